What follows belongs to an exercise in optimizing a design on an open flow for small area, a short achievable clock period and few clock cycles; a production flow would make more cautious choices.
Where RTL was checked, it was by simulation tests only, not by an equivalence proof against the original.
The runs stand in the order in which they began. Some may have run side by side, so a run need not build on the results above it, and the first need not be the original design.
Some runs may be left out. An edit can pass the tests and still lose a function that they never use.
For run 1, only the layout was checked, not whether the RTL still works.
No activity file was given, so power comes from the tool's default toggle rates.

==> design.v <==
module sha512_engine (
  input  wire        clk,
  input  wire        rst,           
  input  wire        req_valid,
  input  wire        req_we,
  input  wire [6:0]  req_addr,
  input  wire [63:0] req_wdata,
  output wire        req_ready,
  output reg         rsp_valid,
  output reg  [63:0] rsp_rdata
);
  reg [63:0] H  [0:7];      
  reg [63:0] hs [0:7];      
  reg [63:0] M  [0:31];
  reg [63:0] w  [0:15];     
  reg        busy;
  reg        done;
  reg        rnd;           
  reg        two;           
  reg        blk;           
  reg [5:0]  cnt;           
  function automatic [63:0] rotr(input [63:0] x, input integer n);
    rotr = (x >> n) | (x << (64 - n));
  endfunction
  function automatic [63:0] bsig0(input [63:0] x);
    bsig0 = rotr(x, 28) ^ rotr(x, 34) ^ rotr(x, 39);
  endfunction
  function automatic [63:0] bsig1(input [63:0] x);
    bsig1 = rotr(x, 14) ^ rotr(x, 18) ^ rotr(x, 41);
  endfunction
  function automatic [63:0] ssig0(input [63:0] x);
    ssig0 = rotr(x, 1) ^ rotr(x, 8) ^ (x >> 7);
  endfunction
  function automatic [63:0] ssig1(input [63:0] x);
    ssig1 = rotr(x, 19) ^ rotr(x, 61) ^ (x >> 6);
  endfunction
  function automatic [63:0] ch(input [63:0] x, input [63:0] y, input [63:0] z);
    ch = (x & y) ^ (~x & z);
  endfunction
  function automatic [63:0] maj(input [63:0] x, input [63:0] y, input [63:0] z);
    maj = (x & y) ^ (x & z) ^ (y & z);
  endfunction
  function automatic [63:0] iv_rom(input [2:0] idx);
    case (idx)
      3'd0: iv_rom = 64'h6a09e667f3bcc908;
      3'd1: iv_rom = 64'hbb67ae8584caa73b;
      3'd2: iv_rom = 64'h3c6ef372fe94f82b;
      3'd3: iv_rom = 64'ha54ff53a5f1d36f1;
      3'd4: iv_rom = 64'h510e527fade682d1;
      3'd5: iv_rom = 64'h9b05688c2b3e6c1f;
      3'd6: iv_rom = 64'h1f83d9abfb41bd6b;
      default: iv_rom = 64'h5be0cd19137e2179;
    endcase
  endfunction
  reg [63:0] k0, k1;
  reg [63:0] kn0, kn1;
  always @* begin
    case (cnt)
      6'd0: kn0 = 64'hb5c0fbcfec4d3b2f;
      6'd1: kn0 = 64'h3956c25bf348b538;
      6'd2: kn0 = 64'h923f82a4af194f9b;
      6'd3: kn0 = 64'hd807aa98a3030242;
      6'd4: kn0 = 64'h243185be4ee4b28c;
      6'd5: kn0 = 64'h72be5d74f27b896f;
      6'd6: kn0 = 64'h9bdc06a725c71235;
      6'd7: kn0 = 64'he49b69c19ef14ad2;
      6'd8: kn0 = 64'h0fc19dc68b8cd5b5;
      6'd9: kn0 = 64'h2de92c6f592b0275;
      6'd10: kn0 = 64'h5cb0a9dcbd41fbd4;
      6'd11: kn0 = 64'h983e5152ee66dfab;
      6'd12: kn0 = 64'hb00327c898fb213f;
      6'd13: kn0 = 64'hc6e00bf33da88fc2;
      6'd14: kn0 = 64'h06ca6351e003826f;
      6'd15: kn0 = 64'h27b70a8546d22ffc;
      6'd16: kn0 = 64'h4d2c6dfc5ac42aed;
      6'd17: kn0 = 64'h650a73548baf63de;
      6'd18: kn0 = 64'h81c2c92e47edaee6;
      6'd19: kn0 = 64'ha2bfe8a14cf10364;
      6'd20: kn0 = 64'hc24b8b70d0f89791;
      6'd21: kn0 = 64'hd192e819d6ef5218;
      6'd22: kn0 = 64'hf40e35855771202a;
      6'd23: kn0 = 64'h19a4c116b8d2d0c8;
      6'd24: kn0 = 64'h2748774cdf8eeb99;
      6'd25: kn0 = 64'h391c0cb3c5c95a63;
      6'd26: kn0 = 64'h5b9cca4f7763e373;
      6'd27: kn0 = 64'h748f82ee5defb2fc;
      6'd28: kn0 = 64'h84c87814a1f0ab72;
      6'd29: kn0 = 64'h90befffa23631e28;
      6'd30: kn0 = 64'hbef9a3f7b2c67915;
      6'd31: kn0 = 64'hca273eceea26619c;
      6'd32: kn0 = 64'heada7dd6cde0eb1e;
      6'd33: kn0 = 64'h06f067aa72176fba;
      6'd34: kn0 = 64'h113f9804bef90dae;
      6'd35: kn0 = 64'h28db77f523047d84;
      6'd36: kn0 = 64'h3c9ebe0a15c9bebc;
      6'd37: kn0 = 64'h4cc5d4becb3e42b6;
      6'd38: kn0 = 64'h5fcb6fab3ad6faec;
      default: kn0 = 64'h0;
    endcase
  end
  always @* begin
    case (cnt)
      6'd0: kn1 = 64'he9b5dba58189dbbc;
      6'd1: kn1 = 64'h59f111f1b605d019;
      6'd2: kn1 = 64'hab1c5ed5da6d8118;
      6'd3: kn1 = 64'h12835b0145706fbe;
      6'd4: kn1 = 64'h550c7dc3d5ffb4e2;
      6'd5: kn1 = 64'h80deb1fe3b1696b1;
      6'd6: kn1 = 64'hc19bf174cf692694;
      6'd7: kn1 = 64'hefbe4786384f25e3;
      6'd8: kn1 = 64'h240ca1cc77ac9c65;
      6'd9: kn1 = 64'h4a7484aa6ea6e483;
      6'd10: kn1 = 64'h76f988da831153b5;
      6'd11: kn1 = 64'ha831c66d2db43210;
      6'd12: kn1 = 64'hbf597fc7beef0ee4;
      6'd13: kn1 = 64'hd5a79147930aa725;
      6'd14: kn1 = 64'h142929670a0e6e70;
      6'd15: kn1 = 64'h2e1b21385c26c926;
      6'd16: kn1 = 64'h53380d139d95b3df;
      6'd17: kn1 = 64'h766a0abb3c77b2a8;
      6'd18: kn1 = 64'h92722c851482353b;
      6'd19: kn1 = 64'ha81a664bbc423001;
      6'd20: kn1 = 64'hc76c51a30654be30;
      6'd21: kn1 = 64'hd69906245565a910;
      6'd22: kn1 = 64'h106aa07032bbd1b8;
      6'd23: kn1 = 64'h1e376c085141ab53;
      6'd24: kn1 = 64'h34b0bcb5e19b48a8;
      6'd25: kn1 = 64'h4ed8aa4ae3418acb;
      6'd26: kn1 = 64'h682e6ff3d6b2b8a3;
      6'd27: kn1 = 64'h78a5636f43172f60;
      6'd28: kn1 = 64'h8cc702081a6439ec;
      6'd29: kn1 = 64'ha4506cebde82bde9;
      6'd30: kn1 = 64'hc67178f2e372532b;
      6'd31: kn1 = 64'hd186b8c721c0c207;
      6'd32: kn1 = 64'hf57d4f7fee6ed178;
      6'd33: kn1 = 64'h0a637dc5a2c898a6;
      6'd34: kn1 = 64'h1b710b35131c471b;
      6'd35: kn1 = 64'h32caab7b40c72493;
      6'd36: kn1 = 64'h431d67c49c100d4c;
      6'd37: kn1 = 64'h597f299cfc657e2a;
      6'd38: kn1 = 64'h6c44198c4a475817;
      default: kn1 = 64'h0;
    endcase
  end
  wire is_status_rd = !req_we && (req_addr == 7'h09);
  assign req_ready  = !busy || is_status_rd;
  wire acc          = req_valid && req_ready;
  wire acc_rd       = acc && !req_we;
  wire wr_idle      = req_valid && req_we && !busy;
  wire wr_h         = wr_idle && (req_addr[6:3] == 4'b0000);
  wire wr_m         = wr_idle && (req_addr[6:5] == 2'b01);
  wire wr_cmd       = wr_idle && (req_addr == 7'h08);
  wire start1       = wr_cmd && (req_wdata == 64'd1);
  wire start2       = wr_cmd && (req_wdata == 64'd2);
  wire start        = start1 || start2;
  wire       last  = rnd && (cnt == 6'd39);
  wire       feed  = busy && !rnd;
  reg  [3:0] m_sel;
  always @* begin
    if (!busy)
      m_sel = (req_addr[6:3] == 4'b0001) ? 4'd0 : req_addr[4:1];
    else if (feed)
      m_sel = 4'b1000;
    else
      m_sel = {blk, cnt[2:0] + 3'd1};
  end
  wire [63:0] m_even = M[{m_sel, 1'b0}];
  wire [63:0] m_odd  = M[{m_sel, 1'b1}];
  reg [63:0] rd_value;
  always @* begin
    if (req_addr[6:3] == 4'b0000)
      rd_value = H[req_addr[2:0]];
    else if (req_addr == 7'h09)
      rd_value = {62'd0, done, busy};
    else if (req_addr[6:5] == 2'b01)
      rd_value = req_addr[0] ? m_odd : m_even;
    else
      rd_value = 64'd0;
  end
  always @(posedge clk) begin
    if (rst)
      rsp_valid <= 1'b0;
    else
      rsp_valid <= acc_rd;
    if (acc_rd)
      rsp_rdata <= rd_value;
  end
  wire [63:0] a = H[0], b = H[1], c = H[2], d = H[3];
  wire [63:0] e = H[4], f = H[5], g = H[6], h = H[7];
  wire [63:0] a1, a2, e1, e2;
  sha512_pair u_pair (
    .a(a), .b(b), .c(c), .d(d), .e(e), .f(f), .g(g), .h(h),
    .k0(k0), .k1(k1), .w0(w[14]), .w1(w[15]),
    .a1(a1), .e1(e1), .a2(a2), .e2(e2)
  );
  wire [63:0] fp = (rnd ? hs[2] : hs[0]) + a;
  wire [63:0] fq = (rnd ? hs[3] : hs[1]) + b;
  wire [63:0] fr = (rnd ? hs[6] : hs[4]) + e;
  wire [63:0] fs = (rnd ? hs[7] : hs[5]) + f;
  wire [63:0] s0 = ssig1(w[14]) + w[9]  + ssig0(w[1]) + w[0];
  wire [63:0] s1 = ssig1(w[15]) + w[10] + ssig0(w[2]) + w[1];
  wire        from_m = (cnt < 6'd7);
  integer i;
  always @(posedge clk) begin
    for (i = 0; i < 14; i = i + 1)
      w[i] <= w[i + 2];
    if (!busy || feed || from_m) begin
      w[14] <= m_even;
      w[15] <= m_odd;
    end else begin
      w[14] <= s0;
      w[15] <= s1;
    end
    if (wr_m)
      M[req_addr[4:0]] <= req_wdata;
    if (busy && rnd) begin
      k0 <= kn0;
      k1 <= kn1;
    end else begin
      k0 <= 64'h428a2f98d728ae22;
      k1 <= 64'h7137449123ef65cd;
    end
    if (!busy) begin
      if (wr_h)
        H[req_addr[2:0]] <= req_wdata;
      if (start2)
        for (i = 0; i < 8; i = i + 1)
          H[i] <= iv_rom(i[2:0]);
      if (start)
        for (i = 0; i < 8; i = i + 1)
          hs[i] <= start2 ? iv_rom(i[2:0]) : H[i];
    end else if (rnd) begin
      H[0] <= a2;
      H[1] <= a1;
      H[4] <= e2;
      H[5] <= e1;
      if (last) begin
        H[2] <= fp;
        H[3] <= fq;
        H[6] <= fr;
        H[7] <= fs;
      end else begin
        H[2] <= a;
        H[3] <= b;
        H[6] <= e;
        H[7] <= f;
      end
    end else begin
      H[0] <= fp;
      H[1] <= fq;
      H[4] <= fr;
      H[5] <= fs;
      hs[0] <= fp;
      hs[1] <= fq;
      hs[2] <= c;
      hs[3] <= d;
      hs[4] <= fr;
      hs[5] <= fs;
      hs[6] <= g;
      hs[7] <= h;
    end
    if (rst) begin
      busy <= 1'b0;
      done <= 1'b0;
      rnd  <= 1'b0;
      two  <= 1'b0;
      blk  <= 1'b0;
      cnt  <= 6'd0;
    end else if (!busy) begin
      if (start) begin
        busy <= 1'b1;
        done <= 1'b0;
        rnd  <= 1'b1;
        two  <= start2;
        blk  <= 1'b0;
        cnt  <= 6'd0;
      end
    end else if (rnd) begin
      cnt <= cnt + 6'd1;
      if (last)
        rnd <= 1'b0;
    end else begin
      cnt <= 6'd0;
      if (two && !blk) begin
        blk <= 1'b1;
        rnd <= 1'b1;
      end else begin
        busy <= 1'b0;
        done <= 1'b1;
      end
    end
  end
endmodule
module sha512_pair (
  input  wire [63:0] a, b, c, d, e, f, g, h,
  input  wire [63:0] k0, k1, w0, w1,
  output wire [63:0] a1, e1, a2, e2
);
  function automatic [63:0] rotr(input [63:0] x, input integer n);
    rotr = (x >> n) | (x << (64 - n));
  endfunction
  function automatic [63:0] bsig0(input [63:0] x);
    bsig0 = rotr(x, 28) ^ rotr(x, 34) ^ rotr(x, 39);
  endfunction
  function automatic [63:0] bsig1(input [63:0] x);
    bsig1 = rotr(x, 14) ^ rotr(x, 18) ^ rotr(x, 41);
  endfunction
  function automatic [63:0] ch(input [63:0] x, input [63:0] y, input [63:0] z);
    ch = (x & y) ^ (~x & z);
  endfunction
  function automatic [63:0] maj(input [63:0] x, input [63:0] y, input [63:0] z);
    maj = (x & y) ^ (x & z) ^ (y & z);
  endfunction
  function automatic [127:0] csa(input [63:0] x, input [63:0] y, input [63:0] z);
    csa = {((x & y) | (x & z) | (y & z)) << 1, x ^ y ^ z};
  endfunction
  wire [63:0]  s1e = bsig1(e);
  wire [63:0]  cha = ch(e, f, g);
  wire [127:0] hkw = csa(h, w0, k0);
  wire [127:0] ea0 = csa(s1e, cha, d);
  wire [127:0] ea1 = csa(ea0[63:0], ea0[127:64], hkw[63:0]);
  wire [127:0] ea2 = csa(ea1[63:0], ea1[127:64], hkw[127:64]);
  assign e1 = ea2[63:0] + ea2[127:64];
  wire [127:0] aa0 = csa(s1e, cha, bsig0(a));
  wire [127:0] aa1 = csa(hkw[63:0], hkw[127:64], maj(a, b, c));
  wire [127:0] aa2 = csa(aa0[63:0], aa0[127:64], aa1[63:0]);
  wire [127:0] aa3 = csa(aa2[63:0], aa2[127:64], aa1[127:64]);
  assign a1 = aa3[63:0] + aa3[127:64];
  wire [127:0] gkw = csa(g, w1, k1);
  wire [127:0] eb0 = csa(gkw[63:0], gkw[127:64], c);
  wire [127:0] eb1 = csa(bsig1(e1), ch(e1, e, f), eb0[63:0]);
  wire [127:0] eb2 = csa(eb1[63:0], eb1[127:64], eb0[127:64]);
  assign e2 = eb2[63:0] + eb2[127:64];
  wire [127:0] ab0 = csa(bsig1(e1), ch(e1, e, f), gkw[63:0]);
  wire [127:0] ab1 = csa(bsig0(a1), maj(a1, a, b), gkw[127:64]);
  wire [127:0] ab2 = csa(ab0[63:0], ab0[127:64], ab1[63:0]);
  wire [127:0] ab3 = csa(ab2[63:0], ab2[127:64], ab1[127:64]);
  assign a2 = ab3[63:0] + ab3[127:64];
endmodule
==> flow/run.sh <==
#!/bin/bash
# Own flow: the standard layout (standard.sh), with two changes:
#  - synthesis runs flow/my_synth.tcl: the standard script, except that the combinational
#    two-round module is mapped for speed without adder cells (see my_synth.tcl);
#  - timing repair aims at a setup slack of SETUP_SLACK_MARGIN ns at the design's clock
#    period (constraint.sdc is not changed).
# Every tool's output goes to orfs/logs (per step) and to run_make.log here.
set -euo pipefail
W=$(pwd)
F=$W/flow
bash "$W/standard.sh" \
  SYNTH_SCRIPT="$F/my_synth.tcl" SYNTH_HIERARCHICAL=1 ABC_CLOCK_PERIOD_IN_PS=3000 \
  SETUP_SLACK_MARGIN=9 \
  finish > "$W/run_make.log" 2>&1
==> flow/abc_fast.script <==
strash
dch
map -D 5000
buffer -c
topo
upsize -c
dnsize -c
==> flow/my_synth.tcl <==
set my_dir [file dirname [file normalize [info script]]]
set my_fast_modules {sha512_pair}

proc synth {args} { yosys synth -nofsm -noshare {*}$args }

proc my_other_modules {} { return {sha512_engine} }

proc extract_fa {args} {
  foreach m [my_other_modules] { yosys extract_fa {*}$args $m }
}

proc abc {args} {
  foreach m [my_other_modules] { yosys abc {*}$args $m }
  set i [lsearch $args -script]
  if {$i >= 0} { lset args [expr {$i + 1}] [file join $::my_dir abc_fast.script] }
  foreach m $::my_fast_modules { yosys abc {*}$args $m }
}

source $::env(SCRIPTS_DIR)/synth.tcl
# left out here: clear keep_hierarchy, flatten, clean up, hide names made inside functions, write 1_2_yosys.v
==> standard.sh <==
#!/bin/bash
# synth_recipe.tcl (not shown) runs the flow's synth.tcl, then flattens the netlist and writes it again
# the make line also repeats each setting of config.mk as NAME=value (left out here)
make -C /OpenROAD-flow-scripts/flow DESIGN_CONFIG=/design/flow/config.mk WORK_HOME=/design/flow/orfs CLKGATE_MAP_FILE= SYNTH_SCRIPT=/design/flow/synth_recipe.tcl "${@:-finish}"
==> config.mk <==
export PLATFORM = sky130hd
export DESIGN_NAME = sha512_engine
export DESIGN_NICKNAME = sha512_engine
export VERILOG_FILES = /design/flow/design.v
export SDC_FILE = /design/flow/constraint.sdc
export NUM_CORES = 8
export LEC_CHECK = 0
export CAP_MARGIN = 20
export CORE_MARGIN = 2
export CORE_UTILIZATION = 45
export PLACE_DENSITY = 0.65
export SLEW_MARGIN = 20
export SYNTH_MEMORY_MAX_BITS = 16384
==> constraint.sdc <==
create_clock -name core_clock -period 16.0 [get_ports {clk}]
set_input_delay 3.2000 -clock core_clock [delete_from_list [all_inputs] [get_ports {clk}]]
set_output_delay 3.2000 -clock core_clock [all_outputs]
set_load 0.01 [all_outputs]
==> impl_metrics.json, run 1 <==
{
  "status": "finished with violations",
  "so_faults": "max-capacitance violations, max-slew violations",
  "vias": 271000,
  "gr-total-overflow": 0,
  "synth_area_um2": 260000,
  "fmax_mhz": 106,
  "syn_inst": 29200,
  "rsz0062_at_grt": "true",
  "ys_warn_count": 12,
  "die_w_um": 764,
  "avgViaCountPerCell": 6.80,
  "fin_tns_setup_ns": 0,
  "max-slew-margin-rel_pct": -142,
  "cts_htree_levels": 5,
  "yosysMostFrequentCell": "nand2_1",
  "finalSetupViolations": 0,
  "synth_top_area_share_pct": 36.3,
  "io_pins": 141,
  "yosys-top-cells-count": "nand2_1, edfxtp_1, inv_1",
  "grt_pass1_vias": 232000,
  "coreArea_um2": 576000,
  "ant_nets": 0,
  "grt_pass1_wl_mm": 2200,
  "areaGrowthSynthToFinish_pct": 27.7,
  "multiInputGateArea_um2": 154000,
  "dp_hpwl_mm": 1310,
  "yosys.area.top_type": "edfxtp_1",
  "critical_path_arrival_ns": 10.28,
  "holdWs_ns": 0.292,
  "clkSlewWorstSetupHoldPaths_ns": 0.07,
  "synth_edf_count": 3136,
  "cts.sinks": 4300,
  "clock_latency_ns": 1.21,
  "numPortBuffers": 140,
  "avgSynthCellArea_um2": 8.88,
  "wl_mm": 1730,
  "grt_max_degree": 160,
  "hold_viol_final": 0,
  "gp_congestion": 1.24,
  "critPathMaxStageDelay_ns": 0.53,
  "netlist_top_cells_area": "edfxtp_1, nand2_1, dfxtp_1, xor2_1, xnor2_1",
  "synth_flop_cell": "edfxtp_1",
  "dr.first_iter.drc_count": 49300,
  "synth-async-reset-ratio_pct": 0,
  "drive_above_1_share_pct": 23.8,
  "drc": 0,
  "rows": 279,
  "grt_util_all_layers_pct": 57.1,
  "cts_buffer_depth": 4,
  "synth_seq_cells": 4300,
  "cap_viol_max_count": 6,
  "min_path_type": "flop to flop",
  "ff_latch_area_um2": 118000,
  "crit_path_end_kind": "flop",
  "finalNetCount": 31700,
  "tritoncts": "built",
  "fin_skew_ns": 0.149,
  "fillers": 50200,
  "yosysSeqAreaShare_pct": 45.2,
  "final_core_util_pct": 57.6,
  "crit_top_cell": "nand2_1",
  "die_h_um": 764,
  "fin_crit_ns": 9.43,
  "synth_cell_type_count": 145,
  "cts_root_buf": "clkbuf_16",
  "synth_nets": 30000,
  "avgRoutedWirePerCell_um": 43.5,
  "maxSlewViolCount": 57,
  "cts_buffers": 455,
  "cp-start-kind": "flop",
  "crit_required_ns": 16.85,
  "worst-setup-path-type": "flop to flop",
  "die_area_um2": 583000,
  "fin_crit_sh_pct": 58.9,
  "antenna_found_initial": 344,
  "drt_pass1_iterations": 17,
  "crit_path_top_delay_cell": "buf_4",
  "initial_core_util_pct": 45.1,
  "worst_slew_pin_slew_ns": 3.63,
  "crit_fanout": 5
}
cells by family after synthesis:
| family | synth area share, % |
|---|---|
| mux | 2.84 |
| buf+inv | 4.93 |
| flops | 45.2 |
| compound gates | 14.8 |
| fa+ha+maj | 3.94 |
| simple gates | 19.9 |
| xor+xnor | 8.38 |
modules after synthesis, one instance, submodules excluded:
module / times used / area (um2)
sha512_engine: 1 / 198000
sha512_pair: 1 / 61600
flip-flops by register name (all words and copies together), names as in the netlist:
signal and count:
cnt 6, hs 512, blk 1, two 1, H 512, rsp_valid 1, rsp_rdata 64, rnd 1
M 2048, k0 64, busy 1, w 1024, done 1, k1 64
cells in the final DEF (no fill, tap or decap), types with 448 or more instances in the layout:
cell and instances:
a21o_1 448, a21oi_1 1372, buf_4 1715, clkbuf_16 471, dfxtp_1 1099, diode_2 926
edfxtp_1 3136, inv_1 2020, nand2_1 5938, nand2_2 517, nand3_1 1143, nor2_1 1483
o21ai_0 915, xnor2_1 918, xor2_1 711
layer usage:
layer / up-vias / part of all wire [%] / track usage [%]
li1: 105000 / - / -
met1: 132000 / 33 / 63.4
met2: 25900 / 37 / 73.2
met3: 7862 / 17 / 34.5
met4: 173 / 12 / 54.1
met5: - / 0.37 / 8.04
final timing paths:
path                            startpoint       end  depth (start not counted)  slack [ns]
worst max-delay path              H[4][40]  H[0][62]                         49        6.57
worst min-delay path              w[5][54]  w[3][54]                          0        0.29
worst max register to register    H[4][40]  H[0][62]                         49        6.57
worst min register to register    w[5][54]  w[3][54]                          0        0.29
metrics by stage:
step           worst slack (ns)  std cells  cell area [um2]
2_1_floorplan              3.21      29200           260000
3_3_place_gp               2.75      36600           273000
3_5_place_dp               3.31      36600           274000
4_1_cts                    7.31      38500           320000
5_1_grt                    6.64      39400           331000
6_report                   6.57      39900           332000
worst max-delay path: cells and delay by family (launching register included):
kind	cells	cell delay, ns
simple gates	25	3.93
buf+inv	10	1.75
compound gates	9	1.66
xor+xnor	5	1.21
flops	1	0.43
area by class of cell:
cell class / count / share of cell area (%)
antenna: 926 / 0.699
clock buffer: 579 / 3.74
clock inverter: 268 / 0.942
inverter: 2163 / 2.50
multi-input combinational: 21600 / 46.5
sequential: 4300 / 35.5
tap: 7587 / 2.86
timing repair buffer: 2464 / 7.28
timing repair:
item	CTS	global route
pin swaps	773	647
gates cloned	3	6
setup buffers	1056	412
gates resized for setup	4231	1236
hold buffers	0	0
endpoints found under the setup margin	1411	849
Power of run 1 is not shown: default switching activity piles up to over one toggle a cycle in this logic, so the estimate is an artifact.
==> run 2, diff against run 1 <==
==> design.v (replaced) <==
module sha512_engine (
  input  wire        clk,
  input  wire        rst,           
  input  wire        req_valid,
  input  wire        req_we,
  input  wire [6:0]  req_addr,
  input  wire [63:0] req_wdata,
  output wire        req_ready,
  output reg         rsp_valid,
  output reg  [63:0] rsp_rdata
);
  localparam [1:0] PH_RND  = 2'd0,    
                   PH_FEED = 2'd1,    
                   PH_LOAD = 2'd2;    
  reg [63:0] hs [0:7];      
  reg [63:0] wv [0:7];      
  reg [63:0] M  [0:31];
  reg [63:0] w  [0:15];     
  reg [63:0] k0, k1;        
  reg        busy;
  reg        done;
  reg [1:0]  ph;
  reg        two;           
  reg        blk;           
  reg [5:0]  cnt;           
  reg        spec_ok;       
  reg [4:0]  spec_n;        
  function automatic [63:0] rotr(input [63:0] x, input integer n);
    rotr = (x >> n) | (x << (64 - n));
  endfunction
  function automatic [63:0] ssig0(input [63:0] x);
    ssig0 = rotr(x, 1) ^ rotr(x, 8) ^ (x >> 7);
  endfunction
  function automatic [63:0] ssig1(input [63:0] x);
    ssig1 = rotr(x, 19) ^ rotr(x, 61) ^ (x >> 6);
  endfunction
  function automatic [63:0] iv_rom(input [2:0] idx);
    case (idx)
      3'd0: iv_rom = 64'h6a09e667f3bcc908;
      3'd1: iv_rom = 64'hbb67ae8584caa73b;
      3'd2: iv_rom = 64'h3c6ef372fe94f82b;
      3'd3: iv_rom = 64'ha54ff53a5f1d36f1;
      3'd4: iv_rom = 64'h510e527fade682d1;
      3'd5: iv_rom = 64'h9b05688c2b3e6c1f;
      3'd6: iv_rom = 64'h1f83d9abfb41bd6b;
      default: iv_rom = 64'h5be0cd19137e2179;
    endcase
  endfunction
  wire is_status_rd = !req_we && req_addr[3] && !req_addr[5];
  assign req_ready  = !busy || is_status_rd;
  wire acc          = req_valid && req_ready;
  wire acc_rd       = acc && !req_we;
  wire wr_idle      = req_valid && req_we && !busy;
  wire wr_h         = wr_idle && (req_addr[6:3] == 4'b0000);
  wire wr_m         = wr_idle && (req_addr[6:5] == 2'b01);
  wire wr_cmd       = wr_idle && (req_addr == 7'h08);
  wire start1       = wr_cmd && (req_wdata == 64'd1);
  wire start2       = wr_cmd && (req_wdata == 64'd2);
  wire       wr_m_lo    = wr_m && !req_addr[4];                    
  wire       restart    = wr_m_lo && (req_addr[3:0] == 4'd0);
  wire       in_order   = wr_m_lo && spec_ok && ({1'b0, req_addr[3:0]} == spec_n);
  wire       spec_full  = spec_ok && (spec_n == 5'd16) && (cnt[3] || (cnt[2:0] == 3'd7));
  wire       norm_start = start1 && !spec_full;
  wire       spec_pair  = !busy && spec_ok && !cnt[3] && (spec_n > {1'b0, cnt[2:0], 1'b1})
                          && !restart && !norm_start && !start2;
  wire       rnd_pair  = busy && (ph == PH_RND);
  wire       pair_edge = rnd_pair || spec_pair;
  wire       last      = rnd_pair && (cnt == 6'd39);
  wire       feed      = busy && (ph == PH_FEED);
  wire       load      = busy && (ph == PH_LOAD);
  wire       restore   = norm_start || load || restart;
  reg  [5:0] cnt_nx;
  always @* begin
    if (!busy) begin
      if (restart || norm_start || start2)
        cnt_nx = 6'd0;
      else if (spec_pair)
        cnt_nx = cnt + 6'd1;
      else
        cnt_nx = cnt;
    end else if (rnd_pair && !last)
      cnt_nx = cnt + 6'd1;
    else
      cnt_nx = 6'd0;
  end
  reg [63:0] kr0, kr1;
  always @* begin
    case (cnt_nx)
      6'd0: kr0 = 64'h428a2f98d728ae22;
      6'd1: kr0 = 64'hb5c0fbcfec4d3b2f;
      6'd2: kr0 = 64'h3956c25bf348b538;
      6'd3: kr0 = 64'h923f82a4af194f9b;
      6'd4: kr0 = 64'hd807aa98a3030242;
      6'd5: kr0 = 64'h243185be4ee4b28c;
      6'd6: kr0 = 64'h72be5d74f27b896f;
      6'd7: kr0 = 64'h9bdc06a725c71235;
      6'd8: kr0 = 64'he49b69c19ef14ad2;
      6'd9: kr0 = 64'h0fc19dc68b8cd5b5;
      6'd10: kr0 = 64'h2de92c6f592b0275;
      6'd11: kr0 = 64'h5cb0a9dcbd41fbd4;
      6'd12: kr0 = 64'h983e5152ee66dfab;
      6'd13: kr0 = 64'hb00327c898fb213f;
      6'd14: kr0 = 64'hc6e00bf33da88fc2;
      6'd15: kr0 = 64'h06ca6351e003826f;
      6'd16: kr0 = 64'h27b70a8546d22ffc;
      6'd17: kr0 = 64'h4d2c6dfc5ac42aed;
      6'd18: kr0 = 64'h650a73548baf63de;
      6'd19: kr0 = 64'h81c2c92e47edaee6;
      6'd20: kr0 = 64'ha2bfe8a14cf10364;
      6'd21: kr0 = 64'hc24b8b70d0f89791;
      6'd22: kr0 = 64'hd192e819d6ef5218;
      6'd23: kr0 = 64'hf40e35855771202a;
      6'd24: kr0 = 64'h19a4c116b8d2d0c8;
      6'd25: kr0 = 64'h2748774cdf8eeb99;
      6'd26: kr0 = 64'h391c0cb3c5c95a63;
      6'd27: kr0 = 64'h5b9cca4f7763e373;
      6'd28: kr0 = 64'h748f82ee5defb2fc;
      6'd29: kr0 = 64'h84c87814a1f0ab72;
      6'd30: kr0 = 64'h90befffa23631e28;
      6'd31: kr0 = 64'hbef9a3f7b2c67915;
      6'd32: kr0 = 64'hca273eceea26619c;
      6'd33: kr0 = 64'heada7dd6cde0eb1e;
      6'd34: kr0 = 64'h06f067aa72176fba;
      6'd35: kr0 = 64'h113f9804bef90dae;
      6'd36: kr0 = 64'h28db77f523047d84;
      6'd37: kr0 = 64'h3c9ebe0a15c9bebc;
      6'd38: kr0 = 64'h4cc5d4becb3e42b6;
      6'd39: kr0 = 64'h5fcb6fab3ad6faec;
      default: kr0 = 64'h0;
    endcase
  end
  always @* begin
    case (cnt_nx)
      6'd0: kr1 = 64'h7137449123ef65cd;
      6'd1: kr1 = 64'he9b5dba58189dbbc;
      6'd2: kr1 = 64'h59f111f1b605d019;
      6'd3: kr1 = 64'hab1c5ed5da6d8118;
      6'd4: kr1 = 64'h12835b0145706fbe;
      6'd5: kr1 = 64'h550c7dc3d5ffb4e2;
      6'd6: kr1 = 64'h80deb1fe3b1696b1;
      6'd7: kr1 = 64'hc19bf174cf692694;
      6'd8: kr1 = 64'hefbe4786384f25e3;
      6'd9: kr1 = 64'h240ca1cc77ac9c65;
      6'd10: kr1 = 64'h4a7484aa6ea6e483;
      6'd11: kr1 = 64'h76f988da831153b5;
      6'd12: kr1 = 64'ha831c66d2db43210;
      6'd13: kr1 = 64'hbf597fc7beef0ee4;
      6'd14: kr1 = 64'hd5a79147930aa725;
      6'd15: kr1 = 64'h142929670a0e6e70;
      6'd16: kr1 = 64'h2e1b21385c26c926;
      6'd17: kr1 = 64'h53380d139d95b3df;
      6'd18: kr1 = 64'h766a0abb3c77b2a8;
      6'd19: kr1 = 64'h92722c851482353b;
      6'd20: kr1 = 64'ha81a664bbc423001;
      6'd21: kr1 = 64'hc76c51a30654be30;
      6'd22: kr1 = 64'hd69906245565a910;
      6'd23: kr1 = 64'h106aa07032bbd1b8;
      6'd24: kr1 = 64'h1e376c085141ab53;
      6'd25: kr1 = 64'h34b0bcb5e19b48a8;
      6'd26: kr1 = 64'h4ed8aa4ae3418acb;
      6'd27: kr1 = 64'h682e6ff3d6b2b8a3;
      6'd28: kr1 = 64'h78a5636f43172f60;
      6'd29: kr1 = 64'h8cc702081a6439ec;
      6'd30: kr1 = 64'ha4506cebde82bde9;
      6'd31: kr1 = 64'hc67178f2e372532b;
      6'd32: kr1 = 64'hd186b8c721c0c207;
      6'd33: kr1 = 64'hf57d4f7fee6ed178;
      6'd34: kr1 = 64'h0a637dc5a2c898a6;
      6'd35: kr1 = 64'h1b710b35131c471b;
      6'd36: kr1 = 64'h32caab7b40c72493;
      6'd37: kr1 = 64'h431d67c49c100d4c;
      6'd38: kr1 = 64'h597f299cfc657e2a;
      6'd39: kr1 = 64'h6c44198c4a475817;
      default: kr1 = 64'h0;
    endcase
  end
  reg  [3:0] m_sel;
  always @* begin
    if (!busy)
      m_sel = (req_addr[6:3] == 4'b0001) ? 4'd0 : req_addr[4:1];
    else if (ph == PH_LOAD)
      m_sel = {blk, 3'd0};
    else
      m_sel = {blk, cnt[2:0] + 3'd1};
  end
  wire [63:0] m_even = M[{m_sel, 1'b0}];
  wire [63:0] m_odd  = M[{m_sel, 1'b1}];
  reg [63:0] rd_value;
  always @* begin
    if (req_addr[6:3] == 4'b0000)
      rd_value = hs[req_addr[2:0]];
    else if (req_addr == 7'h09)
      rd_value = {62'd0, done, busy};
    else if (req_addr[6:5] == 2'b01)
      rd_value = req_addr[0] ? m_odd : m_even;
    else
      rd_value = 64'd0;
  end
  always @(posedge clk) begin
    if (rst)
      rsp_valid <= 1'b0;
    else
      rsp_valid <= acc_rd;
    if (acc_rd)
      rsp_rdata <= rd_value;
  end
  wire [63:0] a = wv[0], b = wv[1], c = wv[2], d = wv[3];
  wire [63:0] e = wv[4], f = wv[5], g = wv[6], h = wv[7];
  wire [63:0] a1, a2, e1, e2;
  sha512_pair u_pair (
    .a(a), .b(b), .c(c), .d(d), .e(e), .f(f), .g(g), .h(h),
    .k0(k0), .k1(k1), .w0(w[14]), .w1(w[15]),
    .a1(a1), .e1(e1), .a2(a2), .e2(e2)
  );
  wire [63:0] fp = (last ? hs[2] : hs[0]) + a;
  wire [63:0] fq = (last ? hs[3] : hs[1]) + b;
  wire [63:0] fr = (last ? hs[6] : hs[4]) + e;
  wire [63:0] fs = (last ? hs[7] : hs[5]) + f;
  wire [63:0] s0 = ssig1(w[14]) + w[9]  + ssig0(w[1]) + w[0];
  wire [63:0] s1 = ssig1(w[15]) + w[10] + ssig0(w[2]) + w[1];
  integer i;
  always @(posedge clk) begin
    k0 <= kr0;
    k1 <= kr1;
    if (wr_m)
      M[req_addr[4:0]] <= req_wdata;
    if (pair_edge)
      for (i = 0; i < 14; i = i + 1)
        w[i] <= w[i + 2];
    if (norm_start || load) begin
      w[14] <= m_even;
      w[15] <= m_odd;
    end else if (pair_edge) begin
      if (cnt[2:0] == 3'd7 || cnt[5:3] != 3'd0) begin
        w[14] <= s0;
        w[15] <= s1;
      end else if (busy) begin
        w[14] <= m_even;
        w[15] <= m_odd;
      end else if (in_order && !req_addr[0])
        w[14] <= req_wdata;
    end else if (restart || (in_order && !req_addr[0]))
      w[14] <= req_wdata;
    else if (in_order)
      w[15] <= req_wdata;
    if (restore) begin
      for (i = 0; i < 8; i = i + 1)
        wv[i] <= hs[i];
    end else if (pair_edge) begin
      wv[0] <= a2;
      wv[1] <= a1;
      wv[2] <= a;
      wv[3] <= b;
      wv[4] <= e2;
      wv[5] <= e1;
      wv[6] <= e;
      wv[7] <= f;
    end
    if (!busy) begin
      if (wr_h)
        hs[req_addr[2:0]] <= req_wdata;
      if (start2)
        for (i = 0; i < 8; i = i + 1)
          hs[i] <= iv_rom(i[2:0]);
    end else if (last) begin
      hs[2] <= fp;
      hs[3] <= fq;
      hs[6] <= fr;
      hs[7] <= fs;
    end else if (feed) begin
      hs[0] <= fp;
      hs[1] <= fq;
      hs[4] <= fr;
      hs[5] <= fs;
    end
    cnt <= cnt_nx;
    if (rst) begin
      busy    <= 1'b0;
      done    <= 1'b0;
      ph      <= PH_RND;
      two     <= 1'b0;
      blk     <= 1'b0;
      cnt     <= 6'd0;
      spec_ok <= 1'b0;
      spec_n  <= 5'd0;
    end else if (!busy) begin
      if (restart) begin
        spec_ok <= 1'b1;
        spec_n  <= 5'd1;
      end else if (in_order)
        spec_n <= spec_n + 5'd1;
      else if (wr_m_lo || wr_h)
        spec_ok <= 1'b0;
      if (start1 || start2) begin
        busy    <= 1'b1;
        done    <= 1'b0;
        two     <= start2;
        blk     <= 1'b0;
        spec_ok <= 1'b0;
        ph      <= start2 ? PH_LOAD : PH_RND;
      end
    end else begin
      case (ph)
        PH_RND:
          if (last)
            ph <= PH_FEED;
        PH_FEED:
          if (two && !blk) begin
            blk <= 1'b1;
            ph  <= PH_LOAD;
          end else begin
            busy <= 1'b0;
            done <= 1'b1;
          end
        default:
          ph <= PH_RND;
      endcase
    end
  end
endmodule
module sha512_pair (
  input  wire [63:0] a, b, c, d, e, f, g, h,
  input  wire [63:0] k0, k1, w0, w1,
  output wire [63:0] a1, e1, a2, e2
);
  function automatic [63:0] rotr(input [63:0] x, input integer n);
    rotr = (x >> n) | (x << (64 - n));
  endfunction
  function automatic [63:0] bsig0(input [63:0] x);
    bsig0 = rotr(x, 28) ^ rotr(x, 34) ^ rotr(x, 39);
  endfunction
  function automatic [63:0] bsig1(input [63:0] x);
    bsig1 = rotr(x, 14) ^ rotr(x, 18) ^ rotr(x, 41);
  endfunction
  function automatic [63:0] ch(input [63:0] x, input [63:0] y, input [63:0] z);
    ch = (x & y) ^ (~x & z);
  endfunction
  function automatic [63:0] maj(input [63:0] x, input [63:0] y, input [63:0] z);
    maj = (x & y) ^ (x & z) ^ (y & z);
  endfunction
  function automatic [127:0] csa(input [63:0] x, input [63:0] y, input [63:0] z);
    csa = {((x & y) | (x & z) | (y & z)) << 1, x ^ y ^ z};
  endfunction
  wire [63:0]  s1e = bsig1(e);
  wire [63:0]  cha = ch(e, f, g);
  wire [127:0] hkw = csa(h, w0, k0);
  wire [127:0] ea0 = csa(s1e, cha, d);
  wire [127:0] ea1 = csa(ea0[63:0], ea0[127:64], hkw[63:0]);
  wire [127:0] ea2 = csa(ea1[63:0], ea1[127:64], hkw[127:64]);
  assign e1 = ea2[63:0] + ea2[127:64];
  wire [127:0] aa0 = csa(s1e, cha, bsig0(a));
  wire [127:0] aa1 = csa(hkw[63:0], hkw[127:64], maj(a, b, c));
  wire [127:0] aa2 = csa(aa0[63:0], aa0[127:64], aa1[63:0]);
  wire [127:0] aa3 = csa(aa2[63:0], aa2[127:64], aa1[127:64]);
  assign a1 = aa3[63:0] + aa3[127:64];
  wire [127:0] gkw = csa(g, w1, k1);
  wire [127:0] eb0 = csa(gkw[63:0], gkw[127:64], c);
  wire [127:0] eb1 = csa(bsig1(e1), ch(e1, e, f), eb0[63:0]);
  wire [127:0] eb2 = csa(eb1[63:0], eb1[127:64], eb0[127:64]);
  assign e2 = eb2[63:0] + eb2[127:64];
  wire [127:0] ab0 = csa(bsig1(e1), ch(e1, e, f), gkw[63:0]);
  wire [127:0] ab1 = csa(bsig0(a1), maj(a1, a, b), gkw[127:64]);
  wire [127:0] ab2 = csa(ab0[63:0], ab0[127:64], ab1[63:0]);
  wire [127:0] ab3 = csa(ab2[63:0], ab2[127:64], ab1[127:64]);
  assign a2 = ab3[63:0] + ab3[127:64];
endmodule
==> flow/run.sh (replaced) <==
#!/bin/bash
# Own flow: the standard layout (standard.sh), with these changes:
#  - synthesis runs flow/my_synth.tcl: the standard script, except that the combinational
#    two-round module is mapped for speed without adder cells (see my_synth.tcl);
#  - timing repair aims at a setup slack of SETUP_SLACK_MARGIN ns at the design's clock
#    period (constraint.sdc is not changed), and may resize cells to other footprints.
# Each step's full log is in orfs/logs; make's output is in run_make.log here.
set -euo pipefail
W=$(pwd)
F=$W/flow
bash "$W/standard.sh" \
  SYNTH_SCRIPT="$F/my_synth.tcl" SYNTH_HIERARCHICAL=1 ABC_CLOCK_PERIOD_IN_PS=3000 \
  SETUP_SLACK_MARGIN=9 MATCH_CELL_FOOTPRINT=0 \
  finish > "$W/run_make.log" 2>&1
==> run 2 against run 1 <==
Net effect: the layout fails its checks (antenna violations, max-capacitance violations, max-slew violations); final cell count is 0.10% higher; clock skew grew 0.027 ns; largest cell class unchanged; synthesized cell count shrank 0.42%.
==> impl_metrics.json, run 2 <==
{
  "syn_inst": 29100,
  "worst-setup-path-type": "flop to flop",
  "max-slew-margin-rel_pct": -117,
  "worst_slew_pin_slew_ns": 3.25,
  "io_pins": 141,
  "grt_pass1_wl_mm": 2360,
  "synth_edf_count": 4160,
  "cts_buffers": 459,
  "coreArea_um2": 598000,
  "cp-start-kind": "flop",
  "gp_congestion": 1.26,
  "avgRoutedWirePerCell_um": 46.7,
  "dp_hpwl_mm": 1380,
  "drc": 0,
  "synth_cell_type_count": 151,
  "cts_htree_levels": 5,
  "avgViaCountPerCell": 7.01,
  "crit_top_cell": "nand2_1",
  "drive_above_1_share_pct": 25.1,
  "cap_viol_max_count": 8,
  "grt_max_degree": 172,
  "yosysMostFrequentCell": "nand2_1",
  "maxSlewViolCount": 37,
  "swShare_pct": 34.8,
  "p_comb_share_pct": 28.7,
  "clock_power_share_pct": 33.9,
  "yosysSeqAreaShare_pct": 47.3,
  "layout_commonest_cell": "nand2_1",
  "critical_path_arrival_ns": 10.84,
  "finalPower_mw": 33.3,
  "hold_viol_final": 0,
  "seq_power_share_pct": 37.4,
  "grt_util_all_layers_pct": 59.3,
  "fin_skew_ns": 0.176,
  "cts_root_buf": "clkbuf_16",
  "so_faults": "antenna violations, max-capacitance violations, max-slew violations",
  "initial_core_util_pct": 45.2,
  "synth_flop_cell": "edfxtp_1",
  "largest_reg_flops": 2048,
  "rsz0062_at_grt": "true",
  "clock_latency_ns": 1.25,
  "yosys.area.top_type": "edfxtp_1",
  "ys_warn_count": 12,
  "mostFrequentLayoutCells": "nand2_1, edfxtp_1, inv_1, nand3_1, buf_4",
  "ant_nets": 3,
  "drt_pass1_iterations": 15,
  "cts_hold_buf": 0,
  "grt_pass1_vias": 238000,
  "fin_crit_ns": 9.97,
  "power.density_nw_per_um2": 96.8,
  "die_area_um2": 607000,
  "crit_required_ns": 16.88,
  "tritoncts": "built",
  "fmax_mhz": 100,
  "avgSynthCellArea_um2": 9.28,
  "critPathMaxStageDelay_ns": 0.88,
  "finalNetCount": 31700,
  "dr.first_iter.drc_count": 55300,
  "areaGrowthSynthToFinish_pct": 27.5,
  "wl_mm": 1860,
  "cts_buffer_depth": 4,
  "crit_path_top_delay_cell": "xor2_4",
  "switchingPower_mw": 11.6,
  "p_int_mw": 21.7,
  "antenna_found_initial": 424,
  "numPortBuffers": 140,
  "die_h_um": 779,
  "peakVddDrop_v": 0.000153,
  "synth_nets": 29900,
  "synth-async-reset-ratio_pct": 0,
  "finalSetupViolations": 0,
  "fin_tns_setup_ns": 0,
  "r2r_slack_ns": 6.03,
  "synth_area_um2": 270000,
  "yosys-top-cells-count": "nand2_1, edfxtp_1, inv_1",
  "rows": 284,
  "p_leak_nw": 135,
  "vias": 280000,
  "synth_top_area_share_pct": 46.2,
  "synth_seq_cells": 4307,
  "cp_num_buf_inv": 8,
  "gr-total-overflow": 0,
  "fin_crit_sh_pct": 62.3,
  "clkSlewWorstSetupHoldPaths_ns": 0.06,
  "critPathTopFamily": "XOR/XNOR gates",
  "min_path_type": "flop to flop",
  "crit_fanout": 6,
  "cts.sinks": 4307,
  "die_w_um": 779,
  "status": "finished with violations",
  "netlist_top_cells_area": "edfxtp_1, nand2_1, xor2_1, xnor2_1, nand3_1",
  "crit_path_end_kind": "flop"
}
==> run 2: cell types whose count changed after synthesis, sizes merged, moves of 192 or more <==
cell / change
clkbuf: -192
mux2: +326
dfxtp: -1017
nand2: +329
edfxtp: +1024
nand3: +365
==> run 2: power by group through the flow <==
stage                     clock (mW)  sequential (mW)  combinational (mW)
after floorplan                    0             12.7                3.20
after global placement             0             12.7                6.11
after detailed placement           0             12.7                6.11
after CTS                       11.1             12.4                7.96
after global routing            11.6             12.4                9.55
final                           11.3             12.4                9.58
==> run 2: area by class of cell <==
type / instances / area (um2)
Clock inverter: 292 / 3300
Fill cell: 51000 / 254000
Timing Repair Buffer: 2482 / 26200
Clock buffer: 565 / 12000
Multi-Input combinational cell: 21500 / 155000
Tap cell: 8008 / 10000
Antenna cell: 585 / 1460
Inverter: 2157 / 8390
Sequential cell: 4307 / 128000
==> run 2: repair_timing <==
item,in CTS,in global routing
pin swaps,641,711
gates resized for setup,4002,1757
gates cloned,14,14
setup endpoints to repair,2407,1151
setup buffers,919,472
==> run 2: final timing paths <==
kind,cells past startpoint,end,from
max,41,wv[0][62],wv[0][19]
max reg2reg,41,wv[0][62],wv[0][19]
min,0,w[3][5],w[5][5]
min reg2reg,0,w[3][5],w[5][5]
==> run 2: logic make-up after synthesis <==
group                    count (synthesis)  share of synthesized area (%)
adder cells (fa/ha/maj)                672                           3.82
buffers and inverters                 3316                           4.80
multiplexers                           814                           3.90
AND/OR/NAND/NOR                      12200                           19.4
AO/OA/AOI/OAI                         5424                           12.7
flip-flops                            4307                           47.3
XOR/XNOR                              2378                           8.05
==> run 2: worst register-to-register path, delay by kind of cell, from the launching register on <==
kind / cells / cell delay [ns]
buffers and inverters: 8 / 1.74
xor gates and xnor gates: 5 / 2.64
DFF: 1 / 0.53
muxes: 1 / 0.28
AOI/OAI and AO/OA: 9 / 1.83
and+or+nand+nor: 18 / 2.58
==> run 2: per-stage QoR <==
stage | util [%] | instance area, um2 | instances | setup WS [ns] | hold WS (ns)
final | 57.6 | 344000 | 39900 | 6.03 | 0.375
after global routing | 57.4 | 343000 | 39500 | 6.17 | 0.385
after CTS | 55.1 | 330000 | 38800 | 7.08 | 0.383
after detailed placement | 47.7 | 285000 | 37000 | 3.17 | 0.405
after global placement | 47.6 | 285000 | 37000 | 1.64 | 0.400
after floorplan | - | 270000 | 29100 | 6.46 | 0.400
==> run 2: modules after synthesis, one instance, submodules excluded <==
module         cells inside  copies in the design
sha512_pair           11800                     1
sha512_engine         17300                     1
==> run 2: metal layers <==
layer,vias up,share of wire (%),track usage [%]
li1,106000,-,-
met1,135000,30,61.3
met2,29400,38,77.8
met3,9897,17,37.0
met4,175,14,62.8
met5,-,0.43,7.19
Testbench counts for the RTL of run 2, summed over its fixed seeds: cycles 21,586.
==> run 3, diff against run 2 <==
--- a/design.v
+++ b/design.v
@@ -25,6 +25,7 @@
   reg [5:0]  cnt;           
   reg        spec_ok;       
   reg [4:0]  spec_n;        
+  reg        spec2;         
   function automatic [63:0] rotr(input [63:0] x, input integer n);
     rotr = (x >> n) | (x << (64 - n));
   endfunction
@@ -61,10 +62,13 @@
   wire       in_order   = wr_m_lo && spec_ok && ({1'b0, req_addr[3:0]} == spec_n);
   wire       spec_full  = spec_ok && (spec_n == 5'd16) && (cnt[3] || (cnt[2:0] == 3'd7));
   wire       norm_start = start1 && !spec_full;
+  wire       spec2_go   = wr_m && req_addr[4] && spec_ok && (spec_n == 5'd16);
   wire       spec_pair  = !busy && spec_ok && !cnt[3] && (spec_n > {1'b0, cnt[2:0], 1'b1})
-                          && !restart && !norm_start && !start2;
+                          && !restart && !norm_start && !start2 && !spec2_go;
+  wire       rd_now     = req_valid && !req_we;
+  wire       spec2_pair = !busy && spec2 && (cnt != 6'd39) && !rd_now && !start1 && !wr_m_lo;
   wire       rnd_pair  = busy && (ph == PH_RND);
-  wire       pair_edge = rnd_pair || spec_pair;
+  wire       pair_edge = rnd_pair || spec_pair || spec2_pair;
   wire       last      = rnd_pair && (cnt == 6'd39);
   wire       feed      = busy && (ph == PH_FEED);
   wire       load      = busy && (ph == PH_LOAD);
@@ -72,9 +76,9 @@
   reg  [5:0] cnt_nx;
   always @* begin
     if (!busy) begin
-      if (restart || norm_start || start2)
+      if (restart || norm_start || (start2 && !spec2) || spec2_go)
         cnt_nx = 6'd0;
-      else if (spec_pair)
+      else if (spec_pair || spec2_pair)
         cnt_nx = cnt + 6'd1;
       else
         cnt_nx = cnt;
@@ -177,7 +181,7 @@
   reg  [3:0] m_sel;
   always @* begin
     if (!busy)
-      m_sel = (req_addr[6:3] == 4'b0001) ? 4'd0 : req_addr[4:1];
+      m_sel = rd_now ? req_addr[4:1] : (spec2 && !start1) ? {1'b0, cnt[2:0] + 3'd1} : 4'd0;
     else if (ph == PH_LOAD)
       m_sel = {blk, 3'd0};
     else
@@ -227,14 +231,14 @@
     if (pair_edge)
       for (i = 0; i < 14; i = i + 1)
         w[i] <= w[i + 2];
-    if (norm_start || load) begin
+    if (norm_start || load || spec2_go) begin
       w[14] <= m_even;
       w[15] <= m_odd;
     end else if (pair_edge) begin
       if (cnt[2:0] == 3'd7 || cnt[5:3] != 3'd0) begin
         w[14] <= s0;
         w[15] <= s1;
-      end else if (busy) begin
+      end else if (busy || spec2) begin
         w[14] <= m_even;
         w[15] <= m_odd;
       end else if (in_order && !req_addr[0])
@@ -246,6 +250,9 @@
     if (restore) begin
       for (i = 0; i < 8; i = i + 1)
         wv[i] <= hs[i];
+    end else if (spec2_go) begin
+      for (i = 0; i < 8; i = i + 1)
+        wv[i] <= iv_rom(i[2:0]);
     end else if (pair_edge) begin
       wv[0] <= a2;
       wv[1] <= a1;
@@ -283,6 +290,7 @@
       cnt     <= 6'd0;
       spec_ok <= 1'b0;
       spec_n  <= 5'd0;
+      spec2   <= 1'b0;
     end else if (!busy) begin
       if (restart) begin
         spec_ok <= 1'b1;
@@ -291,13 +299,20 @@
         spec_n <= spec_n + 5'd1;
       else if (wr_m_lo || wr_h)
         spec_ok <= 1'b0;
+      if (wr_m_lo)
+        spec2 <= 1'b0;
+      if (spec2_go) begin
+        spec2   <= 1'b1;
+        spec_ok <= 1'b0;
+      end
       if (start1 || start2) begin
+        spec2   <= 1'b0;
         busy    <= 1'b1;
         done    <= 1'b0;
         two     <= start2;
         blk     <= 1'b0;
         spec_ok <= 1'b0;
-        ph      <= start2 ? PH_LOAD : PH_RND;
+        ph      <= (start2 && !spec2) ? PH_LOAD : PH_RND;
       end
     end else begin
       case (ph)
==> config.mk (replaced) <==
export PLATFORM = sky130hd
export DESIGN_NAME = sha512_engine
export DESIGN_NICKNAME = sha512_engine
export VERILOG_FILES = /design/flow/design.v
export SDC_FILE = /design/flow/constraint.sdc
export NUM_CORES = 8
export LEC_CHECK = 0
export CAP_MARGIN = 40
export CORE_MARGIN = 2
export CORE_UTILIZATION = 40
export PLACE_DENSITY = 0.6
export SLEW_MARGIN = 40
export SYNTH_MEMORY_MAX_BITS = 16384
==> run 3 against run 2 <==
Net effect: now clean on timing, DRC and antenna; die area rose by 12%; utilization is 4.3 points lower; worst hold slack lost 0.0094 ns; fmax grew 10%; critical path depth unchanged; count of clock-buffer cells in the layout grew 20; flip-flop and latch count up 1; sequential share of layout area is 1.4 points lower; critical endpoint is now wv[4][51]; largest cell class unchanged.
==> impl_metrics.json, run 3 <==
{
  "status": "finished clean",
  "synth_nets": 30700,
  "cap_viol_max_count": 0,
  "cts_buffer_depth": 4,
  "grt_util_all_layers_pct": 52.8,
  "rows": 301,
  "die_area_um2": 681000,
  "yosysMostFrequentCell": "nand2_1",
  "cts_buffers": 476,
  "fmax_mhz": 110,
  "worst_slew_pin_slew_ns": 1.21,
  "synth_seq_cells": 4308,
  "cp-start-kind": "flop",
  "cts_hold_buf": 0,
  "holdWs_ns": 0.366,
  "syn_inst": 30000,
  "ys_warn_count": 12,
  "largest_reg_flops": 2048,
  "worst-setup-path-type": "flop to flop",
  "crit_path_top_delay_cell": "o211ai_1",
  "rsz0062_at_grt": "true",
  "antenna_found_initial": 284,
  "critical_path_arrival_ns": 9.94,
  "avgSynthCellArea_um2": 8.99,
  "crit_top_cell": "nor2_4",
  "netlist_top_cells_area": "edfxtp_1, nand2_1, xor2_1, xnor2_1, nor2_1",
  "clkSlewWorstSetupHoldPaths_ns": 0.07,
  "ant_nets": 0,
  "initial_core_util_pct": 40.1,
  "yosys.area.top_type": "edfxtp_1",
  "numPortBuffers": 140,
  "hold_viol_final": 0,
  "dp_hpwl_mm": 1430,
  "gr-total-overflow": 0,
  "cts_root_buf": "clkbuf_16",
  "drt_pass1_iterations": 13,
  "crit_required_ns": 16.88,
  "grt_pass1_vias": 237000,
  "synth_cell_type_count": 148,
  "layout_commonest_cell": "nand2_1",
  "min_from": "w[6][62]",
  "die_w_um": 825,
  "crit_path_end_kind": "flop",
  "yosysSeqAreaShare_pct": 47.4,
  "synth_top_area_share_pct": 46.3,
  "avgViaCountPerCell": 6.50,
  "grt_max_degree": 193,
  "drc": 0,
  "tritoncts": "built",
  "synth_edf_count": 4160,
  "vias": 274000,
  "clock_latency_ns": 1.22,
  "finalSetupViolations": 0,
  "stdcell_area_um2": 358000,
  "io_pins": 141,
  "crit_fanout": 5,
  "maxSlewViolCount": 0,
  "synth_area_um2": 270000,
  "r2r_slack_ns": 6.94,
  "drive_above_1_share_pct": 26.4,
  "synth_flop_cell": "edfxtp_1",
  "mostFrequentLayoutCells": "nand2_1, edfxtp_1, inv_1, buf_4, nor2_1",
  "stdcell_count": 42200,
  "die_h_um": 825,
  "grt_pass1_wl_mm": 2350,
  "synth-async-reset-ratio_pct": 0,
  "cts_htree_levels": 5,
  "finalNetCount": 33100,
  "r2r-start": "wv[4][32]",
  "gp_congestion": 1.20,
  "wl_mm": 1880,
  "fin_crit_sh_pct": 56.6,
  "min_path_type": "flop to flop",
  "avgRoutedWirePerCell_um": 44.6,
  "coreArea_um2": 672000,
  "cts.sinks": 4308,
  "dr.first_iter.drc_count": 49300,
  "fin_tns_setup_ns": 0,
  "fin_crit_ns": 9.06,
  "max-slew-margin-rel_pct": 18.8,
  "worstSetupStartpoint": "wv[4][32]",
  "dpl-instance-area_um2": 290000,
  "dp_cells": 38800,
  "critPathMaxStageDelay_ns": 0.79,
  "areaGrowthSynthToFinish_pct": 32.7,
  "fin_skew_ns": 0.140,
  "yosys-top-cells-count": "nand2_1, edfxtp_1, nor2_1"
}
run 3: cell count changes in the layout (fill, tap and decap cells not counted), moves of 144 or more:
cell,delta
buf_6,+183
mux2_2,-498
nand3_1,-332
o21ai_0,+271
nand2_1,+585
buf_4,+268
nor2_1,+228
nand2_2,+144
run 3: per-stage QoR:
stage / worst slack [ns] / util (%)
floorplan: 7.19 / -
global placement: 2.88 / 42.5
detailed placement: 3.83 / 43.2
CTS: 7.33 / 51.4
global route: 6.78 / 53.2
finish: 6.94 / 53.3
run 3: cell type report:
cell class                 count  area (um2)
inverter                    2144        8290
sequential                  4308      128000
clock inverter               301        3280
tap                         8938       11200
fill                       60500      314000
multi-input combinational  22300      160000
timing repair inverter         2        22.5
clock buffer                 585       12500
antenna                      514        1290
timing repair buffer        3070       33500
run 3: critical path: cells and delay by family (launching register included):
kind / cells / cell delay, ns
buf+inv: 8 / 1.20
compound gates: 6 / 1.64
flops: 1 / 0.45
simple gates: 20 / 3.28
xor+xnor: 7 / 2.07
run 3: worst paths after layout:
path	to	depth (start not counted)
worst min-delay path	w[4][62]	0
worst max-delay path	wv[4][51]	41
worst min register to register	w[4][62]	0
worst max register to register	wv[4][51]	41
run 3: cell families (layout without fill, tap and decap cells):
group	Yosys count	after routing	share of synthesized area, %
adders and majority gates	672	672	3.82
AOI/OAI and AO/OA	5928	5931	13.7
and+or+nand+nor	13100	13100	20.6
buffers and inverters	3392	6102	4.89
xor gates and xnor gates	2383	2383	8.08
other	0	514	0
muxes	258	258	1.57
DFF	4308	4308	47.4
run 3: timing repair:
item / in CTS / in global routing
pin swaps: 1245 / 769
setup buffers: 1400 / 454
gates resized for setup: 5537 / 1396
endpoints found under the setup margin: 2424 / 733
gates cloned: 42 / 10
run 3: modules after synthesis (local to each module, per instance):
| module | copies in the design | cells | area, um2 |
|---|---|---|---|
| sha512_engine | 1 | 18200 | 208000 |
| sha512_pair | 1 | 11800 | 61600 |
run 3: metal layers:
metal	routed length [um]	part of all wire, %	vias up	track usage, %
met2	690000	37	23400	66.7
met1	656000	35	136000	63.2
li1	-	-	109000	-
met5	8630	0.46	-	7.89
met4	201000	11	160	43.6
met3	324000	17	5412	29.9
Testbench counts for the RTL of run 3, summed over its fixed seeds: cycles 20,498.
Power of run 3 is not shown: the default activity estimate is doubtful for this run.
==> run 4, diff against run 3 <==
==> run.sh (new file) <==
#!/bin/bash
# synth_recipe.tcl (not shown) runs the flow's synth.tcl, then flattens the netlist and writes it again
# the make line also repeats each setting of config.mk as NAME=value (left out here)
make -C /OpenROAD-flow-scripts/flow DESIGN_CONFIG=/design/flow/config.mk WORK_HOME=/design/flow/orfs CLKGATE_MAP_FILE= SYNTH_SCRIPT=/design/flow/synth_recipe.tcl finish
==> config.mk (replaced) <==
export PLATFORM = sky130hd
export DESIGN_NAME = sha512_engine
export DESIGN_NICKNAME = sha512_engine
export VERILOG_FILES = /design/flow/design.v
export SDC_FILE = /design/flow/constraint.sdc
export NUM_CORES = 8
export LEC_CHECK = 0
export ABC_CLOCK_PERIOD_IN_PS = 3000
export CAP_MARGIN = 30
export CORE_MARGIN = 2
export CORE_UTILIZATION = 45
export PLACE_DENSITY = 0.65
export SETUP_SLACK_MARGIN = 5
export SLEW_MARGIN = 30
export SYNTH_MEMORY_MAX_BITS = 16384
removed: flow/run.sh
removed: flow/abc_fast.script
removed: flow/my_synth.tcl
removed: standard.sh
==> run 4 against run 3 <==
Net effect: non-clock buffer count decreased by 1686; fmax decreased by 22%; register-to-register slack got worse by 2.5 ns; die area decreased by 18%; synthesized cell count decreased by 27%; sequential share of layout area increased by 8.6 points; critical endpoint is now wv[0][63]; first-iteration DRC count decreased by 24%; routed wire length decreased by 26%; critical path type unchanged; clock skew increased by 0.021 ns; design area decreased by 19%; critical path depth increased by 4.
==> impl_metrics.json, run 4 <==
{
  "status": "finished clean",
  "wl_mm": 1390,
  "synth_fa_ha_area_share_pct": 13.2,
  "yosys-top-cells-count": "edfxtp_1, nand2_1, inv_1",
  "clkSlewWorstSetupHoldPaths_ns": 0.06,
  "gp_congestion": 1.18,
  "dr.first_iter.drc_count": 37400,
  "mostFrequentLayoutCells": "edfxtp_1, nand2_1, nand3_1, inv_1, fa_1",
  "ff_latch_area_um2": 128000,
  "synth-xor-area-share_pct": 5.92,
  "cts.sinks": 4308,
  "grt_util_all_layers_pct": 48.5,
  "ys_warn_count": 6,
  "r2r_slack_ns": 4.44,
  "die_h_um": 747,
  "grtUsageMet3_pct": 20.3,
  "grt-busiest-layer": "met2",
  "max-slew-margin-rel_pct": 6.50,
  "cts_buffer_depth": 4,
  "fin_crit_sh_pct": 72.2,
  "antenna_found_initial": 224,
  "crit_fanout": 5,
  "grt_pass1_vias": 182000,
  "crit_path_end_kind": "flop",
  "synth_cell_type_count": 121,
  "grt_pass1_wl_mm": 1780,
  "synth-simple-area-share_pct": 12.0,
  "synth_seq_cells": 4308,
  "rsz0062_at_grt": "true",
  "cts_buffers": 463,
  "fillers": 47900,
  "reg2regPathDepth": 45,
  "areaGrowthSynthToFinish_pct": 16.3,
  "multiInputGateArea_um2": 118000,
  "syn_inst": 21900,
  "r2r-end": "wv[0][63]",
  "finalSetupViolations": 0,
  "drc": 0,
  "numPortBuffers": 140,
  "synth_flop_cell": "edfxtp_1",
  "gr-usage-met2_pct": 65.1,
  "rows": 272,
  "die_w_um": 747,
  "finalNetCount": 24500,
  "min_from": "w[12][8]",
  "avgRoutedWirePerCell_um": 45.3,
  "synth_nets": 23800,
  "drt_pass1_iterations": 10,
  "vias": 204000,
  "layout_commonest_cell": "edfxtp_1",
  "yosys.area.top_type": "edfxtp_1",
  "largest_reg_flops": 2048,
  "path_depth": 45,
  "crit_required_ns": 16.81,
  "maxSlewViolCount": 0,
  "gr-total-overflow": 0,
  "r2r-start": "wv[4][25]",
  "fin_skew_ns": 0.161,
  "cp_num_buf_inv": 8,
  "dp_hpwl_mm": 1060,
  "yosysSeqAreaShare_pct": 51.5,
  "io_pins": 141,
  "die_area_um2": 557000,
  "min_path_type": "flop to flop",
  "critical_path_arrival_ns": 12.37,
  "synth_area_um2": 248000,
  "synth.mux.area_fraction_pct": 2.12,
  "cts_root_buf": "clkbuf_16",
  "min_to": "w[10][8]",
  "clock_latency_ns": 1.18,
  "drive_above_1_share_pct": 14.3,
  "synth_top_area_share_pct": 50.3,
  "yosysMostFrequentCell": "edfxtp_1",
  "netlist_top_cells_area": "edfxtp_1, fa_1, nand2_1, xnor2_1, ha_1",
  "critPathTopFamily": "adder cells",
  "synth_compound_area_share_pct": 11.3,
  "cap_viol_max_count": 0,
  "avgViaCountPerCell": 6.67,
  "ant_nets": 0,
  "crit_path_top_delay_cell": "fa_1",
  "synth_edf_count": 4160,
  "initial_core_util_pct": 45.2,
  "gr-usage-met1_pct": 59.6,
  "grt_max_degree": 184,
  "fin_tns_setup_ns": 0,
  "avgSynthCellArea_um2": 11.3,
  "hold_viol_final": 0,
  "cts_hold_buf": 0,
  "fmax_mhz": 86.5,
  "min_path_cells": 0,
  "worst_slew_pin_slew_ns": 1.40,
  "tritoncts": "built",
  "worst-setup-path-type": "flop to flop",
  "critPathMaxStageDelay_ns": 0.57,
  "cts_htree_levels": 5,
  "fin_crit_ns": 11.56,
  "cp-start-kind": "flop",
  "coreArea_um2": 549000,
  "synth_comb_area_leader": "adder cells",
  "synth-async-reset-ratio_pct": 0
}
run 4: cell types whose count changed in the layout (fill, tap and decap cells not counted), moves of 273 or more:
cell     previous run  this run
nand2_1          6840      4129
nor2_4            442        47
nand2_4           278         5
nand2_2           661        16
buf_6             483        71
fa_1              256      1167
inv_1            1986      1236
nor2_1           1620       639
buf_4            1796      1034
buf_12            441       115
xor2_1            722       364
run 4: cell families after synthesis:
kind of cell             count (synthesis)
flip-flops                            4308
buffers and inverters                 2458
multiplexers                           359
AND/OR/NAND/NOR                       6945
XOR/XNOR                              1674
adder cells (fa/ha/maj)               1918
AO/OA/AOI/OAI                         4254
run 4: timing repair:
item	in CTS	in global routing
pin swaps	232	138
gates resized for setup	769	295
setup buffers	321	75
endpoints found under the setup margin	107	57
run 4: worst max-delay path by stage:
| stage | endpoint | from | slack (ns) |
|---|---|---|---|
| after floorplan | w[15][0] | req_we | 3.02 |
| final | wv[0][63] | wv[4][25] | 4.44 |
| after global placement | wv[4][58] | wv[4][21] | 1.23 |
| after global routing | wv[0][63] | wv[4][19] | 4.45 |
| after detailed placement | wv[0][63] | wv[0][39] | 1.45 |
| after CTS | wv[0][63] | w[14][2] | 4.78 |
run 4: routing by layer:
layer	share of wire [%]	vias up
met4	11	80
met1	35	103000
met3	15	4063
met5	0.12	-
li1	-	79800
met2	40	17600
run 4: final cells by class:
type / count / area share, %
Clock inverter: 303 / 1.11
Multi-Input combinational cell: 15200 / 41.0
Clock buffer: 561 / 4.17
Sequential cell: 4308 / 44.3
Antenna cell: 414 / 0.359
Inverter: 1251 / 1.63
Tap cell: 7261 / 3.15
Timing Repair Buffer: 1384 / 4.29
run 4: stage by stage:
step / utilization (%) / setup slack, ns / cell area (um2) / cells / hold slack [ns]
6_report: 52.6 / 4.44 / 289000 / 30600 / 0.397
5_1_grt: 52.5 / 4.45 / 288000 / 30500 / 0.395
4_1_cts: 51.9 / 4.78 / 285000 / 30100 / 0.378
3_5_place_dp: 47.7 / 1.45 / 262000 / 29000 / 0.405
3_3_place_gp: 47.6 / 1.23 / 261000 / 28900 / 0.400
2_1_floorplan: - / 3.02 / 248000 / 21900 / 0.400
Power of run 4 is not shown: default switching activity piles up to over one toggle a cycle in this logic, so the estimate is an artifact.
==> run 5, diff against run 4 <==
==> flow/run.sh (new file) <==
#!/bin/bash
# Own flow: the standard layout (standard.sh), with these changes:
#  - synthesis runs flow/my_synth.tcl: the standard script, except that the combinational
#    two-round module is mapped for speed without adder cells (see my_synth.tcl);
#  - timing repair aims at a setup slack of SETUP_SLACK_MARGIN ns at the design's clock
#    period (constraint.sdc is not changed), and may resize cells to other footprints.
# Each step's full log is in orfs/logs; make's output is in run_make.log here.
set -euo pipefail
W=$(pwd)
F=$W/flow
bash "$W/standard.sh" \
  SYNTH_SCRIPT="$F/my_synth.tcl" SYNTH_HIERARCHICAL=1 ABC_CLOCK_PERIOD_IN_PS=3000 \
  SETUP_SLACK_MARGIN=9 MATCH_CELL_FOOTPRINT=0 \
  finish > "$W/run_make.log" 2>&1
==> flow/abc_fast.script (new file) <==
strash
dch
map -D 4500
buffer -c
topo
upsize -c
dnsize -c
==> flow/my_synth.tcl (new file) <==
set my_dir [file dirname [file normalize [info script]]]
set my_fast_modules {sha512_pair}

proc synth {args} { yosys synth -nofsm -noshare {*}$args }

proc my_other_modules {} { return {sha512_engine} }

proc extract_fa {args} {
  foreach m [my_other_modules] { yosys extract_fa {*}$args $m }
}

proc abc {args} {
  foreach m [my_other_modules] { yosys abc {*}$args $m }
  set i [lsearch $args -script]
  if {$i >= 0} { lset args [expr {$i + 1}] [file join $::my_dir abc_fast.script] }
  foreach m $::my_fast_modules { yosys abc {*}$args $m }
}

source $::env(SCRIPTS_DIR)/synth.tcl
# left out here: clear keep_hierarchy, flatten, clean up, hide names made inside functions, write 1_2_yosys.v
==> standard.sh (new file) <==
#!/bin/bash
# synth_recipe.tcl (not shown) runs the flow's synth.tcl, then flattens the netlist and writes it again
# the make line also repeats each setting of config.mk as NAME=value (left out here)
make -C /OpenROAD-flow-scripts/flow DESIGN_CONFIG=/design/flow/config.mk WORK_HOME=/design/flow/orfs CLKGATE_MAP_FILE= SYNTH_SCRIPT=/design/flow/synth_recipe.tcl "${@:-finish}"
==> config.mk (replaced) <==
export PLATFORM = sky130hd
export DESIGN_NAME = sha512_engine
export DESIGN_NICKNAME = sha512_engine
export VERILOG_FILES = /design/flow/design.v
export SDC_FILE = /design/flow/constraint.sdc
export NUM_CORES = 8
export LEC_CHECK = 0
export CAP_MARGIN = 40
export CORE_MARGIN = 2
export CORE_UTILIZATION = 40
export CTS_BUF_LIST = sky130_fd_sc_hd__clkbuf_8
export PLACE_DENSITY = 0.6
export SLEW_MARGIN = 40
export SYNTH_MEMORY_MAX_BITS = 16384
removed: run.sh
==> run 5 against run 4 <==
Net effect: critical path type unchanged; still clean on timing, DRC and antenna; count of clock-buffer cells in the layout rose by 186; via count rose by 51%; die area rose by 26%; highest routed layer unchanged; sequential share of layout area fell by 10 points; first-iteration DRC count rose by 55%; utilization rose by 1.3 points; clock skew rose by 0.013 ns; worst hold slack got worse by 0.026 ns; flip-flop and latch count did not move; critical endpoint is now wv[0][52]; critical path depth did not move; design area rose by 30%.
==> impl_metrics.json, run 5 <==
{
  "grt_max_degree": 154,
  "cts_buffer_depth": 4,
  "cts_buffers": 736,
  "r2r-end": "wv[0][52]",
  "synth_cell_type_count": 141,
  "avgRoutedWirePerCell_um": 46.7,
  "gr-total-overflow": 0,
  "min_path_type": "flop to flop",
  "synth-async-reset-ratio_pct": 0,
  "fin_skew_ns": 0.174,
  "fin_tns_setup_ns": 0,
  "dp_hpwl_mm": 1620,
  "avgViaCountPerCell": 6.81,
  "syn_inst": 31900,
  "hold_viol_final": 0,
  "avgSynthCellArea_um2": 8.72,
  "critPathMaxStageDelay_ns": 0.75,
  "yosysSeqAreaShare_pct": 45.9,
  "tritoncts": "built",
  "synth_seq_cells": 4308,
  "rows": 306,
  "max-slew-margin-rel_pct": 16.6,
  "final_core_util_pct": 53.9,
  "status": "finished clean",
  "dr.first_iter.drc_count": 58000,
  "grt_pass1_vias": 265000,
  "min_from": "w[11][23]",
  "crit_top_cell": "nand2_2",
  "finalSetupViolations": 0,
  "maxSlewViolCount": 0,
  "worst-setup-path-type": "flop to flop",
  "wl_mm": 2110,
  "synth_flop_cell": "edfxtp_1",
  "rsz0062_at_grt": "true",
  "gp_congestion": 1.27,
  "finalNetCount": 35700,
  "vias": 308000,
  "cts_root_buf": "clkbuf_8",
  "drt_pass1_iterations": 17,
  "grt_util_all_layers_pct": 57.4,
  "cts.sinks": 4308,
  "crit_path_top_delay_cell": "edfxtp_1",
  "layout_commonest_cell": "nand2_1",
  "fin_crit_ns": 8.98,
  "io_pins": 141,
  "synth_nets": 32700,
  "r2r_slack_ns": 7.02,
  "die_area_um2": 703000,
  "initial_core_util_pct": 40.1,
  "largest_reg_flops": 2048,
  "cts_htree_levels": 6,
  "yosys-top-cells-count": "nand2_1, edfxtp_1, nand3_1",
  "cap_viol_max_count": 0,
  "antenna_found_initial": 391,
  "drive_above_1_share_pct": 28.6,
  "grt_pass1_wl_mm": 2650,
  "fmax_mhz": 111,
  "yosys.area.top_type": "edfxtp_1",
  "netlist_top_cells_area": "edfxtp_1, nand2_1, nand3_1, xnor2_1, nor2_1",
  "drc": 0,
  "synth_area_um2": 279000,
  "areaGrowthSynthToFinish_pct": 34.3,
  "numPortBuffers": 140,
  "min_path_cells": 0,
  "die_h_um": 839,
  "synth_edf_count": 4160,
  "coreArea_um2": 694000,
  "clkSlewWorstSetupHoldPaths_ns": 0.07,
  "crit_fanout": 7,
  "mostFrequentLayoutCells": "nand2_1, edfxtp_1, buf_4, inv_1, nand3_1",
  "critical_path_arrival_ns": 10.23,
  "clock_latency_ns": 1.56,
  "crit_path_end_kind": "flop",
  "yosysMostFrequentCell": "nand2_1",
  "reg2regPathDepth": 45,
  "fin_crit_sh_pct": 56.1,
  "r2r-start": "wv[6][28]",
  "cp-start-kind": "flop",
  "crit_required_ns": 17.26,
  "ant_nets": 0,
  "synth_top_area_share_pct": 44.8,
  "die_w_um": 839,
  "min_to": "w[9][23]",
  "worst_slew_pin_slew_ns": 1.25,
  "ys_warn_count": 12
}
## run 5: timing repair
action / 4_1_cts / 5_1_grt
cloned: 17 / 10
gates resized for setup: 6243 / 1931
setup buffers: 1584 / 642
setup endpoints to repair: 2030 / 958
pin swaps: 1385 / 1016
hold buffers: 0 / 0
## run 5: Yosys stat by module (local to each module, per instance)
module / cell area (um2) / cells inside / flops+latches
sha512_engine: 208000 / 18200 / 4308
sha512_pair: 70400 / 13700 / 0
## run 5: metrics by stage
step                std cells  setup WS (ns)  cell area, um2  hold WS, ns
floorplan               31900           7.19          279000        0.400
CTS                     44100           7.65          357000        0.374
global placement        41100           2.46          296000        0.400
global route            44900           7.29          373000        0.378
detailed placement      41200           3.13          300000        0.405
finish                  45300           7.02          374000        0.372
## run 5: critical path, delay by kind of cell (launching register included)
family                    cells  cell delay, ns
and+or+nand+nor              21            3.34
AOI/OAI and AO/OA            12            2.26
buffers and inverters         9            1.32
xor gates and xnor gates      3            0.91
DFF                           1            0.75
## run 5: cell type report
class / count / area (um2)
Timing Repair inverter: 2 / 20.0
Clock inverter: 585 / 3720
Clock buffer: 747 / 10300
Sequential cell: 4308 / 128000
Antenna cell: 476 / 1190
Inverter: 2172 / 8560
Multi-Input combinational cell: 24200 / 173000
Timing Repair Buffer: 3560 / 37400
Tap cell: 9240 / 11600
Fill cell: 62300 / 320000
## run 5: how the worst max path moves through the flow
stage	cells past startpoint	end	start
final	45	wv[0][52]	wv[6][28]
after global routing	54	wv[0][52]	wv[4][54]
after CTS	46	wv[0][31]	wv[4][53]
after detailed placement	37	wv[4][29]	wv[4][14]
after global placement	40	wv[4][49]	wv[4][14]
after floorplan	13	wv[0][0]	req_we
## run 5: cell families (layout without fill, tap and decap cells)
kind of cell | after synthesis | in the layout | share of synthesized area, %
AND/OR/NAND/NOR | 15100 | 15100 | 23.5
flip-flops | 4308 | 4308 | 45.9
adder cells (fa/ha/maj) | 668 | 668 | 3.69
multiplexers | 254 | 254 | 1.51
buffers and inverters | 3437 | 7066 | 4.80
XOR/XNOR | 1883 | 1883 | 6.22
AO/OA/AOI/OAI | 6277 | 6279 | 14.3
other | 0 | 476 | 0
## run 5: per-layer routing
layer  GRT usage (%)  vias up  share of wire [%]
met3            31.3     9465                 17
met1            61.9   149000                 31
met2            76.0    31100                 38
met5            2.21        -               0.22
met4            61.1      204                 14
li1                -   119000                  -
Power of run 5 is not shown: the default activity estimate is doubtful for this run.
==> run 6, diff against run 5 <==
--- a/flow/run.sh
+++ b/flow/run.sh
@@ -10,5 +10,5 @@
 F=$W/flow
 bash "$W/standard.sh" \
   SYNTH_SCRIPT="$F/my_synth.tcl" SYNTH_HIERARCHICAL=1 ABC_CLOCK_PERIOD_IN_PS=3000 \
-  SETUP_SLACK_MARGIN=9 MATCH_CELL_FOOTPRINT=0 \
+  SETUP_SLACK_MARGIN=8 MATCH_CELL_FOOTPRINT=0 \
   finish > "$W/run_make.log" 2>&1
==> flow/abc_fast.script (replaced) <==
strash
dch
map -D 5000
buffer -c
topo
upsize -c
dnsize -c
--- a/config.mk
+++ b/config.mk
@@ -8,7 +8,6 @@
 export CAP_MARGIN = 40
 export CORE_MARGIN = 2
 export CORE_UTILIZATION = 40
-export CTS_BUF_LIST = sky130_fd_sc_hd__clkbuf_8
 export PLACE_DENSITY = 0.6
 export SLEW_MARGIN = 40
 export SYNTH_MEMORY_MAX_BITS = 16384
==> run 6 against run 5 <==
Net effect: critical path depth shrank 7; clock skew is 0.021 ns higher; utilization decreased by 1.2 points; non-clock buffer count fell by 691; final cell count decreased by 7.4%; flip-flop and latch count is the same; synthesized cell count fell by 6.1%; design area fell by 5.4%; sequential share of layout area rose by 2.0 points; die area down 3.2%; via count shrank 11%; first-iteration DRC count shrank 15%.
==> impl_metrics.json, run 6 <==
{
  "largest_reg_flops": 2048,
  "dr.first_iter.drc_count": 49400,
  "antenna_found_initial": 290,
  "ant_nets": 0,
  "cts_buffer_depth": 4,
  "areaGrowthSynthToFinish_pct": 31.2,
  "crit_required_ns": 16.82,
  "cp-start-kind": "flop",
  "dp_hpwl_mm": 1490,
  "grt_util_all_layers_pct": 53.6,
  "fin_skew_ns": 0.195,
  "die_area_um2": 681000,
  "rows": 301,
  "hold_viol_final": 0,
  "wl_mm": 1910,
  "finalNetCount": 32800,
  "synth_cell_type_count": 148,
  "initial_core_util_pct": 40.1,
  "rsz0062_at_grt": "true",
  "crit_path_end_kind": "flop",
  "worst_slew_pin_slew_ns": 1.20,
  "avgViaCountPerCell": 6.57,
  "grt_pass1_vias": 240000,
  "synth_comb_area_leader": "simple AND/OR/NAND/NOR gates",
  "drive_above_1_share_pct": 25.8,
  "yosys.area.top_type": "edfxtp_1",
  "synth_nets": 30700,
  "yosysMostFrequentCell": "nand2_1",
  "synth_top_area_share_pct": 46.3,
  "tritoncts": "built",
  "io_pins": 141,
  "die_h_um": 825,
  "mostFrequentLayoutCells": "nand2_1, edfxtp_1, inv_1, buf_4, nor2_1",
  "crit_top_cell": "nand2_1",
  "cap_viol_max_count": 0,
  "crit_fanout": 4,
  "netlist_top_cells_area": "edfxtp_1, nand2_1, xor2_1, xnor2_1, nor2_1",
  "layout_commonest_cell": "nand2_1",
  "gp_congestion": 1.21,
  "cts_root_buf": "clkbuf_16",
  "fillers": 60600,
  "drc": 0,
  "status": "finished clean",
  "ys_warn_count": 12,
  "cts_buffers": 472,
  "yosys-top-cells-count": "nand2_1, edfxtp_1, nor2_1",
  "min_path_cells": 0,
  "min_from": "w[12][1]",
  "fin_crit_sh_pct": 56.6,
  "fmax_mhz": 111,
  "fin_tns_setup_ns": 0,
  "avgRoutedWirePerCell_um": 45.5,
  "gr-total-overflow": 0,
  "synth_flop_cell": "edfxtp_1",
  "synth-simple-area-share_pct": 20.6,
  "syn_inst": 30000,
  "grt_pass1_wl_mm": 2390,
  "clock_latency_ns": 1.22,
  "critPathMaxStageDelay_ns": 0.75,
  "synth.mux.area_fraction_pct": 1.57,
  "synth_fa_ha_area_share_pct": 3.82,
  "cts.sinks": 4308,
  "stdcell_area_um2": 354000,
  "finalSetupViolations": 0,
  "min_to": "w[10][1]",
  "holdWs_ns": 0.350,
  "numPortBuffers": 140,
  "cts_hold_buf": 0,
  "drt_pass1_iterations": 10,
  "clkSlewWorstSetupHoldPaths_ns": 0.07,
  "reg2regPathDepth": 38,
  "crit_path_top_delay_cell": "xor2_4",
  "synth_edf_count": 4160,
  "r2r-end": "wv[0][54]",
  "dpl-instance-area_um2": 290000,
  "maxSlewViolCount": 0,
  "critical_path_arrival_ns": 9.87,
  "fin_crit_ns": 9.05,
  "worst-setup-path-type": "flop to flop",
  "avgSynthCellArea_um2": 8.99,
  "yosysSeqAreaShare_pct": 47.4,
  "grt_max_degree": 177,
  "synth_compound_area_share_pct": 13.7,
  "r2r-start": "wv[0][31]",
  "synth-async-reset-ratio_pct": 0,
  "cts_htree_levels": 5,
  "max-slew-margin-rel_pct": 19.5,
  "die_w_um": 825,
  "r2r_slack_ns": 6.95,
  "synth_area_um2": 270000,
  "vias": 276000,
  "synth_seq_cells": 4308,
  "synth-xor-area-share_pct": 8.08,
  "min_path_type": "flop to flop",
  "coreArea_um2": 672000
}
## run 6: cell types whose count changed after synthesis, sizes merged, moves of 44 or more
cell	delta
nand2	-968
nand3	-889
xor2	+404
nand4	-255
xnor2	+118
or2	+94
o2bb2ai	-74
o21a	-72
o211ai	-62
a31oi	-54
nor2	+44
## run 6: per-module statistics from Yosys, one instance, submodules excluded
module         flip-flops and latches  cells  times used  cell area, um2
sha512_engine                    4308  18200           1          208000
sha512_pair                         0  11800           1           61600
## run 6: cell families (layout without fill, tap and decap cells)
kind of cell | Yosys count | count (layout)
AND/OR/NAND/NOR | 13100 | 13100
AO/OA/AOI/OAI | 5928 | 5929
flip-flops | 4308 | 4308
buffers and inverters | 3392 | 5896
XOR/XNOR | 2383 | 2383
adder cells (fa/ha/maj) | 672 | 672
multiplexers | 258 | 258
other | 0 | 504
## run 6: area by class of cell
cell class                      count  area [um2]  share of cell area (%)
Timing Repair inverter              1        11.3                 0.00318
Antenna cell                      504        1260                   0.356
Inverter                         2144        8300                    2.35
Sequential cell                  4308      128000                    36.1
Multi-Input combinational cell  22300      159000                    45.1
Tap cell                         8938       11200                    3.16
Clock inverter                    329        3580                    1.01
Timing Repair Buffer             2869       30000                    8.47
Clock buffer                      553       12200                    3.45
## run 6: metal layers
layer	part of all wire, %	track usage (%)	up-vias	routed length [um]
met4	11	44.8	192	205000
met2	37	67.7	25200	702000
met1	34	64.2	136000	659000
met5	0.34	5.29	-	6470
li1	-	-	108000	-
met3	18	30.8	5806	338000
## run 6: worst max-delay path by stage
| stage | start | end | cells after the start |
|---|---|---|---|
| final | wv[0][31] | wv[0][54] | 38 |
| after floorplan | req_addr[1] | hs[2][0] | 6 |
| after CTS | wv[4][34] | wv[0][56] | 48 |
| after global placement | wv[4][0] | wv[4][62] | 37 |
| after detailed placement | w[14][3] | wv[0][35] | 41 |
| after global routing | wv[4][19] | wv[0][51] | 49 |
## run 6: through the flow
step,utilization (%),std cells,setup WS [ns]
CTS,50.6,41000,7.46
floorplan,-,30000,6.09
global placement,42.6,38800,2.10
global route,52.6,41700,6.92
finish,52.7,42000,6.95
detailed placement,43.2,38900,2.82
## run 6: worst max-delay path, delay by kind of cell, from the launching register on
family	cells	cell delay (ns)
flops	1	0.53
buf+inv	6	1.03
compound gates	14	2.92
simple gates	12	2.09
xor+xnor	6	2.02
## run 6: what timing repair did
action,4_1_cts,5_1_grt
pin swaps,1003,748
resized for setup,4794,1610
endpoints found under the setup margin,1312,763
cloned,2,7
hold endpoints to repair,0,0
setup buffers,1170,463
Power of run 6 is not shown: the default activity estimate is doubtful for this run.
==> run 7, diff against run 6 <==
--- a/flow/run.sh
+++ b/flow/run.sh
@@ -10,5 +10,5 @@
 F=$W/flow
 bash "$W/standard.sh" \
   SYNTH_SCRIPT="$F/my_synth.tcl" SYNTH_HIERARCHICAL=1 ABC_CLOCK_PERIOD_IN_PS=3000 \
-  SETUP_SLACK_MARGIN=8 MATCH_CELL_FOOTPRINT=0 \
+  SETUP_SLACK_MARGIN=7 MATCH_CELL_FOOTPRINT=0 \
   finish > "$W/run_make.log" 2>&1
==> run 7 against run 6 <==
Net effect: setup slack got worse by 0.25 ns; count of clock-buffer cells in the layout increased by 21; register-to-register slack worse by 0.22 ns; global-route usage decreased by 1.7 points.
==> impl_metrics.json, run 7 <==
{
  "crit_required_ns": 16.91,
  "tritoncts": "built",
  "synth_nets": 30700,
  "synth-simple-area-share_pct": 20.6,
  "top_layer": "met5",
  "areaGrowthSynthToFinish_pct": 23.4,
  "cts.sinks": 4308,
  "cts_buffers": 476,
  "io_pins": 141,
  "finalSetupViolations": 0,
  "avgRoutedWirePerCell_um": 45.0,
  "avgViaCountPerCell": 6.49,
  "syn_inst": 30000,
  "grt_pass1_wl_mm": 2310,
  "grt_pass1_vias": 229000,
  "ant_nets": 0,
  "cap_viol_max_count": 0,
  "clkSlewWorstSetupHoldPaths_ns": 0.06,
  "dp_hpwl_mm": 1450,
  "finalNetCount": 32000,
  "synth.mux.area_fraction_pct": 1.57,
  "mostFrequentLayoutCells": "nand2_1, edfxtp_1, inv_1, nor2_1, buf_4",
  "fin_skew_ns": 0.193,
  "dr.first_iter.drc_count": 48400,
  "synth_compound_area_share_pct": 13.7,
  "fin_tns_setup_ns": 0,
  "met2WireLength_mm": 676,
  "yosysMostFrequentCell": "nand2_1",
  "largest_reg_flops": 2048,
  "cts_hold_buf": 0,
  "critical_path_arrival_ns": 10.21,
  "die_area_um2": 681000,
  "wl_mm": 1850,
  "met1_length_mm": 662,
  "worst_slew_pin_slew_ns": 1.17,
  "rsz0062_at_grt": "true",
  "fmax_mhz": 108,
  "crit_path_end_kind": "flop",
  "coreArea_um2": 672000,
  "synth_edf_count": 4160,
  "cp-start-kind": "input pin",
  "numPortBuffers": 140,
  "clock_latency_ns": 1.21,
  "synth-async-reset-ratio_pct": 0,
  "yosys-top-cells-count": "nand2_1, edfxtp_1, nor2_1",
  "synth_flop_cell": "edfxtp_1",
  "grt_util_all_layers_pct": 52.0,
  "synth_top_area_share_pct": 46.3,
  "layout_commonest_cell": "nand2_1",
  "drive_above_1_share_pct": 19.4,
  "avgSynthCellArea_um2": 8.99,
  "met3_length_mm": 313,
  "cts_root_buf": "clkbuf_16",
  "yosysSeqAreaShare_pct": 47.4,
  "netlist_top_cells_area": "edfxtp_1, nand2_1, xor2_1, xnor2_1, nor2_1",
  "grt_max_degree": 165,
  "cts_buffer_depth": 4,
  "max-slew-margin-rel_pct": 22.2,
  "cts_htree_levels": 5,
  "drc": 0,
  "status": "finished clean",
  "ys_warn_count": 12,
  "synth-xor-area-share_pct": 8.08,
  "drt_pass1_iterations": 10,
  "antenna_found_initial": 298,
  "synth_seq_cells": 4308,
  "vias": 267000,
  "yosys.area.top_type": "edfxtp_1",
  "crit_fanout": 23,
  "synth_area_um2": 270000,
  "fin_crit_ns": 9.30,
  "die_w_um": 825,
  "synth_comb_area_leader": "simple AND/OR/NAND/NOR gates",
  "die_h_um": 825,
  "worst-setup-path-type": "input pin to flop",
  "synth_cell_type_count": 148,
  "gp_congestion": 1.19,
  "maxSlewViolCount": 0,
  "hold_viol_final": 0,
  "min_path_type": "flop to flop",
  "fin_crit_sh_pct": 58.1,
  "synth_fa_ha_area_share_pct": 3.82,
  "initial_core_util_pct": 40.1,
  "rows": 301,
  "gr-total-overflow": 0
}
[run 7: cell counts after synthesis]
No cell type changed its count.
[run 7: cell families (layout without fill, tap and decap cells)]
family	count (synthesis)	count (layout)
muxes	258	258
xor gates and xnor gates	2383	2383
adders and majority gates	672	672
DFF	4308	4308
and+or+nand+nor	13100	13100
buffers and inverters	3392	5077
other	0	445
AOI/OAI and AO/OA	5928	5928
[run 7: layer usage]
metal	vias to the layer above	global-route usage (%)
met3	5066	28.2
met5	-	2.22
met2	22300	65.5
li1	107000	-
met4	148	42.1
met1	133000	64.1
[run 7: final timing paths]
check | from | to | depth (start not counted) | slack [ns]
max | req_wdata[63] | k1[31] | 19 | 6.70
min | w[11][28] | w[9][28] | 0 | 0.36
max reg2reg | wv[4][16] | wv[4][48] | 43 | 6.73
min reg2reg | w[11][28] | w[9][28] | 0 | 0.36
[run 7: metrics by stage]
step	hold slack (ns)	setup WS [ns]	std cells	cell area, um2	utilization, %
after floorplan	0.400	5.95	30000	270000	-
after global placement	0.400	2.94	38700	286000	42.5
after detailed placement	0.405	3.39	38900	290000	43.1
after CTS	0.360	6.93	40200	319000	47.5
after global routing	0.371	6.84	40900	332000	49.5
final	0.357	6.70	41100	333000	49.5
[run 7: timing repair]
| item | CTS | global route |
|---|---|---|
| setup buffers | 494 | 379 |
| pin swaps | 248 | 495 |
| setup endpoints to repair | 127 | 131 |
| resized for setup | 1752 | 1874 |
[run 7: layout make-up]
type                    count  area [um2]
fillers                 62800      339000
multi-input cells       22300      148000
flip-flops and latches   4308      128000
repair buffers           2058       20900
clock buffers             574       12400
well taps                8938       11200
inverters                2144        8210
clock inverters           301        3310
diodes                    445        1110
[run 7: worst max-delay path, stage by stage]
cell and delay (ns):
buf_2 0.10, buf_4 0.43, nor3_2 0.74, nand4_1 0.28, nor4_4 0.53, nand2_1 0.43, nand4b_2 0.31, a21o_1 0.19
a21boi_2 0.12, or2_1 0.26, buf_4 0.28, inv_2 0.49, ha_2 0.39, buf_4 0.41, and2_1 0.65, nor2_1 0.26
nor2_1 0.35, o21ai_0 0.19, nor2_1 0.42
[run 7: modules after synthesis, one instance, submodules excluded]
module | times used | flops+latches | cells inside | cell area [um2]
sha512_pair | 1 | 0 | 11800 | 61600
sha512_engine | 1 | 4308 | 18200 | 208000
Power of run 7 is not shown: the default activity estimate is doubtful for this run.
==> run 8, diff against run 7 <==
--- a/flow/run.sh
+++ b/flow/run.sh
@@ -10,5 +10,5 @@
 F=$W/flow
 bash "$W/standard.sh" \
   SYNTH_SCRIPT="$F/my_synth.tcl" SYNTH_HIERARCHICAL=1 ABC_CLOCK_PERIOD_IN_PS=3000 \
-  SETUP_SLACK_MARGIN=7 MATCH_CELL_FOOTPRINT=0 \
+  SETUP_SLACK_MARGIN=8 MATCH_CELL_FOOTPRINT=0 \
   finish > "$W/run_make.log" 2>&1
==> flow/abc_fast.script (replaced) <==
strash
dch
map -D 5500
buffer -c
topo
upsize -c
dnsize -c
==> run 8 against run 7 <==
Net effect: still clean on timing, DRC and antenna; utilization rose by 0.69 points; global-route usage down 0.43 points; sequential share of layout area barely moved; worst hold slack lost 0.037 ns; synthesized area fell by 1.3%; flip-flop and latch count did not move; die area fell by 1.3%; routed wire length is 2.4% lower; fmax decreased by 3.3%; non-clock buffer count rose by 59; first-iteration DRC count down 3.8%; register-to-register slack got worse by 0.35 ns; critical path type is now flop to flop.
==> impl_metrics.json, run 8 <==
{
  "die_w_um": 820,
  "fin_crit_sh_pct": 60.1,
  "worst_slew_pin_slew_ns": 1.23,
  "finalSetupViolations": 0,
  "dr.first_iter.drc_count": 46600,
  "antenna_found_initial": 313,
  "path_depth": 47,
  "yosys-top-cells-count": "nand2_1, edfxtp_1, nor2_1",
  "ant_nets": 0,
  "mostFrequentLayoutCells": "nand2_1, edfxtp_1, inv_1, nor2_1, buf_4",
  "dp_hpwl_mm": 1410,
  "synth_seq_cells": 4308,
  "crit_path_end_kind": "flop",
  "cap_viol_max_count": 0,
  "worst-setup-path-type": "flop to flop",
  "min_path_cells": 0,
  "finalNetCount": 31400,
  "reg2regPathDepth": 47,
  "clkSlewWorstSetupHoldPaths_ns": 0.07,
  "met2WireLength_mm": 665,
  "avgSynthCellArea_um2": 9.10,
  "avgRoutedWirePerCell_um": 44.5,
  "maxSlewViolCount": 0,
  "cts_htree_levels": 5,
  "gr-total-overflow": 0,
  "fmax_mhz": 104,
  "initial_core_util_pct": 40.1,
  "drive_above_1_share_pct": 20.8,
  "crit_path_top_delay_cell": "xnor2_4",
  "drc": 0,
  "critPathTopFamily": "simple AND/OR/NAND/NOR gates",
  "grt_util_all_layers_pct": 51.5,
  "synth_area_um2": 266000,
  "areaGrowthSynthToFinish_pct": 25.1,
  "met3_length_mm": 298,
  "crit_required_ns": 16.88,
  "cts_buffer_depth": 4,
  "grt_pass1_wl_mm": 2260,
  "io_pins": 141,
  "yosys.area.top_type": "edfxtp_1",
  "die_area_um2": 672000,
  "drt_pass1_iterations": 14,
  "synth_cell_type_count": 145,
  "cp_num_buf_inv": 8,
  "synth_edf_count": 4160,
  "rows": 299,
  "layout_commonest_cell": "nand2_1",
  "die_h_um": 820,
  "hold_viol_final": 0,
  "grt_pass1_vias": 223000,
  "cp-start-kind": "flop",
  "synth_flop_cell": "edfxtp_1",
  "vias": 259000,
  "coreArea_um2": 663000,
  "grt_max_degree": 173,
  "synth-async-reset-ratio_pct": 0,
  "crit_fanout": 6,
  "cts_root_buf": "clkbuf_16",
  "netlist_top_cells_area": "edfxtp_1, nand2_1, xor2_1, xnor2_1, nor2_1",
  "ff_latch_area_um2": 128000,
  "syn_inst": 29300,
  "yosysMostFrequentCell": "nand2_1",
  "numPortBuffers": 140,
  "critical_path_arrival_ns": 10.49,
  "top_layer": "met5",
  "tritoncts": "built",
  "fin_tns_setup_ns": 0,
  "largest_reg_flops": 2048,
  "yosysSeqAreaShare_pct": 48.0,
  "max-slew-margin-rel_pct": 17.2,
  "met1_length_mm": 648,
  "fin_crit_ns": 9.62,
  "rsz0062_at_grt": "true",
  "fin_skew_ns": 0.192,
  "cts_hold_buf": 0,
  "min_path_type": "flop to flop",
  "avgViaCountPerCell": 6.40,
  "synth_nets": 30000,
  "status": "finished clean",
  "gp_congestion": 1.16,
  "critPathMaxStageDelay_ns": 0.53,
  "fillers": 61200,
  "multiInputGateArea_um2": 147000,
  "synth_top_area_share_pct": 46.9,
  "cts_buffers": 476,
  "clock_latency_ns": 1.22,
  "ys_warn_count": 12,
  "cts.sinks": 4308,
  "wl_mm": 1800
}
## run 8: cell types whose count changed in the layout (fill, tap and decap cells not counted), sizes merged, moves of 25 or more
cell / change
nand2: -503
nand3: -244
diode: +208
nor2: +180
nand4: -150
o21ai: -98
or2: +77
xnor2: +67
buf: +61
a21o: -34
inv: +33
xor2: +28
o211ai: -25
## run 8: worst paths after layout
kind | from | to | slack, ns
worst max-delay path | wv[4][40] | wv[4][48] | 6.38
worst min-delay path | w[12][49] | w[10][49] | 0.32
worst max register to register | wv[4][40] | wv[4][48] | 6.38
worst min register to register | w[12][49] | w[10][49] | 0.32
## run 8: per-layer routing
layer | GRT usage (%) | up-vias
met5 | 3.30 | -
met4 | 42.8 | 146
met3 | 27.3 | 5000
met2 | 65.1 | 22000
met1 | 63.5 | 129000
li1 | - | 104000
## run 8: cell families (layout without fill, tap and decap cells)
group / after synthesis / in the layout / share of synthesized area [%]
and+or+nand+nor: 12400 / 12400 / 19.6
AOI/OAI and AO/OA: 5694 / 5695 / 13.3
DFF: 4308 / 4308 / 48.0
buffers and inverters: 3444 / 5185 / 5.04
xor gates and xnor gates: 2474 / 2474 / 8.46
adders and majority gates: 678 / 678 / 3.90
muxes: 275 / 275 / 1.65
other: 0 / 653 / 0
## run 8: area by class of cell
| cell class | count | area share, % |
|---|---|---|
| Antenna cell | 653 | 0.491 |
| Clock buffer | 570 | 3.71 |
| Clock inverter | 309 | 1.07 |
| Inverter | 2189 | 2.54 |
| Multi-Input combinational cell | 21500 | 44.1 |
| Sequential cell | 4308 | 38.4 |
| Tap cell | 8879 | 3.34 |
| Timing Repair Buffer | 2117 | 6.42 |
## run 8: worst reg2reg max path, delay by kind of cell (launching register included)
| kind | cells | cell delay [ns] |
|---|---|---|
| compound gates | 10 | 1.93 |
| simple gates | 21 | 3.04 |
| xor+xnor | 8 | 2.67 |
| buf+inv | 8 | 1.25 |
| flops | 1 | 0.41 |
## run 8: modules after synthesis (local to each module, per instance)
module,flops+latches,area (um2),copies in the design,cells inside
sha512_engine,4308,208000,1,18200
sha512_pair,0,58100,1,11100
## run 8: per-stage QoR
step                      hold slack, ns  std cells  worst slack, ns  util, %  instance area (um2)
after floorplan                    0.400      29300             6.09        -               266000
after global placement             0.400      37900             1.89     42.5               282000
after detailed placement           0.405      38100             3.35     43.2               287000
after CTS                          0.349      39500             6.76     48.4               321000
after global routing               0.347      40300             6.46     50.1               332000
final                              0.320      40500             6.38     50.2               333000
## run 8: what timing repair did
action | CTS | global route
setup buffers | 549 | 392
cloned | 3 | 0
endpoints found under the setup margin | 1139 | 713
pin swaps | 358 | 422
gates resized for setup | 2646 | 1530
Power of run 8 is not shown: the default activity estimate is doubtful for this run.
==> run 9, diff against run 8 <==
--- a/flow/run.sh
+++ b/flow/run.sh
@@ -10,5 +10,5 @@
 F=$W/flow
 bash "$W/standard.sh" \
   SYNTH_SCRIPT="$F/my_synth.tcl" SYNTH_HIERARCHICAL=1 ABC_CLOCK_PERIOD_IN_PS=3000 \
-  SETUP_SLACK_MARGIN=8 MATCH_CELL_FOOTPRINT=0 \
+  SETUP_SLACK_MARGIN=6 MATCH_CELL_FOOTPRINT=0 \
   finish > "$W/run_make.log" 2>&1
==> flow/abc_fast.script (replaced) <==
strash
dch
map -D 5000
buffer -c
topo
upsize -c
dnsize -c
==> run 9 against run 8 <==
Net effect: the layout now fails its checks (antenna violations); non-clock buffer count shrank 751; global-route usage fell by 3.9 points; critical path depth shrank 6; via count increased by 0.26%; count of clock-buffer cells in the layout grew 37; utilization down 3.6 points; register-to-register slack worse by 0.66 ns; first-iteration DRC count down 1.6%; fmax fell by 6.4%; synthesized cell count rose by 2.5%; final cell count decreased by 0.67%; critical endpoint is now wv[4][60].
==> impl_metrics.json, run 9 <==
{
  "status": "finished with violations",
  "so_faults": "antenna violations",
  "rows": 301,
  "synth_edf_count": 4160,
  "cts_buffers": 478,
  "die_h_um": 825,
  "avgSynthCellArea_um2": 8.99,
  "worst-setup-path-type": "flop to flop",
  "gr-total-overflow": 0,
  "grt_util_all_layers_pct": 47.7,
  "min_path_type": "flop to flop",
  "clkSlewWorstSetupHoldPaths_ns": 0.07,
  "gp_congestion": 1.25,
  "synth_area_um2": 270000,
  "crit_required_ns": 16.86,
  "crit_path_end_kind": "flop",
  "ys_warn_count": 12,
  "cts_htree_levels": 5,
  "initial_core_util_pct": 40.1,
  "dp_hpwl_mm": 1310,
  "synth_top_area_share_pct": 46.3,
  "mostFrequentLayoutCells": "nand2_1, edfxtp_1, inv_1, nor2_1, o21ai_0",
  "rsz0062_at_grt": "true",
  "critical_path_arrival_ns": 11.13,
  "maxSlewViolCount": 0,
  "fmax_mhz": 97.3,
  "tritoncts": "built",
  "worst_slew_pin_slew_ns": 1.25,
  "synth_nets": 30700,
  "yosysMostFrequentCell": "nand2_1",
  "fin_tns_setup_ns": 0,
  "fillers": 64400,
  "numPortBuffers": 140,
  "grt_pass1_wl_mm": 2150,
  "cts.sinks": 4308,
  "cts_hold_buf": 0,
  "fin_skew_ns": 0.121,
  "critPathTopFamily": "simple AND/OR/NAND/NOR gates",
  "critPathMaxStageDelay_ns": 0.79,
  "avgViaCountPerCell": 6.46,
  "vias": 260000,
  "cts_root_buf": "clkbuf_16",
  "drc": 0,
  "die_area_um2": 681000,
  "drive_above_1_share_pct": 12.2,
  "layout_commonest_cell": "nand2_1",
  "synth_cell_type_count": 148,
  "syn_inst": 30000,
  "yosysSeqAreaShare_pct": 47.4,
  "grt_max_degree": 185,
  "yosys.area.top_type": "edfxtp_1",
  "wl_mm": 1690,
  "dr.first_iter.drc_count": 45800,
  "cts_buffer_depth": 4,
  "yosys-top-cells-count": "nand2_1, edfxtp_1, nor2_1",
  "synth-async-reset-ratio_pct": 0,
  "synth_flop_cell": "edfxtp_1",
  "cp_num_buf_inv": 6,
  "crit_top_cell": "nand2_1",
  "crit_path_top_delay_cell": "o21ai_2",
  "grt_pass1_vias": 226000,
  "hold_viol_final": 0,
  "fin_crit_sh_pct": 64.2,
  "antenna_found_initial": 273,
  "crit_fanout": 10,
  "synth_seq_cells": 4308,
  "die_w_um": 825,
  "fin_crit_ns": 10.28,
  "finalSetupViolations": 0,
  "cap_viol_max_count": 0,
  "max-slew-margin-rel_pct": 16.6,
  "areaGrowthSynthToFinish_pct": 16.0,
  "ant_nets": 3,
  "netlist_top_cells_area": "edfxtp_1, nand2_1, xor2_1, xnor2_1, nor2_1",
  "clock_latency_ns": 1.17,
  "cp-start-kind": "flop",
  "avgRoutedWirePerCell_um": 41.9,
  "coreArea_um2": 672000,
  "largest_reg_flops": 2048,
  "drt_pass1_iterations": 11,
  "io_pins": 141,
  "finalNetCount": 31300
}
[run 9: area by class of cell]
class | instances | area [um2] | share of cell area [%]
well taps | 8938 | 11200 | 3.57
multi-input cells | 22300 | 137000 | 43.7
clock inverters | 284 | 2790 | 0.891
repair buffers | 1366 | 12900 | 4.12
inverters | 2144 | 8090 | 2.58
diodes | 320 | 801 | 0.256
flip-flops and latches | 4308 | 128000 | 40.9
clock buffers | 607 | 12700 | 4.05
[run 9: worst paths after layout]
kind	from	end	slack, ns	cells after the start
worst min register to register	w[6][30]	w[4][30]	0.38	0
worst max register to register	wv[4][16]	wv[4][60]	5.72	41
worst min-delay path	w[6][30]	w[4][30]	0.38	0
worst max-delay path	wv[4][16]	wv[4][60]	5.72	41
[run 9: repair_timing]
item,in CTS,in global routing
setup endpoints to repair,115,110
resized for setup,335,580
pin swaps,27,69
setup buffers,126,124
[run 9: per-stage QoR]
step / hold WS [ns] / instances / setup WS, ns / utilization (%) / area, um2
finish: 0.379 / 40300 / 5.72 / 46.6 / 313000
global route: 0.403 / 40100 / 5.91 / 46.5 / 313000
CTS: 0.386 / 39800 / 5.88 / 45.7 / 307000
detailed placement: 0.405 / 38800 / 4.15 / 42.9 / 288000
global placement: 0.400 / 38700 / 2.90 / 42.4 / 285000
floorplan: 0.400 / 30000 / 5.74 / - / 270000
[run 9: kinds of logic (layout without fill, tap and decap cells)]
group / Yosys count / after routing / share of synthesized area [%]
flip-flops: 4308 / 4308 / 47.4
other: 0 / 320 / 0
AO/OA/AOI/OAI: 5928 / 5928 / 13.7
XOR/XNOR: 2383 / 2383 / 8.08
multiplexers: 258 / 258 / 1.57
adder cells (fa/ha/maj): 672 / 672 / 3.82
AND/OR/NAND/NOR: 13100 / 13100 / 20.6
buffers and inverters: 3392 / 4401 / 4.89
[run 9: per-module statistics from Yosys (local to each module, per instance)]
module	cells	copies in the design	flip-flops and latches
sha512_pair	11800	1	0
sha512_engine	18200	1	4308
[run 9: worst register-to-register path, delay by kind of cell, from the launching register on]
family	cells	cell delay, ns
compound gates	8	2.29
simple gates	25	5.38
flops	1	0.37
xor+xnor	2	0.50
buf+inv	6	1.51
[run 9: routing by layer]
metal | track usage, % | vias to the layer above | wire (um)
li1 | - | 105000 | -
met1 | 54.7 | 127000 | 569000
met2 | 62.8 | 21700 | 641000
met3 | 24.2 | 5713 | 267000
met4 | 45.2 | 131 | 205000
met5 | 4.31 | - | 4750
Power of run 9 is not shown: the default activity estimate is doubtful for this run.
==> run 10, diff against run 9 <==
--- a/flow/run.sh
+++ b/flow/run.sh
@@ -10,5 +10,5 @@
 F=$W/flow
 bash "$W/standard.sh" \
   SYNTH_SCRIPT="$F/my_synth.tcl" SYNTH_HIERARCHICAL=1 ABC_CLOCK_PERIOD_IN_PS=3000 \
-  SETUP_SLACK_MARGIN=6 MATCH_CELL_FOOTPRINT=0 \
+  SETUP_SLACK_MARGIN=7 MATCH_CELL_FOOTPRINT=0 \
   finish > "$W/run_make.log" 2>&1
==> flow/abc_fast.script (replaced) <==
strash
dch
map -D 5500
buffer -c
topo
upsize -c
dnsize -c
==> run 10 against run 9 <==
Net effect: the run now finishes clean; count of clock-buffer cells in the layout fell by 19; register-to-register slack improved by 0.80 ns; first-iteration DRC count rose by 5.6%; clock skew rose by 0.056 ns; synthesized cell count fell by 2.4%; synthesized area fell by 1.3%; utilization rose by 3.3 points; worst hold slack got worse by 0.057 ns; critical path depth rose by 4; final cell count rose by 0.56%; setup slack improved by 0.80 ns; sequential share of layout area fell by 2.2 points; largest cell class unchanged.
==> impl_metrics.json, run 10 <==
{
  "tritoncts": "built",
  "gr-total-overflow": 0,
  "r2r_slack_ns": 6.53,
  "multiInputGateArea_um2": 146000,
  "cts_root_buf": "clkbuf_16",
  "reg2regPathDepth": 45,
  "synth_seq_cells": 4308,
  "clock_latency_ns": 1.19,
  "max-slew-margin-rel_pct": 21.4,
  "grt_pass1_wl_mm": 2270,
  "crit_path_end_kind": "flop",
  "cts_buffers": 475,
  "critPathMaxStageDelay_ns": 0.58,
  "synth_edf_count": 4160,
  "min_path_type": "flop to flop",
  "stdcell_area_um2": 331000,
  "die_area_um2": 672000,
  "grt_max_degree": 186,
  "rows": 299,
  "synth_flop_cell": "edfxtp_1",
  "synth_top_area_share_pct": 46.9,
  "r2r-end": "wv[0][61]",
  "die_h_um": 820,
  "cap_viol_max_count": 0,
  "avgRoutedWirePerCell_um": 44.8,
  "hold_viol_final": 0,
  "drive_above_1_share_pct": 20.5,
  "cts_buffer_depth": 4,
  "cts.sinks": 4308,
  "crit_fanout": 5,
  "coreArea_um2": 663000,
  "largest_reg_flops": 2048,
  "maxSlewViolCount": 0,
  "fin_crit_sh_pct": 59.2,
  "numPortBuffers": 140,
  "cts_htree_levels": 5,
  "initial_core_util_pct": 40.1,
  "rsz0062_at_grt": "true",
  "drc": 0,
  "r2r-start": "wv[4][39]",
  "avgViaCountPerCell": 6.44,
  "wl_mm": 1820,
  "gp_congestion": 1.19,
  "yosys.area.top_type": "edfxtp_1",
  "dr.first_iter.drc_count": 48400,
  "syn_inst": 29300,
  "io_pins": 141,
  "finalSetupViolations": 0,
  "yosys-top-cells-count": "nand2_1, edfxtp_1, nor2_1",
  "fin_tns_setup_ns": 0,
  "mostFrequentLayoutCells": "nand2_1, edfxtp_1, inv_1, nor2_1, buf_4",
  "crit_required_ns": 16.79,
  "ys_warn_count": 12,
  "worstSetupStartpoint": "wv[4][39]",
  "antenna_found_initial": 326,
  "critical_path_arrival_ns": 10.26,
  "avgSynthCellArea_um2": 9.10,
  "fin_skew_ns": 0.177,
  "finalNetCount": 31300,
  "synth_nets": 30000,
  "worst_slew_pin_slew_ns": 1.17,
  "crit_top_cell": "nand2_1",
  "vias": 261000,
  "netlist_top_cells_area": "edfxtp_1, nand2_1, xor2_1, xnor2_1, nor2_1",
  "dpl-instance-area_um2": 286000,
  "drt_pass1_iterations": 10,
  "cts_hold_buf": 0,
  "synth_area_um2": 266000,
  "layout_commonest_cell": "nand2_1",
  "dp_hpwl_mm": 1420,
  "grt_util_all_layers_pct": 51.8,
  "fin_crit_ns": 9.47,
  "fillers": 61500,
  "crit_end": "wv[0][61]",
  "areaGrowthSynthToFinish_pct": 24.4,
  "yosysSeqAreaShare_pct": 48.0,
  "ff_latch_area_um2": 128000,
  "crit_path_top_delay_cell": "o21ai_1",
  "worst-setup-path-type": "flop to flop",
  "die_w_um": 820,
  "ant_nets": 0,
  "cp-start-kind": "flop",
  "clkSlewWorstSetupHoldPaths_ns": 0.07,
  "grt_pass1_vias": 224000,
  "synth_cell_type_count": 145,
  "fmax_mhz": 106,
  "synth-async-reset-ratio_pct": 0,
  "status": "finished clean",
  "yosysMostFrequentCell": "nand2_1"
}
==> run 10: changes by cell type after synthesis, moves of 60 or more <==
cell,previous run,this run
inv_1,2081,2156
nand2_1,7767,7257
nand3_1,1407,1171
nand4_1,268,135
nor2_1,2236,2389
o21ai_1,239,179
xnor2_1,1100,1168
==> run 10: through the flow <==
step | hold WS, ns | setup slack [ns] | util [%] | instances
floorplan | 0.400 | 5.95 | - | 29300
global placement | 0.400 | 2.38 | 42.6 | 38000
detailed placement | 0.405 | 3.68 | 43.2 | 38100
CTS | 0.334 | 6.86 | 48.0 | 39500
global route | 0.352 | 6.63 | 49.8 | 40200
finish | 0.322 | 6.53 | 49.9 | 40500
==> run 10: cell families after synthesis <==
family | Yosys count | share of synthesized area, %
buf+inv | 3444 | 5.04
xor+xnor | 2474 | 8.46
compound gates | 5694 | 13.3
flops | 4308 | 48.0
mux | 275 | 1.65
simple gates | 12400 | 19.6
fa+ha+maj | 678 | 3.90
==> run 10: worst min path at each step <==
stage / start / to / slack [ns] / depth (start not counted)
floorplan: w[12][0] / w[10][0] / 0.40 / 0
global placement: w[8][32] / w[6][32] / 0.40 / 0
detailed placement: w[12][15] / w[10][15] / 0.40 / 0
CTS: w[11][45] / w[9][45] / 0.33 / 0
global route: w[11][45] / w[9][45] / 0.35 / 0
finish: w[11][45] / w[9][45] / 0.32 / 0
==> run 10: per-layer routing <==
| layer | up-vias | track usage [%] | routed length [um] |
|---|---|---|---|
| li1 | 104000 | - | - |
| met1 | 129000 | 63.7 | 646000 |
| met2 | 22700 | 65.4 | 667000 |
| met3 | 5207 | 28.8 | 312000 |
| met4 | 181 | 41.4 | 185000 |
| met5 | - | 3.55 | 4640 |
==> run 10: final cells by class <==
| cell class | count | area share, % |
|---|---|---|
| sequential | 4308 | 38.6 |
| tap | 8879 | 3.36 |
| antenna | 611 | 0.462 |
| timing repair buffer | 2103 | 6.26 |
| clock inverter | 300 | 1.02 |
| clock buffer | 588 | 3.77 |
| inverter | 2189 | 2.53 |
| multi-input combinational | 21500 | 44.0 |
==> run 10: Yosys stat by module, one instance, submodules excluded <==
module	area, um2	cells	times used	flops+latches
sha512_engine	208000	18200	1	4308
sha512_pair	58100	11100	1	0
==> run 10: what timing repair did <==
item,CTS,global route
cloned,0,0
setup buffers,499,367
pin swaps,339,522
endpoints found under the setup margin,163,121
resized for setup,2351,1576
==> run 10: critical path, delay by kind of cell (launching register included) <==
family | cells | cell delay [ns]
muxes | 1 | 0.36
AOI/OAI and AO/OA | 10 | 2.60
buffers and inverters | 10 | 1.57
DFF | 1 | 0.40
adders and majority gates | 2 | 0.73
xor gates and xnor gates | 3 | 0.52
and+or+nand+nor | 19 | 2.85
Power of run 10 is not shown: the default activity estimate is doubtful for this run.
==> run 11, diff against run 10 <==
--- a/flow/run.sh
+++ b/flow/run.sh
@@ -10,5 +10,5 @@
 F=$W/flow
 bash "$W/standard.sh" \
   SYNTH_SCRIPT="$F/my_synth.tcl" SYNTH_HIERARCHICAL=1 ABC_CLOCK_PERIOD_IN_PS=3000 \
-  SETUP_SLACK_MARGIN=7 MATCH_CELL_FOOTPRINT=0 \
+  SETUP_SLACK_MARGIN=6.5 MATCH_CELL_FOOTPRINT=0 \
   finish > "$W/run_make.log" 2>&1
==> run 11 against run 10 <==
Net effect: global-route usage down 0.45 points; routed wire length down 1.2%; critical path type unchanged; setup slack worse by 0.36 ns; still clean on timing, DRC and antenna; synthesized area unchanged; clock skew down 0.0046 ns.
==> impl_metrics.json, run 11 <==
{
  "cts_buffers": 477,
  "yosysSeqAreaShare_pct": 48.0,
  "cts_buffer_depth": 4,
  "gp_congestion": 1.20,
  "worst_slew_pin_slew_ns": 1.13,
  "tritoncts": "built",
  "drc": 0,
  "pre_cts_slack_ns": 3.74,
  "synth_fa_ha_area_share_pct": 3.90,
  "die_w_um": 820,
  "path_depth": 46,
  "setup_ws_ns": 6.17,
  "clock_latency_ns": 1.18,
  "gr-total-overflow": 0,
  "grt_pass1_wl_mm": 2250,
  "cts_htree_levels": 5,
  "fillers": 62000,
  "finalSetupViolations": 0,
  "layout_commonest_cell": "nand2_1",
  "vias": 257000,
  "dr.first_iter.drc_count": 46100,
  "rows": 299,
  "synth.mux.area_fraction_pct": 1.65,
  "maxSlewViolCount": 0,
  "die_h_um": 820,
  "crit_path_top_delay_cell": "a21oi_4",
  "critical_path_arrival_ns": 10.61,
  "max-slew-margin-rel_pct": 24.7,
  "grt_max_degree": 206,
  "synth_comb_area_leader": "simple AND/OR/NAND/NOR gates",
  "cap_viol_max_count": 0,
  "fin_crit_ns": 9.83,
  "min_path_type": "flop to flop",
  "grt_pass1_vias": 222000,
  "initial_core_util_pct": 40.1,
  "yosys.area.top_type": "edfxtp_1",
  "synth_compound_area_share_pct": 13.3,
  "status": "finished clean",
  "rsz0062_at_grt": "true",
  "cts.sinks": 4308,
  "ant_nets": 0,
  "drive_above_1_share_pct": 17.6,
  "drt_pass1_iterations": 13,
  "cts_root_buf": "clkbuf_16",
  "ys_warn_count": 12,
  "grt_util_all_layers_pct": 51.4,
  "fin_crit_sh_pct": 61.4,
  "fin_tns_setup_ns": 0,
  "areaGrowthSynthToFinish_pct": 21.4,
  "largest_reg_flops": 2048,
  "avgRoutedWirePerCell_um": 44.7,
  "synth-xor-area-share_pct": 8.46,
  "synth-simple-area-share_pct": 19.6,
  "antenna_found_initial": 295,
  "worst-setup-path-type": "flop to flop",
  "multiInputGateArea_um2": 141000,
  "yosys-top-cells-count": "nand2_1, edfxtp_1, nor2_1",
  "critPathMaxStageDelay_ns": 0.77,
  "crit_required_ns": 16.78,
  "synth_seq_cells": 4308,
  "synth_top_area_share_pct": 46.9,
  "mostFrequentLayoutCells": "nand2_1, edfxtp_1, inv_1, nor2_1, o21ai_0",
  "fin_skew_ns": 0.172,
  "cts_hold_buf": 0,
  "yosysMostFrequentCell": "nand2_1",
  "synth_flop_cell": "edfxtp_1",
  "hold_viol_final": 0,
  "clkSlewWorstSetupHoldPaths_ns": 0.08,
  "finalNetCount": 31000,
  "netlist_top_cells_area": "edfxtp_1, nand2_1, xor2_1, xnor2_1, nor2_1",
  "avgViaCountPerCell": 6.40,
  "dp_hpwl_mm": 1420,
  "fmax_mhz": 102,
  "wl_mm": 1790,
  "min_path_cells": 0,
  "synth_area_um2": 266000,
  "io_pins": 141,
  "cp-start-kind": "flop",
  "synth_edf_count": 4160,
  "crit_path_end_kind": "flop",
  "synth_nets": 30000,
  "coreArea_um2": 663000,
  "avgSynthCellArea_um2": 9.10,
  "synth_cell_type_count": 145,
  "crit_fanout": 4,
  "crit_top_cell": "nand2_1",
  "synth-async-reset-ratio_pct": 0,
  "cp_num_buf_inv": 6,
  "reg2regPathDepth": 46,
  "syn_inst": 29300,
  "die_area_um2": 672000,
  "ff_latch_area_um2": 128000,
  "numPortBuffers": 140,
  "critPathTopFamily": "simple AND/OR/NAND/NOR gates"
}
==> run 11: cell counts after synthesis <==
No cell type changed its count.
==> run 11: cell families after synthesis <==
kind of cell	Yosys count
xor+xnor	2474
compound gates	5694
mux	275
fa+ha+maj	678
buf+inv	3444
flops	4308
simple gates	12400
==> run 11: final cells by class <==
| class | count | area share [%] |
|---|---|---|
| diodes | 581 | 0.450 |
| clock buffers | 572 | 3.84 |
| clock inverters | 316 | 1.00 |
| inverters | 2189 | 2.58 |
| multi-input cells | 21500 | 43.6 |
| flip-flops and latches | 4308 | 39.6 |
| well taps | 8879 | 3.44 |
| repair buffers | 1782 | 5.55 |
==> run 11: worst reg2reg max path: cells and delay by family (launching register included) <==
family | cells | cell delay [ns]
AOI/OAI and AO/OA | 9 | 2.44
xor gates and xnor gates | 6 | 1.29
buffers and inverters | 6 | 1.37
DFF | 1 | 0.71
and+or+nand+nor | 25 | 3.64
==> run 11: modules after synthesis, one instance, submodules excluded <==
module         cell area (um2)  flip-flops and latches  cells
sha512_engine           208000                    4308  18200
sha512_pair              58100                       0  11100
==> run 11: metrics by stage <==
stage | hold WS (ns) | util [%] | instance area [um2] | std cells
floorplan | 0.400 | - | 266000 | 29300
global placement | 0.400 | 42.5 | 282000 | 37900
detailed placement | 0.405 | 43.2 | 286000 | 38100
CTS | 0.352 | 47.1 | 312000 | 39300
global route | 0.350 | 48.6 | 323000 | 39900
finish | 0.323 | 48.7 | 323000 | 40100
==> run 11: per-layer routing <==
layer  GRT usage (%)  wire length (um)  up-vias
met3            27.2            299000     4939
met2            64.6            656000    21700
met5            2.06              3150        -
met4            42.8            190000      138
li1                -                 -   103000
met1            63.6            644000   127000
==> run 11: final timing paths <==
check	slack [ns]	to	from
worst max-delay path	6.17	wv[0][61]	wv[0][27]
worst min-delay path	0.32	w[4][37]	w[6][37]
worst max register to register	6.17	wv[0][61]	wv[0][27]
worst min register to register	0.32	w[4][37]	w[6][37]
==> run 11: what timing repair did <==
| action | 4_1_cts | 5_1_grt |
|---|---|---|
| pin swaps | 133 | 289 |
| endpoints found under the setup margin | 129 | 99 |
| setup buffers | 324 | 274 |
| gates resized for setup | 1286 | 1417 |
Power of run 11 is not shown: the default activity estimate is doubtful for this run.

-- re-timing with driven ports --
The flow's constraints put no driver on any port. The routed layouts listed below were extracted and timed again, unchanged, in two steps.
Step 1 assumes that a clkbuf_16 drives the clock port and a buf_2 every other input.
Step 2 times the ports against the registers' clock, not the clock port: input delays grow and output delays shrink by t, the midpoint of the rising clock arrivals with the driver on.
a / b / c = ideal ports / drivers / drivers and shift; a / b = the first two.
run	t (ns)	setup WS [ns]	worst hold slack (ns)	clock arrival spread, ns	worst slew at a driven data input, ns
run 1	1.300	6.569 / 6.569 / 6.569	0.292 / 0.292 / 0.292	0.149 / 0.149	0.18
run 2	1.310	6.033 / 6.033 / 6.033	0.375 / 0.375 / 0.375	0.176 / 0.176	0.22
run 3	1.297	6.937 / 6.937 / 6.937	0.366 / 0.366 / 0.366	0.157 / 0.158	0.25
run 4	1.240	4.441 / 4.441 / 4.441	0.397 / 0.397 / 0.397	0.161 / 0.162	0.39
run 5	1.646	7.023 / 7.023 / 7.023	0.372 / 0.372 / 0.372	0.175 / 0.174	0.48
run 6	1.293	6.952 / 6.952 / 6.488	0.350 / 0.350 / 0.350	0.218 / 0.217	0.11
run 7	1.267	6.698 / 6.729 / 5.551	0.357 / 0.357 / 0.357	0.194 / 0.194	0.56
run 8	1.288	6.383 / 6.383 / 6.344	0.320 / 0.320 / 0.320	0.193 / 0.192	0.33
run 9	1.256	5.723 / 5.723 / 5.010	0.379 / 0.379 / 0.379	0.122 / 0.122	0.59
run 10	1.267	6.526 / 6.526 / 5.640	0.322 / 0.322 / 0.322	0.182 / 0.183	0.13
run 11	1.260	6.169 / 6.169 / 5.135	0.323 / 0.323 / 0.323	0.185 / 0.185	0.42
For run 7, which loses most, drivers alone change the setup slack by +0.031 ns; drivers and shift together by -1.147 ns.
